This design comes from an exercise in tuning for small area, a short achievable clock period and few clock cycles per item on the open sky130 flow, not from production work.
Only simulation tests tie the RTL to the original design; equivalence was not proved.
The runs stand in the order in which they began. Some may have run side by side, so a run need not build on the results above it, and the first need not be the original design.
Not every run is shown, and edits may drop behaviour that the tests do not exercise.

<file path="design/flow/design.v">
module librm_cke (
    input  wire         clk,
    input  wire         rst,           
    input  wire         cmd_valid,
    output wire         cmd_ready,
    input  wire [31:0]  cmd_word,      
    input  wire [3:0]   cmd_len,       
    input  wire [223:0] cmd_ops,       
    output reg          rsp_valid,
    output reg  [31:0]  rsp_word,
    output reg  [255:0] rsp_data       
);
    localparam [7:0] OPC_RDST   = 8'h02;
    localparam [7:0] OPC_CLRST  = 8'h03;
    localparam [7:0] OPC_KCFG   = 8'h20;
    localparam [7:0] OPC_MECFWD = 8'h21;
    localparam [7:0] OPC_SWFWD  = 8'h22;
    localparam [7:0] OPC_SWFWDA = 8'h23;
    localparam [7:0] OPC_OMFWD  = 8'h24;
    localparam [7:0] OPC_OMINV  = 8'h25;
    localparam [7:0] OPC_KRD    = 8'h26;
    localparam [3:0] RC_OK       = 4'd0;
    localparam [3:0] RC_ILLEGAL  = 4'd1;
    localparam [3:0] RC_CONSTR   = 4'd2;
    localparam [3:0] RC_NOTCONST = 4'd3;
    localparam signed [33:0] D45  = 34'sd2949120;
    localparam signed [33:0] D90  = 34'sd5898240;
    localparam signed [33:0] D180 = 34'sd11796480;
    localparam signed [33:0] MAX32 = 34'sd2147483647;
    localparam signed [33:0] MIN32 = -34'sd2147483648;
    localparam integer CORDIC_N = 22;    
    localparam integer ISQRT_N  = 32;    
    localparam integer DIV_N    = 50;    
    localparam [3:0] S_IDLE   = 4'd0;
    localparam [3:0] S_CHECK  = 4'd1;
    localparam [3:0] S_MULT   = 4'd2;    
    localparam [3:0] S_LIN    = 4'd3;    
    localparam [3:0] S_MODV   = 4'd4;    
    localparam [3:0] S_SQX    = 4'd5;    
    localparam [3:0] S_SQY    = 4'd6;    
    localparam [3:0] S_SQRT   = 4'd7;    
    localparam [3:0] S_CINIT  = 4'd8;    
    localparam [3:0] S_CITER  = 4'd9;    
    localparam [3:0] S_CFIN   = 4'd10;   
    localparam [3:0] S_DIV    = 4'd11;   
    localparam [3:0] S_DIVFIN = 4'd12;
    localparam [3:0] S_SWDONE = 4'd13;
    function [31:0] sat32;
        input signed [65:0] z;
        begin
            if (z > $signed({{32{1'b0}}, MAX32}))      sat32 = 32'h7FFFFFFF;
            else if (z < $signed({{32{1'b1}}, MIN32})) sat32 = 32'h80000000;
            else                                       sat32 = z[31:0];
        end
    endfunction
    function is_sat32;
        input signed [65:0] z;
        begin
            is_sat32 = (z > $signed({{32{1'b0}}, MAX32})) || (z < $signed({{32{1'b1}}, MIN32}));
        end
    endfunction
    function [33:0] atan_tab;    
        input [4:0] i;
        begin
            case (i)
                5'd0:  atan_tab = 34'd754974720;
                5'd1:  atan_tab = 34'd445687602;
                5'd2:  atan_tab = 34'd235489088;
                5'd3:  atan_tab = 34'd119537938;
                5'd4:  atan_tab = 34'd60000934;
                5'd5:  atan_tab = 34'd30029717;
                5'd6:  atan_tab = 34'd15018523;
                5'd7:  atan_tab = 34'd7509720;
                5'd8:  atan_tab = 34'd3754917;
                5'd9:  atan_tab = 34'd1877466;
                5'd10: atan_tab = 34'd938734;
                5'd11: atan_tab = 34'd469367;
                5'd12: atan_tab = 34'd234684;
                5'd13: atan_tab = 34'd117342;
                5'd14: atan_tab = 34'd58671;
                5'd15: atan_tab = 34'd29335;
                5'd16: atan_tab = 34'd14668;
                5'd17: atan_tab = 34'd7334;
                5'd18: atan_tab = 34'd3667;
                5'd19: atan_tab = 34'd1833;
                5'd20: atan_tab = 34'd917;
                5'd21: atan_tab = 34'd458;
                default: atan_tab = 34'd0;
            endcase
        end
    endfunction
    reg  [1:0]  ktype;           
    reg  [31:0] kk;
    reg  [31:0] kspd [0:3];
    reg  [31:0] kang [0:3];
    reg  [3:0]  status_hi;       
    reg  [3:0]  state;
    reg  [31:0] word_r;
    reg  [3:0]  len_r;
    reg  [31:0] opw [1:7];
    reg  [31:0] t_r;
    reg         ksat_r;
    reg  [1:0]  mod_i;
    reg  [31:0] mx, my;          
    reg  [63:0] sq_n;            
    reg  [63:0] sq_res;
    reg  [63:0] sq_bit;
    reg  [5:0]  cnt;
    reg  signed [35:0] cx, cy;
    reg  signed [33:0] cz;
    reg  [49:0] dv_num;          
    reg  [34:0] dv_rem;
    reg         dv_neg;
    wire [7:0]  opc = word_r[31:24];
    wire [7:0]  idx = word_r[23:16];
    wire [15:0] imm = word_r[15:0];
    integer k;
    assign cmd_ready = (state == S_IDLE);
    reg  signed [31:0] mul_a, mul_b;
    wire signed [63:0] mul_p = mul_a * mul_b;
    always @(*) begin
        case (state)
            S_CHECK: begin mul_a = opw[1];   mul_b = 32'sd46341; end
            S_MULT:  begin mul_a = opw[3];   mul_b = kk;         end
            S_SQX:   begin mul_a = mx;       mul_b = mx;         end
            default: begin mul_a = my;       mul_b = my;         end
        endcase
    end
    wire signed [63:0] mul_q  = (mul_p < 0) ? ((mul_p + 64'sd65535) >>> 16) : (mul_p >>> 16);
    wire [31:0]        fx_res = sat32({{2{mul_q[63]}}, mul_q});
    wire               fx_sat = is_sat32({{2{mul_q[63]}}, mul_q});
    reg        known;
    reg [3:0]  exp_len;
    reg        fields_bad;
    reg [1:0]  op_type;           
    always @(*) begin
        known      = 1'b1;
        exp_len    = 4'd1;
        fields_bad = 1'b0;
        op_type    = 2'd0;
        case (opc)
            OPC_RDST:   begin exp_len = 4'd1; fields_bad = (idx != 0) || (imm != 0); end
            OPC_CLRST:  begin exp_len = 4'd1; fields_bad = (idx != 0) || (imm[15:8] != 0); end
            OPC_KCFG:   begin exp_len = 4'd3; fields_bad = (imm != 0); end
            OPC_MECFWD: begin exp_len = 4'd4; fields_bad = (idx != 0) || (imm != 0); op_type = 2'd1; end
            OPC_SWFWD:  begin exp_len = 4'd4; fields_bad = (idx != 0) || (imm != 0); op_type = 2'd2; end
            OPC_SWFWDA: begin exp_len = 4'd8; fields_bad = (idx != 0) || (imm != 0); op_type = 2'd2; end
            OPC_OMFWD:  begin exp_len = 4'd4; fields_bad = (idx != 0) || (imm != 0); op_type = 2'd3; end
            OPC_OMINV:  begin exp_len = 4'd5; fields_bad = (idx != 0) || (imm != 0); op_type = 2'd3; end
            OPC_KRD:    begin exp_len = 4'd1; fields_bad = (idx != 0) || (imm != 0); end
            default:    known = 1'b0;
        endcase
    end
    wire kcfg_g1_bad = (opc == OPC_KCFG) && (idx == 8'd2 || idx == 8'd3) && (opw[2] != 0);
    wire illegal     = !known || (len_r != exp_len) || fields_bad || kcfg_g1_bad;
    wire signed [33:0] vx = {{2{opw[1][31]}}, opw[1]};
    wire signed [33:0] vy = {{2{opw[2][31]}}, opw[2]};
    wire signed [33:0] tt = {{2{t_r[31]}},   t_r};
    reg signed [33:0] lin [0:3];
    always @(*) begin
        if (ktype == 2'd1) begin
            lin[0] = vx - vy - tt;
            lin[1] = vx + vy + tt;
            lin[2] = vx + vy - tt;
            lin[3] = vx - vy + tt;
        end else begin
            lin[0] =  vy + tt;
            lin[1] = -vy + tt;
            lin[2] = -vx + tt;
            lin[3] =  vx + tt;
        end
    end
    wire signed [33:0] mvx_s = mod_i[0] ? (vx + tt) : (vx - tt);
    wire signed [33:0] mvy_s = mod_i[1] ? (vy - tt) : (vy + tt);
    wire [64:0] sq_trial = {1'b0, sq_res} + {1'b0, sq_bit};
    wire        sq_ge    = {1'b0, sq_n} >= sq_trial;
    wire        x_neg = mx[31];
    wire        y_neg = my[31];
    wire [32:0] ax    = x_neg ? (33'd0 - {1'b1, mx}) : {1'b0, mx};
    wire [32:0] ay    = y_neg ? (33'd0 - {1'b1, my}) : {1'b0, my};
    wire [32:0] amax  = ax | ay;
    reg [5:0] norm_sh;
    always @(*) begin
        norm_sh = 6'd0;
        for (k = 0; k < 32; k = k + 1)
            if (amax[k]) norm_sh = 6'd31 - k[5:0];
    end
    wire [35:0] cx0 = {3'b000, ax} << norm_sh;
    wire [35:0] cy0 = {3'b000, ay} << norm_sh;
    wire signed [35:0] cx_sh = cx >>> cnt;
    wire signed [35:0] cy_sh = cy >>> cnt;
    wire signed [33:0] c_at  = $signed(atan_tab(cnt[4:0]));
    wire signed [33:0] cz_rnd = (cz + 34'sd128) >>> 8;
    reg  signed [33:0] theta;         
    reg  signed [33:0] ang;           
    always @(*) begin
        if (my == 0)
            theta = 34'sd0;
        else if (mx == 0)
            theta = D90;
        else if (ax == ay)
            theta = D45;
        else if (cz_rnd < 34'sd1)
            theta = 34'sd1;
        else if (cz_rnd > D90 - 34'sd1)
            theta = D90 - 34'sd1;
        else
            theta = cz_rnd;
        case ({x_neg, y_neg})
            2'b00: ang = theta;
            2'b01: ang = -theta;
            2'b10: ang = D180 - theta;
            default: ang = theta - D180;
        endcase
    end
    wire signed [33:0] cur_i   = {{2{opw[4 + mod_i][31]}}, opw[4 + mod_i]};
    localparam signed [35:0] W180 = 36'sd11796480;
    localparam signed [35:0] W90  = 36'sd5898240;
    wire signed [35:0] ang_w   = ang;
    wire signed [35:0] cur_w   = cur_i;
    wire signed [35:0] wr_u    = W180 - (ang_w - cur_w) + 36'sd2359296000;   
    wire [19:0]        wr_deg  = wr_u[35:16] % 20'd360;
    wire signed [35:0] wr_mod  = {11'd0, wr_deg[8:0], wr_u[15:0]};
    wire signed [35:0] wr_d    = W180 - wr_mod;
    wire               reverse = (opc == OPC_SWFWDA) && ((wr_d > W90) || (wr_d < -W90));
    wire signed [33:0] ang_rev = (ang > 0) ? (ang - D180) : (ang + D180);
    wire [31:0]        spd_mag = (sq_res > 64'd2147483647) ? 32'h7FFFFFFF : sq_res[31:0];
    wire               spd_sat = (sq_res > 64'd2147483647);
    wire signed [34:0] om_sum = {{3{opw[1][31]}}, opw[1]} + {{3{opw[2][31]}}, opw[2]}
                              + {{3{opw[3][31]}}, opw[3]} + {{3{opw[4][31]}}, opw[4]};
    wire [34:0]        om_abs = om_sum[34] ? (35'd0 - om_sum) : om_sum;
    wire signed [33:0] om_dx  = {{2{opw[4][31]}}, opw[4]} - {{2{opw[3][31]}}, opw[3]};  
    wire signed [33:0] om_dy  = {{2{opw[1][31]}}, opw[1]} - {{2{opw[2][31]}}, opw[2]};  
    wire signed [33:0] om_vx  = (om_dx + {33'd0, om_dx[33]}) >>> 1;    
    wire signed [33:0] om_vy  = (om_dy + {33'd0, om_dy[33]}) >>> 1;
    wire [34:0]        dv_div = {1'b0, kk, 2'b00};
    wire [35:0]        dv_try = {dv_rem, dv_num[49]} - {1'b0, dv_div};
    task respond;
        input [3:0] code;
        input       ksat;
        input [3:0] sub;
        begin
            rsp_valid <= 1'b1;
            rsp_word  <= {20'd0, sub, 2'b00, ksat, 1'b0, code};
            state     <= S_IDLE;
            if (code == RC_ILLEGAL)  status_hi[1] <= 1'b1;
            if (code == RC_CONSTR)   status_hi[2] <= 1'b1;
            if (code == RC_NOTCONST) status_hi[3] <= 1'b1;
            if (ksat)                status_hi[0] <= 1'b1;
        end
    endtask
    always @(posedge clk) begin
        if (rst) begin
            state     <= S_IDLE;
            rsp_valid <= 1'b0;
            rsp_word  <= 32'd0;
            rsp_data  <= 256'd0;
            ktype     <= 2'd0;
            kk        <= 32'd0;
            status_hi <= 4'd0;
            for (k = 0; k < 4; k = k + 1) begin
                kspd[k] <= 32'd0;
                kang[k] <= 32'd0;
            end
        end else begin
            rsp_valid <= 1'b0;
            case (state)
                S_IDLE: begin
                    if (cmd_valid) begin
                        word_r <= cmd_word;
                        len_r  <= cmd_len;
                        for (k = 1; k < 8; k = k + 1)
                            opw[k] <= cmd_ops[32*k-1 -: 32];
                        state  <= S_CHECK;
                    end
                end
                S_CHECK: begin
                    rsp_data <= 256'd0;
                    ksat_r   <= 1'b0;
                    if (illegal) begin
                        respond(RC_ILLEGAL, 1'b0, 4'd0);
                    end else begin
                        case (opc)
                            OPC_RDST: begin
                                rsp_data[31:0] <= {24'd0, status_hi, 4'd0};
                                respond(RC_OK, 1'b0, 4'd0);
                            end
                            OPC_CLRST: begin
                                status_hi <= status_hi & ~imm[7:4];
                                rsp_valid <= 1'b1;
                                rsp_word  <= 32'd0;
                                state     <= S_IDLE;
                            end
                            OPC_KCFG: begin
                                if (idx == 8'd0 || idx > 8'd3)
                                    respond(RC_CONSTR, 1'b0, 4'd7);
                                else if (ktype != 2'd0)
                                    respond(RC_CONSTR, 1'b0, 4'd9);
                                else if ($signed(opw[1]) <= 0 || (idx == 8'd1 && $signed(opw[2]) <= 0))
                                    respond(RC_CONSTR, 1'b0, 4'd8);
                                else begin
                                    ktype <= idx[1:0];
                                    if (idx == 8'd1)
                                        kk <= (opw[1] >> 1) + (opw[2] >> 1);    
                                    else if (idx == 8'd2)
                                        kk <= fx_res;
                                    else
                                        kk <= opw[1];
                                    respond(RC_OK, 1'b0, 4'd0);
                                end
                            end
                            OPC_KRD: begin
                                if (ktype == 2'd0)
                                    respond(RC_NOTCONST, 1'b0, 4'd0);
                                else begin
                                    for (k = 0; k < 4; k = k + 1) begin
                                        rsp_data[32*k +: 32]       <= kspd[k];
                                        rsp_data[128 + 32*k +: 32] <= kang[k];
                                    end
                                    respond(RC_OK, 1'b0, 4'd0);
                                end
                            end
                            default: begin    
                                if (ktype != op_type)
                                    respond(RC_NOTCONST, 1'b0, 4'd0);
                                else if (opc == OPC_OMINV) begin
                                    dv_neg <= om_sum[34];
                                    dv_num <= {om_abs[33:0], 16'd0};
                                    dv_rem <= 35'd0;
                                    cnt    <= 6'd0;
                                    state  <= S_DIV;
                                end else
                                    state <= S_MULT;
                            end
                        endcase
                    end
                end
                S_MULT: begin
                    t_r    <= fx_res;
                    ksat_r <= fx_sat;
                    mod_i  <= 2'd0;
                    state  <= (ktype == 2'd2) ? S_MODV : S_LIN;
                end
                S_LIN: begin
                    for (k = 0; k < 4; k = k + 1) begin
                        kspd[k]              <= sat32({{32{lin[k][33]}}, lin[k]});
                        rsp_data[32*k +: 32] <= sat32({{32{lin[k][33]}}, lin[k]});
                    end
                    respond(RC_OK, ksat_r | is_sat32({{32{lin[0][33]}}, lin[0]})
                                          | is_sat32({{32{lin[1][33]}}, lin[1]})
                                          | is_sat32({{32{lin[2][33]}}, lin[2]})
                                          | is_sat32({{32{lin[3][33]}}, lin[3]}), 4'd0);
                end
                S_MODV: begin
                    mx     <= sat32({{32{mvx_s[33]}}, mvx_s});
                    my     <= sat32({{32{mvy_s[33]}}, mvy_s});
                    ksat_r <= ksat_r | is_sat32({{32{mvx_s[33]}}, mvx_s})
                                     | is_sat32({{32{mvy_s[33]}}, mvy_s});
                    state  <= S_SQX;
                end
                S_SQX: begin
                    if (mx == 0 && my == 0) begin
                        kspd[mod_i] <= 32'd0;
                        state       <= S_SWDONE;
                    end else begin
                        sq_n  <= mul_p;
                        state <= S_SQY;
                    end
                end
                S_SQY: begin
                    sq_n   <= sq_n + mul_p;
                    sq_res <= 64'd0;
                    sq_bit <= 64'h4000000000000000;
                    cnt    <= 6'd0;
                    state  <= S_SQRT;
                end
                S_SQRT: begin
                    if (sq_ge) begin
                        sq_n   <= sq_n - sq_trial[63:0];
                        sq_res <= (sq_res >> 1) + sq_bit;
                    end else begin
                        sq_res <= sq_res >> 1;
                    end
                    sq_bit <= sq_bit >> 2;
                    cnt    <= cnt + 6'd1;
                    if (cnt == ISQRT_N - 1)
                        state <= S_CINIT;
                end
                S_CINIT: begin
                    cx    <= $signed(cx0);
                    cy    <= $signed(cy0);
                    cz    <= 34'sd0;
                    cnt   <= 6'd0;
                    state <= S_CITER;
                end
                S_CITER: begin
                    if (!cy[35]) begin
                        cx <= cx + cy_sh;
                        cy <= cy - cx_sh;
                        cz <= cz + c_at;
                    end else begin
                        cx <= cx - cy_sh;
                        cy <= cy + cx_sh;
                        cz <= cz - c_at;
                    end
                    cnt <= cnt + 6'd1;
                    if (cnt == CORDIC_N - 1)
                        state <= S_CFIN;
                end
                S_CFIN: begin
                    ksat_r <= ksat_r | spd_sat;
                    if (reverse) begin
                        kspd[mod_i] <= 32'd0 - spd_mag;
                        kang[mod_i] <= ang_rev[31:0];
                    end else begin
                        kspd[mod_i] <= spd_mag;
                        kang[mod_i] <= ang[31:0];
                    end
                    state <= S_SWDONE;
                end
                S_SWDONE: begin
                    if (mod_i == 2'd3) begin
                        for (k = 0; k < 4; k = k + 1) begin
                            rsp_data[32*k +: 32]       <= kspd[k];
                            rsp_data[128 + 32*k +: 32] <= kang[k];
                        end
                        respond(RC_OK, ksat_r, 4'd0);
                    end else begin
                        mod_i <= mod_i + 2'd1;
                        state <= S_MODV;
                    end
                end
                S_DIV: begin
                    if (!dv_try[35]) begin
                        dv_rem <= dv_try[34:0];
                        dv_num <= {dv_num[48:0], 1'b1};
                    end else begin
                        dv_rem <= {dv_rem[33:0], dv_num[49]};
                        dv_num <= {dv_num[48:0], 1'b0};
                    end
                    cnt <= cnt + 6'd1;
                    if (cnt == DIV_N - 1)
                        state <= S_DIVFIN;
                end
                S_DIVFIN: begin
                    rsp_data[31:0]  <= om_vx[31:0];
                    rsp_data[63:32] <= om_vy[31:0];
                    if (dv_neg) begin
                        if (dv_num > 50'd2147483648) begin
                            rsp_data[95:64] <= 32'h80000000;
                            respond(RC_OK, 1'b1, 4'd0);
                        end else begin
                            rsp_data[95:64] <= 32'd0 - dv_num[31:0];
                            respond(RC_OK, 1'b0, 4'd0);
                        end
                    end else begin
                        if (dv_num > 50'd2147483647) begin
                            rsp_data[95:64] <= 32'h7FFFFFFF;
                            respond(RC_OK, 1'b1, 4'd0);
                        end else begin
                            rsp_data[95:64] <= dv_num[31:0];
                            respond(RC_OK, 1'b0, 4'd0);
                        end
                    end
                end
                default: state <= S_IDLE;
            endcase
        end
    end
endmodule
</file>
<file path="design/flow/run.sh">
#!/bin/bash
# synth_recipe.tcl (not shown) runs the flow's synth.tcl, then flattens the netlist and writes it again
# the make line also repeats each setting of config.mk as NAME=value (left out here)
make -C /OpenROAD-flow-scripts/flow DESIGN_CONFIG=/design/flow/config.mk WORK_HOME=/design/flow/orfs CLKGATE_MAP_FILE= SYNTH_SCRIPT=/design/flow/synth_recipe.tcl finish
</file>
<file path="design/flow/config.mk">
export PLATFORM = sky130hd
export DESIGN_NAME = librm_cke
export DESIGN_NICKNAME = librm_cke
export VERILOG_FILES = /design/flow/design.v
export SDC_FILE = /design/flow/constraint.sdc
export NUM_CORES = 4
export LEC_CHECK = 0
export ABC_CLOCK_PERIOD_IN_PS = 20000
export CAP_MARGIN = 20
export CORE_MARGIN = 2
export CORE_UTILIZATION = 35
export SLEW_MARGIN = 20
</file>
<file path="design/flow/constraint.sdc">
create_clock -name core_clock -period 25.0 [get_ports {clk}]
set_input_delay 5.0000 -clock core_clock [delete_from_list [all_inputs] [get_ports {clk}]]
set_output_delay 5.0000 -clock core_clock [all_outputs]
set_load 0.01 [all_outputs]
</file>
==> results of run 1 <==
[path summary, 6_finish.rpt]
kind / slack [ns] / from / endpoint / cells after the start
max: 1.81 / mx[0]$_SDFFCE_PP1P_ / kspd[0][25]$_DFFE_PP_ / 78
min: 0.46 / rsp_word[8]$_SDFFE_PP0P_ / rsp_word[8]$_SDFFE_PP0P_ / 2
max reg2reg: 1.81 / mx[0]$_SDFFCE_PP1P_ / kspd[0][25]$_DFFE_PP_ / 78
min reg2reg: 0.46 / rsp_word[8]$_SDFFE_PP0P_ / rsp_word[8]$_SDFFE_PP0P_ / 2
[Yosys cell counts (232+ instances only)]
master / n / area [um2]
sky130_fd_sc_hd__a21o_1: 292 / 2190
sky130_fd_sc_hd__a21oi_1: 1155 / 5780
sky130_fd_sc_hd__a22oi_1: 245 / 1840
sky130_fd_sc_hd__clkbuf_1: 792 / 2970
sky130_fd_sc_hd__dfxtp_1: 335 / 6710
sky130_fd_sc_hd__edfxtp_1: 973 / 29200
sky130_fd_sc_hd__fa_1: 1167 / 23400
sky130_fd_sc_hd__ha_1: 1078 / 13500
sky130_fd_sc_hd__inv_1: 1685 / 6320
sky130_fd_sc_hd__mux2i_1: 264 / 2640
sky130_fd_sc_hd__nand2_1: 1914 / 7180
sky130_fd_sc_hd__nand3_1: 232 / 1160
sky130_fd_sc_hd__nor2_1: 1801 / 6760
sky130_fd_sc_hd__nor3_1: 260 / 1300
sky130_fd_sc_hd__o21ai_0: 755 / 3780
sky130_fd_sc_hd__o21bai_1: 275 / 2060
sky130_fd_sc_hd__xnor2_1: 845 / 7400
sky130_fd_sc_hd__xor2_1: 404 / 3540
[metrics by stage]
step	hold WS, ns	instance area [um2]	instances	setup WS, ns
floorplan	0.436	148000	17100	6.74
global placement	0.442	159000	22600	1.95
detailed placement	0.450	159000	22600	1.87
CTS	0.455	164000	22800	1.76
global route	0.487	164000	22900	0.282
finish	0.457	165000	23000	1.81
[critical path, delay by kind of cell, from the launching register on]
family,cells,cell delay [ns]
AOI/OAI and AO/OA,31,9.19
and+or+nand+nor,24,7.00
muxes,6,2.23
adders and majority gates,5,1.56
buffers and inverters,9,1.43
xor gates and xnor gates,3,0.94
DFF,1,0.52
[area by class of cell]
class                      count  area [um2]
antenna                      120         300
clock buffer                 215        4400
clock inverter                71         782
fill                       42400      255000
inverter                    1698        6370
multi-input combinational  13200      102000
sequential                  1308       35900
tap                         5520        6910
timing repair buffer         874        7940
[layer usage]
metal | up-vias | part of all wire (%) | global-route usage, %
met5 | - | 0.025 | 0
met4 | 20 | 7.2 | 17.5
met3 | 1428 | 10 | 7.23
met2 | 6549 | 44 | 43.1
met1 | 64300 | 39 | 35.7
li1 | 59000 | - | -
[kinds of logic (layout without fill, tap and decap cells)]
family / after synthesis / in the layout
XOR/XNOR: 1253 / 1253
AO/OA/AOI/OAI: 4082 / 4082
buffers and inverters: 2654 / 2858
adder cells (fa/ha/maj): 2250 / 2250
AND/OR/NAND/NOR: 5204 / 5204
other: 2 / 147
multiplexers: 344 / 344
flip-flops: 1308 / 1308
==> metrics.json, run 1 <==
{
  "wirelength": {"value": 619000, "unit": "um"},
  "detailroute.via_count": {"value": 131000},
  "hold_violations": {"value": 0},
  "globalplace.congestion": {"value": 1.04},
  "ports": {"value": 553},
  "start_util": {"value": 35.1, "unit": "%"},
  "postSynthRegisterBits": {"value": 1308},
  "antenna_found_initial": {"value": 83},
  "synth_compound_gate_area_share": {"value": 17.9, "unit": "%"},
  "ctsRootBufferMaster": {"value": "sky130_fd_sc_hd__clkbuf_16"},
  "clock_sink_count": {"value": 1308},
  "synth_xor_xnor_area_share": {"value": 7.46, "unit": "%"},
  "post_cts_resize_count": {"value": 0},
  "rsz0062_at_grt": {"value": "no"},
  "total_die_area": {"value": 427000, "unit": "um2"},
  "htree_num_levels": {"value": 4},
  "slew_viol_final": {"value": 0},
  "viasPerCell": {"value": 5.71},
  "startpoint_type": {"value": "register"},
  "timing.setup.critical_path_class": {"value": "reg -> reg"},
  "timing.slew.headroom": {"value": 15.1, "unit": "%"},
  "critPathMaxStageDelay": {"value": 0.73, "unit": "ns"},
  "count_of_endpoints_failing_setup_in_the_final_report": {"value": 0},
  "main_combinational_cell_family_by_area_after_synthesis": {"value": "adder cells"},
  "critical_path.endpoint_type": {"value": "register"},
  "number_of_synthesized_flops_with_an_enable_pin": {"value": 973},
  "core.rowCount": {"value": 238},
  "timing.final.crit_share": {"value": 92.8, "unit": "%"},
  "maxCapViolations": {"value": 0},
  "synthesis.yosys.warnings": {"value": 35},
  "routed_wire_length_per_instance": {"value": 26.9, "unit": "um"},
  "core_area": {"value": 420000, "unit": "um2"},
  "syn-cell-area": {"value": 148000, "unit": "um2"},
  "area_growth": {"value": 11.6, "unit": "%"},
  "post_cts_hold_buffer_count": {"value": 0},
  "grt_pass1_vias": {"value": 125000},
  "crit_path_top_delay_cell": {"value": "sky130_fd_sc_hd__o311ai_0"},
  "timing.fmax": {"value": 0.0431, "unit": "GHz"},
  "fin_crit": {"value": 23.19, "unit": "ns"},
  "reg.largest.list": {"value": "rsp_data (256), opw (224)"},
  "async_flop_share": {"value": 0, "unit": "%"},
  "clock-skew-final": {"value": 0.0970, "unit": "ns"},
  "cts_made_buffers": {"value": 158},
  "drt_iter0_drc": {"value": 15100},
  "mapped_cells": {"value": 17100},
  "synth.area.mux_share": {"value": 2.68, "unit": "%"},
  "post_synth_and_or_nand_nor_area_fraction": {"value": 15.5, "unit": "%"},
  "post-route-drc-count": {"value": 0},
  "clock_tree_from_tritoncts": {"value": "built"},
  "largest_register_ffs": {"value": 256},
  "most_frequent_cells_in_the_layout": {"value": "sky130_fd_sc_hd__nand2_1 (1896), sky130_fd_sc_hd__nor2_1 (1788), sky130_fd_sc_hd__inv_1 (1684), sky130_fd_sc_hd__fa_1 (1165), sky130_fd_sc_hd__a21oi_1 (1150)"},
  "ant_nets": {"value": 0},
  "dieHeight": {"value": 653, "unit": "um"},
  "dp.final_hpwl": {"value": 490000, "unit": "um"},
  "clk_pin_slew_worst_paths": {"value": 0.06, "unit": "ns"},
  "postcts_setup_bufs": {"value": 0},
  "gr-total-overflow": {"value": 0},
  "clkLatencyLatePin": {"value": 0.91, "unit": "ns"},
  "status": {"value": "no timing/DRC/antenna violations"},
  "mostFrequentLayoutCell": {"value": "sky130_fd_sc_hd__nand2_1"},
  "postSynthAreaPerCell": {"value": 8.63, "unit": "um2"},
  "post_synth_num_cell_types": {"value": 136},
  "ctsLongestPathBuffers": {"value": 4},
  "largest-register": {"value": "rsp_data"},
  "grt_max_degree": {"value": 176},
  "synth_sequential_area_ratio": {"value": 24.4, "unit": "%"},
  "track_usage": {"value": 28.2, "unit": "%"},
  "fp.dieW": {"value": 653, "unit": "um"},
  "required_time_of_the_worst_setup_path": {"value": 25.72, "unit": "ns"},
  "worst-path-max-fanout": {"value": 32},
  "share_of_post_route_cells_with_drive_strength_above_1": {"value": 5.63, "unit": "%"},
  "num-nets-final": {"value": 19700},
  "drtPass1Iterations": {"value": 9},
  "cp.arrival": {"value": 23.91, "unit": "ns"},
  "synth-adder-area-share": {"value": 25.0, "unit": "%"},
  "min-delay-path-class": {"value": "reg -> reg"},
  "dominantRegCellSynth": {"value": "sky130_fd_sc_hd__edfxtp_1"},
  "grt_first_pass_wirelength": {"value": 887000, "unit": "um"},
  "buffer_ports.inserted": {"value": 527},
  "worst_slew_pin_slew": {"value": 1.26, "unit": "ns"},
  "final_util": {"value": 39.2, "unit": "%"},
  "setup_total_negative_slack": {"value": 0, "unit": "ns"}
}
Testbench counts, summed over its fixed seeds: cycles 110,871, ops 996.
Power of run 1 is left out: the tool's default activity adds up to more than one toggle a clock period on the data nets, which glitch-free logic cannot reach.
==> run 2: changes to the inputs <==
==> design/flow/design.v (replaced) <==
module librm_cke (
    input  wire         clk,
    input  wire         rst,           
    input  wire         cmd_valid,
    output wire         cmd_ready,
    input  wire [31:0]  cmd_word,      
    input  wire [3:0]   cmd_len,
    input  wire [223:0] cmd_ops,       
    output reg          rsp_valid,
    output reg  [31:0]  rsp_word,
    output wire [255:0] rsp_data       
);
    localparam [7:0] OPC_RDST   = 8'h02;
    localparam [7:0] OPC_CLRST  = 8'h03;
    localparam [7:0] OPC_KCFG   = 8'h20;
    localparam [7:0] OPC_MECFWD = 8'h21;
    localparam [7:0] OPC_SWFWD  = 8'h22;
    localparam [7:0] OPC_SWFWDA = 8'h23;
    localparam [7:0] OPC_OMFWD  = 8'h24;
    localparam [7:0] OPC_OMINV  = 8'h25;
    localparam [7:0] OPC_KRD    = 8'h26;
    localparam signed [31:0] D45  = 32'sd2949120;
    localparam signed [31:0] D90  = 32'sd5898240;
    localparam signed [31:0] D180 = 32'sd11796480;
    localparam [3:0] M_IDLE = 4'd0;
    localparam [3:0] M_DONE = 4'd2;
    localparam [3:0] M_SW = 4'd3;
    localparam [3:0] M_DV0 = 4'd4;    
    localparam [3:0] M_DV1 = 4'd5;    
    localparam [3:0] M_DV2 = 4'd6;    
    localparam [3:0] M_DV = 4'd7;    
    localparam [3:0] M_T    = 4'd8;    
    localparam [3:0] M_MT   = 4'd9;    
    localparam [2:0] A_OFF = 3'd0;
    localparam [2:0] A_1   = 3'd1;
    localparam [2:0] A_2   = 3'd2;
    localparam [2:0] A_3   = 3'd3;
    function [31:0] sat34;
        input [33:0] z;
        begin
            if (z[33:31] == 3'b000 || z[33:31] == 3'b111) sat34 = z[31:0];
            else if (z[33])                                 sat34 = 32'h80000000;
            else                                            sat34 = 32'h7FFFFFFF;
        end
    endfunction
    function ovf34;
        input [33:0] z;
        begin
            ovf34 = !(z[33:31] == 3'b000 || z[33:31] == 3'b111);
        end
    endfunction
    function [35:0] radd36;
        input [35:0] a;
        input [35:0] b;
        input        ci;
        integer i;
        reg c;
        begin
            c = ci;
            for (i = 0; i < 36; i = i + 1) begin
                radd36[i] = a[i] ^ b[i] ^ c;
                c = (a[i] & b[i]) | (c & (a[i] ^ b[i]));
            end
        end
    endfunction
    function [63:0] bmul;
        input [31:0] a;
        input [31:0] b;
        integer i;
        reg [2:0]  g;
        reg        neg, one, two;
        reg [33:0] r;
        reg [63:0] acc;
        begin
            acc = 64'd0;
            for (i = 0; i < 16; i = i + 1)
                acc = acc - (64'd1 << (33 + 2*i));
            for (i = 0; i < 16; i = i + 1) begin
                g   = (i == 0) ? {b[1], b[0], 1'b0} : {b[2*i+1], b[2*i], b[2*i-1]};
                neg = g[2] & ~(g[1] & g[0]);
                one = g[1] ^ g[0];
                two = (g == 3'b011) || (g == 3'b100);
                r   = ({34{one}} & {a[31], a[31], a}) | ({34{two}} & {a[31], a, 1'b0});
                r   = r ^ {34{neg}};
                acc = acc + ({30'd0, ~r[33], r[32:0]} << (2*i)) + ({63'd0, neg} << (2*i));
            end
            bmul = acc;
        end
    endfunction
    function [3:0] isqrt8;
        input [7:0] v;
        integer i;
        begin
            isqrt8 = 4'd0;
            for (i = 1; i < 16; i = i + 1)
                if (v >= i * i) isqrt8 = i[3:0];
        end
    endfunction
    function [5:0] clz32;
        input [31:0] v;
        integer i;
        begin
            clz32 = 6'd32;
            for (i = 0; i < 32; i = i + 1)
                if (v[i]) clz32 = 6'd31 - i[5:0];
        end
    endfunction
    function [31:0] ztab;
        input [1:0] c;
        input [3:0] s;
        begin
            case ({c, s})
                6'd0: ztab = 32'hfe8d1842;
                6'd1: ztab = 32'hfff51842;
                6'd2: ztab = 32'hff619d7c;
                6'd3: ztab = 32'h00c99d7c;
                6'd4: ztab = 32'hfefd627c;
                6'd5: ztab = 32'h0065627c;
                6'd6: ztab = 32'hffd1e7b6;
                6'd7: ztab = 32'h0139e7b6;
                6'd8: ztab = 32'hfec6184a;
                6'd9: ztab = 32'h002e184a;
                6'd10: ztab = 32'hff9a9d84;
                6'd11: ztab = 32'h01029d84;
                6'd12: ztab = 32'hff366284;
                6'd13: ztab = 32'h009e6284;
                6'd14: ztab = 32'h000ae7be;
                6'd15: ztab = 32'h0172e7be;
                6'd16: ztab = 32'hffe529f4;
                6'd17: ztab = 32'h0001c64a;
                6'd18: ztab = 32'hfff37bb0;
                6'd19: ztab = 32'h00101806;
                6'd20: ztab = 32'hffec5344;
                6'd21: ztab = 32'h0008ef9a;
                6'd22: ztab = 32'hfffaa500;
                6'd23: ztab = 32'h00174156;
                6'd24: ztab = 32'hffe8beaa;
                6'd25: ztab = 32'h00055b00;
                6'd26: ztab = 32'hfff71066;
                6'd27: ztab = 32'h0013acbc;
                6'd28: ztab = 32'hffefe7fa;
                6'd29: ztab = 32'h000c8450;
                6'd30: ztab = 32'hfffe39b6;
                6'd31: ztab = 32'h001ad60c;
                6'd32: ztab = 32'hfffe5248;
                6'd33: ztab = 32'h00001ca6;
                6'd34: ztab = 32'hffff3776;
                6'd35: ztab = 32'h000101d4;
                6'd36: ztab = 32'hfffec4e0;
                6'd37: ztab = 32'h00008f3e;
                6'd38: ztab = 32'hffffaa0e;
                6'd39: ztab = 32'h0001746c;
                6'd40: ztab = 32'hfffe8b94;
                6'd41: ztab = 32'h000055f2;
                6'd42: ztab = 32'hffff70c2;
                6'd43: ztab = 32'h00013b20;
                6'd44: ztab = 32'hfffefe2c;
                6'd45: ztab = 32'h0000c88a;
                6'd46: ztab = 32'hffffe35a;
                6'd47: ztab = 32'h0001adb8;
                6'd48: ztab = 32'hffffe525;
                6'd49: ztab = 32'h000001cb;
                6'd50: ztab = 32'hfffff377;
                6'd51: ztab = 32'h0000101d;
                6'd52: ztab = 32'hffffec4f;
                6'd53: ztab = 32'h000008f5;
                6'd54: ztab = 32'hfffffaa1;
                6'd55: ztab = 32'h00001747;
                6'd56: ztab = 32'hffffe8b9;
                6'd57: ztab = 32'h0000055f;
                6'd58: ztab = 32'hfffff70b;
                6'd59: ztab = 32'h000013b1;
                6'd60: ztab = 32'hffffefe3;
                6'd61: ztab = 32'h00000c89;
                6'd62: ztab = 32'hfffffe35;
                6'd63: ztab = 32'h00001adb;
                default: ztab = 32'h00000000;
            endcase
        end
    endfunction
    function [31:0] ztabf;
        input [3:0] s;
        begin
            ztabf = -32'sd6873;
            if (s[0]) ztabf = ztabf + 32'd7334;
            if (s[1]) ztabf = ztabf + 32'd3666;
            if (s[2]) ztabf = ztabf + 32'd1834;
            if (s[3]) ztabf = ztabf + 32'd916;
        end
    endfunction
    function [10:0] rtab;
        input [3:0] m;
        begin
            case (m)
                4'd0: rtab = 11'd1778;
                4'd1: rtab = 11'd1676;
                4'd2: rtab = 11'd1586;
                4'd3: rtab = 11'd1504;
                4'd4: rtab = 11'd1431;
                4'd5: rtab = 11'd1364;
                4'd6: rtab = 11'd1304;
                4'd7: rtab = 11'd1248;
                4'd8: rtab = 11'd1197;
                4'd9: rtab = 11'd1150;
                4'd10: rtab = 11'd1107;
                4'd11: rtab = 11'd1067;
                4'd12: rtab = 11'd1029;
                4'd13: rtab = 11'd994;
                4'd14: rtab = 11'd962;
                4'd15: rtab = 11'd931;
                default: rtab = 11'd0;
            endcase
        end
    endfunction
    reg  [1:0]  ktype;
    reg  [31:0] kk;
    reg  [31:0] kspd [0:3];
    reg  [31:0] kang [0:3];
    reg  [3:0]  status_hi;       
    reg  [7:0]  kv;              
    localparam MW = 36;
    reg  [3:0]  ms;
    reg         r_mec, r_omf, r_kcfg;     
    reg  [2:0]  a_st;
    reg  [1:0]  a_mod;
    reg         a_sat;
    reg         ksat_acc;
    reg  [31:0] t_reg;           
    reg         t_rreg;
    reg         t_ovf;
    reg  [31:0] tw, tk;          
    reg         b_c0, b_c1;      
    reg  [33:0] xv, yv;          
    reg  [31:0] mx, my;          
    reg  [63:0] prod;
    reg  [MW-1:0] a_meta;
    reg  [2:0]  a_shq;
    reg         b_busy;
    reg  [2:0]  b_cnt;
    reg  [1:0]  b_mod;
    reg  [MW-1:0] b_meta;
    reg  [63:0] nreg;            
    reg  [32:0] rem;
    reg  [31:0] root;
    reg  [31:0] xr;              
    reg  [33:0] ur;              
    reg  [31:0] zr;              
    reg  [3:0]  sig_r;
    reg         f1_v;
    reg  [1:0]  f1_mod;
    reg  [MW-1:0] f1_meta;
    reg  [31:0] f1_s, f1_z;
    reg  [3:0]  f1_sig;
    reg  [10:0] f1_x;            
    reg  [13:0] f1_u;            
    reg         f2_v;
    reg  [31:0] f2_th;           
    reg         dv_neg, dv_sat;
    reg         rsp_defer;       
    reg         d_rdst;
    reg         sw_rsp_r;        
    reg         rs_kspd, rs_kang, rs_stat, rs_inv;
    integer k, j;
    wire [7:0]  opc = cmd_word[31:24];
    wire [7:0]  idx = cmd_word[23:16];
    wire [15:0] imm = cmd_word[15:0];
    wire [31:0] op1 = cmd_ops[31:0];
    wire [31:0] op2 = cmd_ops[63:32];
    wire [31:0] op3 = cmd_ops[95:64];
    wire [31:0] op4 = cmd_ops[127:96];
    reg        known;
    reg [3:0]  exp_len;
    reg        fields_bad;
    reg [1:0]  op_type;
    always @(*) begin
        known      = 1'b1;
        exp_len    = 4'd1;
        fields_bad = (idx != 8'd0) || (imm != 16'd0);
        op_type    = 2'd0;
        case (opc)
            OPC_RDST:   exp_len = 4'd1;
            OPC_CLRST:  begin exp_len = 4'd1; fields_bad = (idx != 8'd0) || (imm[15:8] != 8'd0); end
            OPC_KCFG:   begin exp_len = 4'd3; fields_bad = (imm != 16'd0); end
            OPC_MECFWD: begin exp_len = 4'd4; op_type = 2'd1; end
            OPC_SWFWD:  begin exp_len = 4'd4; op_type = 2'd2; end
            OPC_SWFWDA: begin exp_len = 4'd8; op_type = 2'd2; end
            OPC_OMFWD:  begin exp_len = 4'd4; op_type = 2'd3; end
            OPC_OMINV:  begin exp_len = 4'd5; op_type = 2'd3; end
            OPC_KRD:    exp_len = 4'd1;
            default:    known = 1'b0;
        endcase
    end
    wire kcfg_g1_bad = (opc == OPC_KCFG) && (idx == 8'd2 || idx == 8'd3) && (op2 != 32'd0);
    wire illegal     = !known || (cmd_len != exp_len) || fields_bad || kcfg_g1_bad;
    wire type_bad    = (op_type != 2'd0) ? (ktype != op_type) : ((opc == OPC_KRD) && (ktype == 2'd0));
    wire is_sw       = (opc == OPC_SWFWD) || (opc == OPC_SWFWDA);
    wire sw_go       = is_sw && !illegal && !type_bad;
    wire rd_go       = (opc == OPC_KRD || opc == OPC_RDST) && !illegal && !type_bad && !rsp_defer;
    wire in_sw     = (ms == M_SW);
    wire pipe_busy = (a_st != A_OFF) || b_busy || f1_v || f2_v;
    reg         mul_t;           
    wire [31:0] mul_a = mul_t ? tw : mx;
    wire [31:0] mul_b = mul_t ? tk : my;
    wire [63:0] mul_p = bmul(mul_a, mul_b);
    wire        p_rnd  = mul_p[63] & (|mul_p[15:0]);
    wire        p_ovf  = !(mul_p[63:47] == 17'd0 || mul_p[63:47] == 17'h1FFFF);
    wire        p_edge = (mul_p[63:47] == 17'h1FFFE) && (&mul_p[46:16]) && p_rnd;    
    wire        fx_ovf = p_ovf && !p_edge;
    wire [31:0] t_b    = p_ovf ? (mul_p[63] ? 32'h80000000 : 32'h7FFFFFFF) : mul_p[47:16];
    wire        t_r    = p_rnd && !p_ovf;
    wire        r_use = t_rreg;
    wire [33:0] t34   = {{2{t_reg[31]}}, t_reg};
    wire [33:0] tr34  = t34;
    wire [33:0] vx34  = {{2{op1[31]}}, op1};
    wire [33:0] vy34  = {{2{op2[31]}}, op2};
    wire [33:0] o3_34 = {{2{op3[31]}}, op3};
    wire [33:0] o4_34 = {{2{op4[31]}}, op4};
    reg  [33:0] la [0:3];
    reg  [33:0] lb [0:3];
    reg  [3:0]  li, lc;
    always @(*) begin
        for (k = 0; k < 4; k = k + 1) begin
            la[k] = 34'd0; lb[k] = 34'd0; li[k] = 1'b0; lc[k] = 1'b0;
        end
        if (ms == M_IDLE) begin
            la[0] = vx34; lb[0] = vy34;
            if (opc == OPC_MECFWD) begin la[1] = vx34;  lb[1] = vy34;  li[1] = 1'b1; lc[1] = 1'b1; end
            else             begin la[1] = o3_34; lb[1] = o4_34; end
        end else if (a_st == A_1) begin
            la[0] = vx34; lb[0] = t34; li[0] = ~a_mod[0]; lc[0] = ~a_mod[0] ^ r_use;
            la[1] = vy34; lb[1] = t34; li[1] = a_mod[1];  lc[1] = a_mod[1] ^ r_use;
        end else if (r_mec) begin
            la[0] = yv; lb[0] = t34; li[0] = 1'b1; lc[0] = ~r_use;
            la[1] = xv; lb[1] = t34; li[1] = 1'b0; lc[1] = r_use;
            la[2] = xv; lb[2] = t34; li[2] = 1'b1; lc[2] = ~r_use;
            la[3] = yv; lb[3] = t34; li[3] = 1'b0; lc[3] = r_use;
        end else if (r_omf) begin
            if (ms == M_T) begin lb[0] = t34; lc[0] = r_use; end
            else begin
                la[0] = vy34; lb[0] = tr34; 
                la[1] = tr34; lb[1] = vy34; li[1] = 1'b1; lc[1] = 1'b1;
                la[2] = tr34; lb[2] = vx34; li[2] = 1'b1; lc[2] = 1'b1;
                la[3] = vx34; lb[3] = tr34;
            end
        end else if (r_kcfg) begin
            lb[0] = t34; lc[0] = r_use;                                  
            la[1] = {3'd0, op1[31:1]}; lb[1] = {3'd0, op2[31:1]};        
        end else begin
            la[2] = o4_34; lb[2] = o3_34; li[2] = 1'b1; lc[2] = 1'b1;
            la[3] = vx34;  lb[3] = vy34;  li[3] = 1'b1; lc[3] = 1'b1;
        end
    end
    reg [34:0] lsum [0:3];
    reg [33:0] lin  [0:3];
    always @(*) begin
        for (k = 0; k < 4; k = k + 1) begin
            lsum[k] = {la[k], 1'b1} + {lb[k] ^ {34{li[k]}}, lc[k]};
            lin[k]  = lsum[k][34:1];
        end
    end
    wire        xneg = xv[31];
    wire        yneg = yv[31];
    wire [31:0] ax   = xneg ? (32'd0 - xv[31:0]) : xv[31:0];
    wire [31:0] ay   = yneg ? (32'd0 - yv[31:0]) : yv[31:0];
    wire [5:0]  lz   = clz32(ax | ay);
    wire [5:0]  lzm1 = lz - 6'd1;
    wire [2:0]  shq  = (lz == 6'd0) ? 3'd0 : lzm1[4:2];
    wire [31:0] axs  = ax << {shq, 2'b00};
    wire [31:0] ays  = ay << {shq, 2'b00};
    wire [3:0]  sqc  = 4'd8 - {1'b0, shq};
    reg [31:0] cur_sel;
    always @(*) begin
        case (a_mod)
            2'd0: cur_sel = cmd_ops[127:96];
            2'd1: cur_sel = cmd_ops[159:128];
            2'd2: cur_sel = cmd_ops[191:160];
            default: cur_sel = cmd_ops[223:192];
        endcase
    end
    wire [13:0] chu  = {cur_sel[31], cur_sel[31:19]} + 14'd4140;    
    wire [13:0] cmod = chu % 14'd45;
    wire [24:0] curm = {cmod[5:0], cur_sel[18:0]};
    wire [2:0] b_ncm1 = (b_meta[3:0] > 4'd5) ? (b_meta[2:0] - 3'd2) : 3'd3;
    wire       b_last = b_busy && (b_cnt == b_ncm1);
    wire       b_free = !b_busy || b_last;
    wire       sq_en  = ({1'b0, b_cnt} + 4'd1 < b_meta[3:0]);
    wire       dv_md  = (ms == M_DV);
    wire a_load = (a_st == A_3) && b_free;
    wire quiet   = (!pipe_busy && !rsp_defer);
    wire mt_from_idle = (ms == M_IDLE) && cmd_valid &&
                        (sw_go || (quiet && !(illegal || type_bad) &&
                                   (opc == OPC_KCFG || opc == OPC_MECFWD || opc == OPC_OMFWD)));
    wire mt_next = (mt_from_idle || ((ms == M_MT) && !mul_t)) &&
                   !((a_st == A_2) || ((a_st == A_3) && !b_free));
    assign cmd_ready = (ms == M_DONE) || (in_sw && a_st == A_2 && a_mod == 2'd3);
    wire accept   = cmd_valid && cmd_ready;
    reg [32:0] rs [0:4];
    reg [31:0] rt [0:4];
    reg [34:0] sq_r, sq_t;
    reg [35:0] sq_d;
    reg signed [33:0] us [0:4];
    reg [31:0] xs [0:4];
    reg [3:0]  sg;
    reg [34:0] usum;
    reg [29:0] xsum;
    reg [33:0] ush0, ush1;
    reg [28:0] xop;
    always @(*) begin
        rs[0] = rem;
        rt[0] = root;
        us[0] = ur;
        xs[0] = xr;
        for (j = 0; j < 4; j = j + 1) begin
            sq_r = {rs[j], nreg[63 - 2*j], nreg[62 - 2*j]};
            sq_t = {1'b0, rt[j], 2'b01};
            sq_d = {1'b0, sq_r} - {1'b0, sq_t};
            rs[j+1] = sq_d[35] ? sq_r[32:0] : sq_d[32:0];
            rt[j+1] = {rt[j][30:0], ~sq_d[35]};
            sg[j]   = ~us[j][33];
            usum    = {us[j], 1'b1} + {{{2{xs[j][31]}}, xs[j]} ^ {34{sg[j]}}, sg[j]};
            us[j+1] = {usum[33:1], dv_md & nreg[63 - j]};
            ush0    = us[j] >>> (2*j);
            ush1    = us[j] >>> (8 + 2*j);
            xop     = ({29{b_c0}} & ush0[28:0]) | ({29{b_c1}} & ush1[28:0]);      
            xsum    = {xs[j][28:0], 1'b1} + {xop ^ {29{~sg[j]}}, ~sg[j]};        
            xs[j+1] = {xs[j][31:29], xsum[29:1]};
        end
    end
    wire [31:0] root_n = sq_en ? rt[4] : root;
    wire [63:0] nsum0 = prod + mul_p;
    wire [63:0] nsum  = nsum0 << {a_shq, 3'b000};
    wire [3:0]  sq4   = isqrt8(nsum[63:56]);
    wire        z_acc  = (b_cnt != 3'd0) && (b_cnt <= 3'd3);
    wire [2:0]  b_cm1  = b_cnt - 3'd1;
    wire [31:0] z_tab  = ztab(b_cm1[1:0], sig_r);
    wire [35:0] z_sum  = radd36({8'd0, zr[27:0]}, {8'd0, z_tab[27:0]}, 1'b0);
    wire [31:0] z_n    = z_acc ? {{4{z_sum[27]}}, z_sum[27:0]} : zr;
    reg  [2:0]  xp;
    always @(*) begin
        xp = 3'd0;
        for (k = 5; k < 11; k = k + 1)
            if (f1_x[k]) xp = k[2:0] - 3'd4;    
    end
    wire [10:0] xsh  = f1_x >> xp;
    wire signed [13:0] ush_c = $signed(f1_u) >>> xp;
    wire signed [7:0]  uq    = ush_c[7:0];
    wire signed [19:0] cprod = uq * $signed({1'b0, rtab(xsh[3:0])});
    wire signed [31:0] corr  = $signed({{12{cprod[19]}}, cprod}) >>> 7;
    wire [31:0] zf  = f1_z + ztabf(f1_sig) + corr;
    wire signed [31:0] thr = $signed(zf) >>> 2;
    reg  signed [31:0] th;
    always @(*) begin
        if (f1_meta[5])                       th = 32'sd0;        
        else if (f1_meta[6])                  th = D90;           
        else if (f1_meta[4])                  th = D45;           
        else if (thr < 32'sd1)                th = 32'sd1;
        else if (thr > D90 - 32'sd1)          th = D90 - 32'sd1;
        else                                  th = thr;
    end
    wire        f2_xn  = f1_meta[8];
    wire        f2_yn  = f1_meta[7];
    wire        f2_x0  = f1_meta[6];
    wire        f2_y0  = f1_meta[5];
    wire        f2_deg = f2_x0 & f2_y0;
    wire        f2_swa = f1_meta[35];
    wire [24:0] f2_curm = f1_meta[33:9];
    wire        rxn = f2_xn ^ !f2_x0;           
    wire        ryn = f2_yn ^ !f2_y0;
    wire [31:0] c1a = f2_xn ? (f2_yn ? -D180 : D180) : 32'd0;
    wire [31:0] c1r = rxn   ? (ryn   ? -D180 : D180) : 32'd0;
    wire [32:0] angs  = {c1a, 1'b1} + {f2_th ^ {32{f2_xn ^ f2_yn}}, f2_xn ^ f2_yn};
    wire [32:0] angrs = {c1r, 1'b1} + {f2_th ^ {32{rxn ^ ryn}}, rxn ^ ryn};
    wire signed [31:0] ang     = angs[32:1];
    wire signed [31:0] ang_rev = angrs[32:1];
    wire signed [31:0] dvv    = ang - $signed({7'd0, f2_curm});
    wire        rev    = f2_swa && ((dvv < -32'sd29491200) ||
                                    ((dvv > -32'sd17694720) && (dvv < -32'sd5898240)) ||
                                    (dvv > 32'sd5898240));
    wire        spd_sat = f1_s[31];
    wire [31:0] spd     = spd_sat ? 32'h7FFFFFFF : f1_s;
    wire [35:0] spd_ng  = radd36({4'd0, ~spd}, 36'd0, 1'b1);
    wire [31:0] spd_w   = f2_deg ? 32'd0 : (rev ? spd_ng[31:0] : spd);
    wire [31:0] ang_w   = rev ? ang_rev : ang;
    wire        f2_ksat = f1_meta[34] | (!f2_deg && spd_sat);
    wire        f2_last = f2_v && (f1_mod == 2'd3);
    wire [35:0] om_s   = radd36({{2{xv[33]}}, xv}, {{2{yv[33]}}, yv}, 1'b0);
    wire [34:0] om_sr  = nreg[34:0];
    wire [35:0] om_ng  = radd36({1'b0, ~om_sr}, 36'd0, 1'b1);
    wire [34:0] om_abs = nreg[34:0];
    wire [31:0] dv_q   = {zr[30:0], ~ur[33]};
    wire        wz_sat = dv_sat || (dv_neg ? (dv_q[31] && (dv_q[30:0] != 31'd0)) : dv_q[31]);
    wire [35:0] dv_qn  = radd36({4'd0, ~dv_q}, 36'd0, 1'b1);
    wire [31:0] wz     = wz_sat ? (dv_neg ? 32'h80000000 : 32'h7FFFFFFF)
                                : (dv_neg ? dv_qn[31:0] : dv_q);
    wire [35:0] om_vx  = radd36({{2{xv[33]}}, xv}, 36'd0, xv[33]);
    wire [35:0] om_vy  = radd36({{2{yv[33]}}, yv}, 36'd0, yv[33]);
    reg [3:0] d_code, d_sub;
    reg       d_ksat;
    always @(*) begin
        d_code = 4'd0; d_sub = 4'd0; d_ksat = 1'b0;
        if (illegal) d_code = 4'd1;
        else if (opc == OPC_KCFG) begin
            if (idx == 8'd0 || idx > 8'd3)                                          begin d_code = 4'd2; d_sub = 4'd7; end
            else if (ktype != 2'd0)                                                 begin d_code = 4'd2; d_sub = 4'd9; end
            else if ($signed(op1) <= 0 || (idx == 8'd1 && $signed(op2) <= 0))      begin d_code = 4'd2; d_sub = 4'd8; end
        end else if (type_bad) d_code = 4'd3;
        else if (opc == OPC_MECFWD || opc == OPC_OMFWD)
            d_ksat = t_ovf | ovf34(lin[0]) | ovf34(lin[1]) | ovf34(lin[2]) | ovf34(lin[3]);
        else if (opc == OPC_OMINV)
            d_ksat = wz_sat;
    end
    wire d_ok = (d_code == 4'd0);
    assign rsp_data[31:0]    = ({32{rs_kspd & kv[0]}} & kspd[0]) | ({32{rs_stat}} & {24'd0, status_hi, 4'd0}) | ({32{rs_inv}} & xv[31:0]);
    assign rsp_data[63:32]   = ({32{rs_kspd & kv[1]}} & kspd[1]) | ({32{rs_inv}} & yv[31:0]);
    assign rsp_data[95:64]   = ({32{rs_kspd & kv[2]}} & kspd[2]) | ({32{rs_inv}} & mx);
    assign rsp_data[127:96]  = {32{rs_kspd & kv[3]}} & kspd[3];
    assign rsp_data[159:128] = {32{rs_kang & kv[4]}} & kang[0];
    assign rsp_data[191:160] = {32{rs_kang & kv[5]}} & kang[1];
    assign rsp_data[223:192] = {32{rs_kang & kv[6]}} & kang[2];
    assign rsp_data[255:224] = {32{rs_kang & kv[7]}} & kang[3];
    always @(posedge clk) begin
        if (rst) begin
            ms        <= M_IDLE;
            mul_t     <= 1'b0;
            a_st      <= A_OFF;
            b_busy    <= 1'b0;
            f1_v      <= 1'b0;
            f2_v      <= 1'b0;
            ksat_acc  <= 1'b0;
            rsp_defer <= 1'b0;
            sw_rsp_r  <= 1'b0;
            rsp_valid <= 1'b0;
            rsp_word  <= 32'd0;
            rs_kspd   <= 1'b0;
            rs_kang   <= 1'b0;
            rs_stat   <= 1'b0;
            rs_inv    <= 1'b0;
            ktype     <= 2'd0;
            kk        <= 32'd0;
            status_hi <= 4'd0;
            kv        <= 8'd0;
        end else begin
            rsp_valid <= 1'b0;
            mul_t     <= mt_next;
            case (ms)
                M_IDLE: begin
                    r_mec  <= (opc == OPC_MECFWD);
                    r_omf  <= (opc == OPC_OMFWD);
                    r_kcfg <= (opc == OPC_KCFG);
                    if (cmd_valid) begin
                        if (sw_go) begin
                            tw <= op3;
                            tk <= kk;
                            ms <= M_MT;
                        end else if ((!pipe_busy && !rsp_defer) || rd_go) begin
                            if (illegal || type_bad || opc == OPC_RDST || opc == OPC_CLRST || opc == OPC_KRD) begin
                                ms <= M_DONE;
                            end else if (opc == OPC_KCFG) begin
                                tw <= op1;
                                tk <= 32'd46341;
                                ms <= M_MT;
                            end else if (opc == OPC_OMINV) begin
                                xv <= lin[0];
                                yv <= lin[1];
                                ms <= M_DV0;
                            end else begin
                                tw <= op3;
                                tk <= kk;
                                xv <= lin[0];
                                yv <= lin[1];
                                ms <= M_MT;
                            end
                        end
                    end
                end
                M_MT: begin
                    if (mul_t) begin
                        t_reg  <= t_b;
                        t_rreg <= t_r;
                        t_ovf  <= fx_ovf;
                        if (is_sw) begin
                            ms    <= M_SW;
                            a_st  <= A_1;
                            a_mod <= 2'd0;
                        end else
                            ms <= r_omf ? M_T : M_DONE;
                    end
                end
                M_T: begin
                    t_reg <= lin[0][31:0];
                    ms    <= M_DONE;
                end
                M_DV0: begin
                    nreg[34:0] <= om_s[34:0];
                    ms <= M_DV1;
                end
                M_DV1: begin
                    dv_neg <= om_sr[34];
                    if (om_sr[34]) nreg[34:0] <= om_ng[34:0];
                    ms <= M_DV2;
                end
                M_DV2: begin
                    dv_sat <= ({16'd0, om_abs[33:18]} >= kk);
                    ur     <= {17'd0, om_abs[33:17]};
                    nreg   <= {om_abs[16:0], 47'd0};
                    xr     <= kk;
                    zr     <= 32'd0;
                    b_cnt  <= 3'd0;
                    b_c0   <= 1'b0;
                    b_c1   <= 1'b0;
                    ms     <= M_DV;
                end
                M_DV: begin
                    ur    <= us[4];
                    zr    <= {zr[27:0], sg[0], sg[1], sg[2], sg[3]};
                    nreg  <= {nreg[59:0], 4'd0};
                    b_cnt <= b_cnt + 3'd1;
                    if (b_cnt == 3'd0) begin
                        xv <= lin[2];
                        yv <= lin[3];
                    end
                    if (b_cnt == 3'd7) ms <= M_DONE;
                end
                M_DONE: begin
                    ms <= M_IDLE;
                    if (accept && pipe_busy) begin
                        rsp_defer <= 1'b1;
                        d_rdst    <= (opc == OPC_RDST);
                    end else if (accept) begin
                        rsp_valid <= 1'b1;
                        rsp_word  <= {20'd0, d_sub, 2'b00, d_ksat, 1'b0, d_code};
                        rs_kspd   <= d_ok && (opc == OPC_KRD || opc == OPC_MECFWD || opc == OPC_OMFWD);
                        rs_kang   <= d_ok && (opc == OPC_KRD);
                        rs_stat   <= d_ok && (opc == OPC_RDST);
                        rs_inv    <= d_ok && (opc == OPC_OMINV);
                        if (d_code == 4'd1) status_hi[1] <= 1'b1;
                        if (d_code == 4'd2) status_hi[2] <= 1'b1;
                        if (d_code == 4'd3) status_hi[3] <= 1'b1;
                        if (d_ksat)         status_hi[0] <= 1'b1;
                        if (d_ok) begin
                            case (opc)
                                OPC_CLRST: status_hi <= status_hi & ~imm[7:4];
                                OPC_KCFG: begin
                                    ktype <= idx[1:0];
                                    if (idx == 8'd1)      kk <= lin[1][31:0];
                                    else if (idx == 8'd2) kk <= lin[0][31:0];
                                    else                  kk <= op1;
                                end
                                OPC_MECFWD, OPC_OMFWD: begin
                                    for (k = 0; k < 4; k = k + 1)
                                        kspd[k] <= sat34(lin[k]);
                                    kv[3:0] <= 4'hF;
                                end
                                OPC_OMINV: begin
                                    xv <= {2'b00, om_vx[32:1]};
                                    yv <= {2'b00, om_vy[32:1]};
                                    mx <= wz;
                                end
                                default: ;
                            endcase
                        end
                    end
                end
                M_SW: begin
                    if (a_st == A_2 && a_mod == 2'd3) ms <= M_IDLE;    
                end
                default: ms <= M_IDLE;
            endcase
            if (a_st != A_OFF) begin
                case (a_st)
                    A_1: begin
                        xv    <= {{2{lin[0][33]}}, sat34(lin[0])};
                        yv    <= {{2{lin[1][33]}}, sat34(lin[1])};
                        mx    <= sat34(lin[0]);
                        my    <= sat34(lin[0]);
                        a_sat <= ovf34(lin[0]) | ovf34(lin[1]) | ((a_mod == 2'd0) & t_ovf);
                        a_st  <= A_2;
                    end
                    A_2: begin
                        prod   <= mul_p;             
                        mx     <= yv[31:0];
                        my     <= yv[31:0];
                        a_shq  <= shq;
                        xv     <= {2'b00, axs};
                        yv     <= {2'b00, ays};
                        a_meta <= {opc == OPC_SWFWDA, a_sat, curm, xneg, yneg, (xv[31:0] == 32'd0),
                                   (yv[31:0] == 32'd0), (ax == ay), sqc};
                        a_st   <= A_3;
                    end
                    A_3: begin
                        if (b_free) begin
                            a_mod <= a_mod + 2'd1;
                            a_st  <= (a_mod == 2'd3) ? A_OFF : A_1;
                        end
                    end
                    default: ;
                endcase
            end
            if (b_busy) begin
                if (sq_en) begin
                    rem  <= rs[4];
                    root <= rt[4];
                end
                nreg  <= {nreg[55:0], 8'd0};
                ur    <= us[4];
                xr    <= xs[4];
                sig_r <= sg;
                zr    <= z_n;
                if (b_cnt == 3'd3) begin
                    f1_sig <= sg;
                    f1_x   <= xs[4][27:17];
                    f1_u   <= us[4][30:17];
                end
                b_cnt <= b_cnt + 3'd1;
                b_c0  <= 1'b0;
                b_c1  <= b_c0;
                if (b_last) begin
                    b_busy  <= 1'b0;
                    f1_s    <= root_n;
                    f1_z    <= z_n;
                    f1_meta <= b_meta;
                    f1_mod  <= b_mod;
                end
            end
            if (a_load) begin
                b_busy <= 1'b1;
                b_cnt  <= 3'd0;
                b_c0   <= 1'b1;
                b_c1   <= 1'b0;
                b_mod  <= a_mod;
                b_meta <= a_meta;
                nreg   <= {nsum[55:0], 8'd0};
                rem    <= {28'd0, nsum[63:56] - sq4 * sq4};
                root   <= {28'd0, sq4};
                xr     <= {6'd0, xv[31:6]};
                ur     <= {8'd0, yv[31:6]};
                zr     <= 32'd0;
            end
            f1_v <= b_last;
            f2_v <= f1_v;
            if (f1_v) f2_th <= th;
            sw_rsp_r <= f2_last;
            if (rsp_defer && sw_rsp_r) begin
                rsp_defer <= 1'b0;
                rsp_valid <= 1'b1;
                rsp_word  <= 32'd0;
                rs_kspd   <= !d_rdst;
                rs_kang   <= !d_rdst;
                rs_stat   <= d_rdst;
                rs_inv    <= 1'b0;
            end
            if (f2_v) begin
                kspd[f1_mod] <= spd_w;
                kv[f1_mod]   <= 1'b1;
                if (!f2_deg) begin
                    kang[f1_mod]   <= ang_w;
                    kv[4 + f1_mod] <= 1'b1;
                end
                ksat_acc <= f2_last ? 1'b0 : (ksat_acc | f2_ksat);
                if (f2_last) begin
                    rsp_valid <= 1'b1;
                    rsp_word  <= {20'd0, 4'd0, 2'b00, ksat_acc | f2_ksat, 1'b0, 4'd0};
                    rs_kspd   <= 1'b1;
                    rs_kang   <= 1'b1;
                    rs_stat   <= 1'b0;
                    rs_inv    <= 1'b0;
                    if (ksat_acc | f2_ksat) status_hi[0] <= 1'b1;
                end
            end
        end
    end
endmodule
==> run 2 against run 1 <==
Core utilization up 0.38 points. Flip-flop and latch count down 183. Register-to-register slack better by 4.8 ns. First-iteration DRC count up 20%. Maximum frequency up 26%. Count of clock-buffer cells in the layout down 38. Area after synthesis down 5.3%. Global-route usage up 6.2 points. Final cell count down 4.5%. Sequential share of layout area down 0.91 points. Highest routed layer unchanged.
==> metrics.json, run 2 <==
{
  "drt_iter0_drc": {"value": 18000, "change": "+20%"},
  "mostFrequentLayoutCell": {"value": "sky130_fd_sc_hd__nand2_1"},
  "worstHoldPathCells": {"value": 0, "change": "-2"},
  "core_area": {"value": 397000, "unit": "um2", "change": "-5.6%"},
  "yosys-top-cells-area": {"value": "sky130_fd_sc_hd__edfxtp_1 (22%), sky130_fd_sc_hd__ha_1 (11%), sky130_fd_sc_hd__fa_1 (8.4%), sky130_fd_sc_hd__xnor2_1 (7.1%), sky130_fd_sc_hd__a21oi_1 (3.9%)"},
  "postSynthRegisterBits": {"value": 1125, "change": "-14%"},
  "buffer_ports.inserted": {"value": 552, "change": "+4.7%"},
  "count_of_endpoints_failing_setup_in_the_final_report": {"value": 0, "change": "unchanged"},
  "detailroute.via_count": {"value": 137000, "change": "+4.4%"},
  "post_synth_num_cell_types": {"value": 118, "change": "-13%"},
  "grt_first_pass_wirelength": {"value": 997000, "unit": "um", "change": "+12%"},
  "r2r_setup_slack": {"value": 6.64, "unit": "ns", "change": "+4.83 ns"},
  "routed_wire_length_per_instance": {"value": 33.1, "unit": "um", "change": "+23%"},
  "critical_path.endpoint_type": {"value": "register"},
  "ant_nets": {"value": 0, "change": "unchanged"},
  "area_leader_netlist": {"value": "sky130_fd_sc_hd__edfxtp_1"},
  "endpoint_of_the_worst_hold_path": {"value": "f1_meta[14]$_DFFE_PP_"},
  "dominantRegCellSynth": {"value": "sky130_fd_sc_hd__edfxtp_1"},
  "synthMostInstantiatedCell": {"value": "sky130_fd_sc_hd__nand2_1"},
  "viasPerCell": {"value": 6.25, "change": "+9.3%"},
  "num-nets-final": {"value": 18600, "change": "-5.7%"},
  "fin_crit": {"value": 18.36, "unit": "ns", "change": "-4.83 ns"},
  "ctsLongestPathBuffers": {"value": 4, "change": "unchanged"},
  "cp.arrival": {"value": 18.97, "unit": "ns", "change": "-4.94 ns"},
  "synthesis.yosys.warnings": {"value": 9, "change": "-74%"},
  "drtPass1Iterations": {"value": 7, "change": "-2"},
  "post-synth-top-area-fraction": {"value": 22.1, "unit": "%", "change": "+2.3 points"},
  "hold_violations": {"value": 0, "change": "unchanged"},
  "dieHeight": {"value": 636, "unit": "um", "change": "-2.7%"},
  "number_of_synthesized_flops_with_an_enable_pin": {"value": 1028, "change": "+5.7%"},
  "most_frequent_cells_in_the_layout": {"value": "sky130_fd_sc_hd__nand2_1 (1447), sky130_fd_sc_hd__nor2_1 (1344), sky130_fd_sc_hd__ha_1 (1218), sky130_fd_sc_hd__xnor2_1 (1131), sky130_fd_sc_hd__a21oi_1 (1082)"},
  "clock_sink_count": {"value": 1125, "change": "-14%"},
  "clock_tree_from_tritoncts": {"value": "built"},
  "r2r_end": {"value": "ur[32]$_SDFFCE_PP0P_"},
  "fp.dieW": {"value": 636, "unit": "um", "change": "-2.7%"},
  "status": {"value": "no timing/DRC/antenna violations"},
  "grt_pass1_vias": {"value": 126000, "change": "+0.69%"},
  "cts_made_buffers": {"value": 144, "change": "-8.9%"},
  "critPathMaxStageDelay": {"value": 0.86, "unit": "ns", "change": "+0.13 ns"},
  "crit_path_top_delay_cell": {"value": "sky130_fd_sc_hd__o21ai_0"},
  "grt_max_degree": {"value": 117, "change": "-34%"},
  "wirelength": {"value": 726000, "unit": "um", "change": "+17%"},
  "min-delay-path-class": {"value": "reg -> reg"},
  "synth_sequential_area_ratio": {"value": 23.5, "unit": "%", "change": "-0.85 points"},
  "ports": {"value": 553, "change": "unchanged"},
  "antenna_found_initial": {"value": 95, "change": "+14%"},
  "ctsRootBufferMaster": {"value": "sky130_fd_sc_hd__clkbuf_16"},
  "timing.fmax": {"value": 0.0545, "unit": "GHz", "change": "+26%"},
  "start_util": {"value": 35.2, "unit": "%", "change": "+0.079 points"},
  "async_flop_share": {"value": 0, "unit": "%", "change": "unchanged"},
  "critical-path-top-delay-family": {"value": "compound AO/OA/AOI/OAI gates"},
  "rsz0062_at_grt": {"value": "no"},
  "post-route-drc-count": {"value": 0, "change": "unchanged"},
  "required_time_of_the_worst_setup_path": {"value": 25.61, "unit": "ns", "change": "-0.11 ns"},
  "worst_r2r_startpoint": {"value": "b_c0$_SDFFCE_PP1P_"},
  "worst_slew_pin_slew": {"value": 1.36, "unit": "ns", "change": "+0.0965 ns"},
  "core.rowCount": {"value": 231, "change": "-2.9%"},
  "track_usage": {"value": 34.4, "unit": "%", "change": "+6.2 points"},
  "dp.final_hpwl": {"value": 568000, "unit": "um", "change": "+16%"},
  "final.fill_count": {"value": 40600, "change": "-4.2%"},
  "area_growth": {"value": 12.4, "unit": "%"},
  "total_die_area": {"value": 404000, "unit": "um2", "change": "-5.3%"},
  "reg.largest.list": {"value": "kang (128), kspd (128)"},
  "timing.setup.critical_path_class": {"value": "reg -> reg"},
  "postSynthAreaPerCell": {"value": 8.51, "unit": "um2", "change": "-1.4%"},
  "r2r.worst_path.cells": {"value": 65, "change": "-17%"},
  "synth_commonest_cells": {"value": "sky130_fd_sc_hd__nand2_1 (1451), sky130_fd_sc_hd__nor2_1 (1380), sky130_fd_sc_hd__ha_1 (1227)"},
  "mapped_cells": {"value": 16400, "change": "-4.0%"},
  "clk_pin_slew_worst_paths": {"value": 0.06, "unit": "ns", "change": "about the same"},
  "globalplace.congestion": {"value": 1.09, "change": "+4.8%"},
  "htree_num_levels": {"value": 4, "change": "unchanged"},
  "gr-total-overflow": {"value": 0, "change": "unchanged"},
  "share_of_post_route_cells_with_drive_strength_above_1": {"value": 7.29, "unit": "%", "change": "+1.7 points"},
  "cp.buffers_inverters": {"value": 7, "change": "-2"},
  "worstHoldStart": {"value": "b_meta[14]$_DFFE_PP_"},
  "setup_total_negative_slack": {"value": 0, "unit": "ns", "change": "unchanged"},
  "clkLatencyLatePin": {"value": 0.93, "unit": "ns", "change": "+0.02 ns"},
  "syn-cell-area": {"value": 140000, "unit": "um2", "change": "-5.3%"},
  "post_cts_hold_buffer_count": {"value": 0, "change": "unchanged"},
  "startpoint_type": {"value": "register"},
  "postcts_setup_bufs": {"value": 0, "change": "unchanged"},
  "timing.slew.headroom": {"value": 8.71, "unit": "%", "change": "-6.4 points"},
  "maxCapViolations": {"value": 0, "change": "unchanged"},
  "timing.final.crit_share": {"value": 73.4, "unit": "%", "change": "-19 points"},
  "slew_viol_final": {"value": 0, "change": "unchanged"},
  "post_cts_resize_count": {"value": 0, "change": "unchanged"},
  "clock-skew-final": {"value": 0.0877, "unit": "ns", "change": "-0.00934 ns"},
  "worst-path-max-fanout": {"value": 60, "change": "+88%"}
}
[run 2: cell types whose count changed in the layout (fill, tap and decap cells not counted), moves of 137 or more]
cell / delta
sky130_fd_sc_hd__dfxtp_1: -242
sky130_fd_sc_hd__nor2_1: -444
sky130_fd_sc_hd__o21ai_0: +232
sky130_fd_sc_hd__o211ai_1: +186
sky130_fd_sc_hd__fa_1: -578
sky130_fd_sc_hd__inv_1: -677
sky130_fd_sc_hd__ha_1: +143
sky130_fd_sc_hd__a22o_1: +138
sky130_fd_sc_hd__o21bai_1: -177
sky130_fd_sc_hd__mux2_2: +163
sky130_fd_sc_hd__nand2_1: -449
sky130_fd_sc_hd__a22oi_1: +419
sky130_fd_sc_hd__buf_4: +137
sky130_fd_sc_hd__xnor2_1: +297
[run 2: area by class of cell]
type	instances	area, um2	share of cell area (%)
diodes	67	168	0.107
clock buffers	177	3800	2.42
clock inverters	84	970	0.618
inverters	1025	3860	2.46
multi-input cells	13200	99500	63.4
flip-flops and latches	1125	32800	20.9
well taps	5242	6560	4.18
repair buffers	1038	9240	5.89
[run 2: cells by family (layout without fill, tap and decap cells)]
| family | after synthesis | count (layout) | share of synthesized area, % |
|---|---|---|---|
| AOI/OAI and AO/OA | 4799 | 4799 | 22.9 |
| xor gates and xnor gates | 1580 | 1580 | 9.92 |
| adders and majority gates | 1816 | 1816 | 19.4 |
| buffers and inverters | 2123 | 2324 | 5.77 |
| DFF | 1125 | 1125 | 23.5 |
| muxes | 501 | 501 | 3.81 |
| other | 1 | 74 | 0.00269 |
| and+or+nand+nor | 4468 | 4468 | 14.7 |
[run 2: worst max-delay path by stage]
stage                        from              endpoint  slack, ns  depth (start not counted)
4_1_cts          mul_t$_SDFF_PP0_      rem[7]$_DFFE_PP_       6.85                         62
3_5_place_dp         cmd_ops[181]  a_meta[29]$_DFFE_PP_       6.41                         47
6_report       b_c0$_SDFFCE_PP1P_  ur[32]$_SDFFCE_PP0P_       6.64                         65
2_1_floorplan        cmd_ops[181]  a_meta[29]$_DFFE_PP_       9.52                         47
3_3_place_gp         cmd_ops[181]  a_meta[29]$_DFFE_PP_       6.44                         47
5_1_grt        b_c0$_SDFFCE_PP1P_  ur[32]$_SDFFCE_PP0P_       5.43                         66
[run 2: per-layer routing]
layer / vias up / global-route usage (%) / part of all wire (%)
met5: - / 0.201 / 0.041
met4: 48 / 26.9 / 9.6
met3: 2161 / 9.08 / 10
met2: 8363 / 50.9 / 42
met1: 66900 / 42.4 / 38
li1: 59600 / - / -
[run 2: per-stage QoR]
step           area [um2]  std cells  utilization, %  setup slack (ns)  hold slack [ns]
3_5_place_dp       152000      21600            38.3              6.41            0.406
5_1_grt            157000      21900            39.6              5.43            0.423
3_3_place_gp       152000      21600            38.3              6.44            0.402
6_report           157000      21900            39.6              6.64            0.417
4_1_cts            157000      21900            39.5              6.85            0.420
2_1_floorplan      140000      16400               -              9.52            0.400
Testbench counts for the RTL of run 2, summed over its fixed seeds: cycles 10,082, ops 996.
Power of run 2 is left out for the same reason.

static timing again, ports no longer ideal:
No port has a modelled driver above. Below, the same layouts with a new extraction and two added sets of constraints.
Step 1 (the two cells are an assumption about what drives the block):
set clk [get_ports {clk}]
set_driving_cell -lib_cell sky130_fd_sc_hd__clkbuf_16 $clk
set_driving_cell -lib_cell sky130_fd_sc_hd__buf_2 [delete_from_list [all_inputs] $clk]
Step 2, shift: input delay + t, output delay - t, t = (earliest + latest rising clock arrival at the registers) / 2. This alone moves slack from input paths to output paths.
a / b / c = ideal ports / drivers / drivers and shift; a / b = the first two.
run	t (ns)	slack for setup (ns)	worst hold slack (ns)	pins driven straight from the clock port
run 1	0.982	1.812 / 1.812 / 1.812	0.457 / 0.457 / 0.457	1
run 2	0.984	6.639 / 6.639 / 6.366	0.417 / 0.417 / 0.417	1
After both steps setup and hold are still met in every run listed. The setup slack of run 2, which loses most, moves by 0.000 ns with the drivers and by -0.273 ns with both steps.
